This design comes from an exercise in tuning for small area on the open sky130 flow, not from production work. Only simulation tests tie the RTL to the original design; equivalence was not proved. The runs stand in the order in which they began. Some may have run side by side, so a run need not build on the results above it, and the first need not be the original design. Not every run is shown, and edits may drop behaviour that the tests do not exercise.

==> design/flow/design.v <==
module tms6100_core (
    input  wire        clk,
    input  wire        rst,         
    input  wire        m0,
    input  wire        m1,
    input  wire        hclk,
    input  wire [3:0]  add,
    output wire        data_low,    
    input  wire        rise_ie,
    input  wire        fall_ie,
    input  wire        act_clr,
    output reg         act,
    input  wire        cfg_we,
    input  wire [5:0]  cfg_addr,
    input  wire [15:0] cfg_wdata,
    output wire [15:0] mem_addr,
    input  wire [7:0]  mem_rdata
);
    reg        bank_map  [0:15];
    reg [2:0]  bank_desc [0:15];
    reg [15:0] desc_base [0:7];
    reg [14:0] desc_win  [0:7];
    reg [14:0] desc_len  [0:7];
    always @(posedge clk) begin
        if (cfg_we) begin
            case (cfg_addr[5:3])
                3'b000, 3'b001: begin
                    bank_map[cfg_addr[3:0]]  <= cfg_wdata[3];
                    bank_desc[cfg_addr[3:0]] <= cfg_wdata[2:0];
                end
                3'b100: desc_base[cfg_addr[2:0]] <= cfg_wdata;
                3'b101: desc_win[cfg_addr[2:0]]  <= cfg_wdata[14:0];
                3'b110: desc_len[cfg_addr[2:0]]  <= cfg_wdata[14:0];
                default: ;
            endcase
        end
    end
    localparam [2:0] S_INIT  = 3'd0,
                     S_ADDR  = 3'd1,
                     S_DUMMY = 3'd2,
                     S_READY = 3'd3,
                     S_AOOB  = 3'd4;
    localparam [2:0] X_IDLE  = 3'd0,
                     X_FETCH = 3'd1,    
                     X_FDATA = 3'd2,    
                     X_IND0  = 3'd3,    
                     X_IND1  = 3'd4,    
                     X_IND2  = 3'd5;    
    reg [19:0] addr;
    reg [2:0]  nib_count;
    reg [2:0]  pstate;
    reg [7:0]  out_byte;
    reg [2:0]  bit_index;
    reg [2:0]  pending;       
    reg        out_en;
    reg        out_latch;
    reg [2:0]  xstate;
    reg [7:0]  ptr_lo;
    reg        m0_q, m1_q, hclk_q;
    wire m0_rise  = m0 & ~m0_q & rise_ie;
    wire m1_rise  = m1 & ~m1_q & rise_ie;
    wire hclk_fall = ~hclk & hclk_q & fall_ie;
    wire [3:0]  bank_a   = addr[17:14];
    wire [13:0] off_a    = addr[13:0];
    wire        map_a    = bank_map[bank_a];
    wire [2:0]  desc_a   = bank_desc[bank_a];
    wire        inwin_a  = {1'b0, off_a} < desc_win[desc_a];
    wire        pad_a    = {1'b0, off_a} >= desc_len[desc_a];
    wire        ok_a     = map_a & inwin_a;
    wire [7:0]  byte_a   = pad_a ? 8'h00 : mem_rdata;
    wire [15:0] phys_a   = desc_base[desc_a] + {2'b00, off_a};
    wire [19:0] addr_p1  = addr + 20'd1;
    wire [3:0]  bank_b   = addr_p1[17:14];
    wire [13:0] off_b    = addr_p1[13:0];
    wire        map_b    = bank_map[bank_b];
    wire [2:0]  desc_b   = bank_desc[bank_b];
    wire        inwin_b  = {1'b0, off_b} < desc_win[desc_b];
    wire        pad_b    = {1'b0, off_b} >= desc_len[desc_b];
    wire        ok_b     = map_b & inwin_b;
    wire [7:0]  byte_b   = pad_b ? 8'h00 : mem_rdata;
    wire [15:0] phys_b   = desc_base[desc_b] + {2'b00, off_b};
    wire [19:0] addr_nib = {add, addr[19:4]};
    wire        map_nib  = bank_map[addr_nib[17:14]];
    assign mem_addr = (xstate == X_IND1) ? phys_b : phys_a;
    assign data_low = out_en & ~out_latch;
    always @(posedge clk) begin
        m0_q   <= m0;
        m1_q   <= m1;
        hclk_q <= hclk;
        if (rst) begin
            addr      <= 20'd0;
            nib_count <= 3'd0;
            pstate    <= S_INIT;
            out_byte  <= 8'h00;
            bit_index <= 3'd0;
            pending   <= 3'b000;
            out_en    <= 1'b0;
            out_latch <= 1'b1;
            act       <= 1'b0;
            xstate    <= X_IDLE;
            ptr_lo    <= 8'h00;
        end else begin
            if (act_clr)
                act <= 1'b0;
            if (m1_rise) begin
                out_en     <= 1'b0;
                pending[0] <= 1'b1;
                act        <= 1'b1;
            end
            if (m0_rise) begin
                act <= 1'b1;
                case (pstate)
                    S_INIT, S_ADDR: begin
                        pstate    <= S_INIT;
                        nib_count <= 3'd0;
                        addr      <= 20'd0;
                        bit_index <= 3'd0;
                        out_en    <= 1'b0;
                    end
                    S_DUMMY: pending[1] <= 1'b1;
                    S_READY: begin
                        out_latch  <= out_byte[bit_index];
                        pending[2] <= 1'b1;
                    end
                    default: begin   
                        pending[2] <= 1'b1;
                        out_en     <= 1'b0;
                    end
                endcase
            end
            if (hclk_fall) begin
                pending <= 3'b000;
                case (pending)
                    3'b000: ;
                    3'b001: begin    
                        addr <= addr_nib;
                        if (nib_count == 3'd4) begin
                            nib_count <= 3'd0;
                            if (map_nib) begin
                                pstate <= S_DUMMY;
                            end else begin
                                pstate    <= S_AOOB;
                                bit_index <= 3'd0;
                                out_en    <= 1'b0;
                            end
                        end else begin
                            nib_count <= nib_count + 3'd1;
                            pstate    <= S_ADDR;
                        end
                    end
                    3'b010: xstate <= X_FETCH;       
                    3'b011: xstate <= X_IND0;        
                    3'b100: begin                    
                        if (bit_index == 3'd7) begin
                            addr   <= addr_p1;
                            xstate <= X_FETCH;
                        end else begin
                            bit_index <= bit_index + 3'd1;
                        end
                    end
                    default: begin                   
                        pstate    <= S_INIT;
                        nib_count <= 3'd0;
                        addr      <= 20'd0;
                        bit_index <= 3'd0;
                        out_en    <= 1'b0;
                    end
                endcase
            end
            case (xstate)
                X_FETCH: xstate <= X_FDATA;
                X_FDATA: begin
                    xstate    <= X_IDLE;
                    bit_index <= 3'd0;
                    if (ok_a) begin
                        out_byte <= byte_a;
                        pstate   <= S_READY;
                        out_en   <= 1'b1;
                    end else begin
                        pstate   <= S_AOOB;
                        out_en   <= 1'b0;
                    end
                end
                X_IND0: begin
                    if (map_a) begin
                        xstate <= X_IND1;
                    end else begin
                        xstate    <= X_IDLE;
                        pstate    <= S_INIT;
                        nib_count <= 3'd0;
                        addr      <= 20'd0;
                        bit_index <= 3'd0;
                        out_en    <= 1'b0;
                    end
                end
                X_IND1: begin
                    ptr_lo <= ok_a ? byte_a : 8'h00;
                    if (map_b) begin
                        xstate <= X_IND2;
                    end else begin
                        xstate    <= X_IDLE;
                        pstate    <= S_INIT;
                        nib_count <= 3'd0;
                        addr      <= 20'd0;
                        bit_index <= 3'd0;
                        out_en    <= 1'b0;
                    end
                end
                X_IND2: begin
                    addr   <= {addr[19:14], (ok_b ? byte_b[5:0] : 6'd0), ptr_lo};
                    xstate <= X_FETCH;
                end
                default: ;
            endcase
        end
    end
endmodule
==> design/flow/run.sh <==
#!/bin/bash
# synth_recipe.tcl (not shown) runs the flow's synth.tcl, then flattens the netlist and writes it again
# the make line also repeats each setting of config.mk as NAME=value (left out here)
make -C /OpenROAD-flow-scripts/flow DESIGN_CONFIG=/design/flow/config.mk WORK_HOME=/design/flow/orfs CLKGATE_MAP_FILE= SYNTH_SCRIPT=/design/flow/synth_recipe.tcl finish
==> design/flow/config.mk <==
export PLATFORM = sky130hd
export DESIGN_NAME = tms6100_core
export DESIGN_NICKNAME = tms6100_core
export VERILOG_FILES = /design/flow/design.v
export SDC_FILE = /design/flow/constraint.sdc
export NUM_CORES = 4
export LEC_CHECK = 0
export CAP_MARGIN = 20
export CORE_MARGIN = 2
export CORE_UTILIZATION = 40
export SLEW_MARGIN = 20
==> design/flow/constraint.sdc <==
create_clock -name core_clock -period 12.0 [get_ports {clk}]
set_input_delay 2.4000 -clock core_clock [delete_from_list [all_inputs] [get_ports {clk}]]
set_output_delay 2.4000 -clock core_clock [all_outputs]
set_load 0.01 [all_outputs]
==> notes.md, run 1 <==
- The run finished with no timing, DRC or antenna violations.
- The post-synthesis net count is 2324.
- The delay of the slowest cell on the worst path is 0.70 ns.
- The count of state elements after synthesis is 493.
- The slowest cell on the critical path is mux2_4.
- Once detail routing completed, the nets flagged for antenna violations numbered 0.
- The share of synthesized flip-flops with an asynchronous set or reset is 0%.
- For the pin with the worst max-slew slack, the measured transition is 1.19 ns.
- The clock slew seen by the registers of the worst setup and hold paths is 0.07 ns.
- The total number of vias is 18908.
- The most used flip-flop cell after synthesis is edfxtp_1.
- The die width is 261 um.
- The met3 usage is 3.64%.
- The final hold violation count is 0.
- After filler insertion, the fill cell instance count of the layout stands at 5793.
- The category of the worst setup path launch point is a flip-flop.
- Routability-driven placement finished with a final weighted congestion of 0.906.
- The die is 261 um tall.
- The clock sink count is 493.
- met2 is the most crowded layer.
- The final period demand of the worst path is 10.14 ns.
- The worst setup path is of the flip-flop to output pin kind.
- After legalization and detailed placement, the total HPWL measured 52.0 mm.
- For this run, the register share of the synthesized area comes to 53.8%.
- The maximum number of pins on one net before global-route repair is 123.
- The hold-critical path depth is 2.
- The first routing iteration left 2035 violations.
- The area growth from synthesis to final layout is 13.3%.
- The number of buffers inserted by hold repair at cts is 0.
- Summed over all layers, the routed wires come to 80.5 mm.
- Input and output buffers added on the ports amount to 60.
- The worst slew margin relative to its limit is 19.9%.
- The initial core utilization is 40.3%.
- The global-route track usage on met2 is 38.3%.
- TritonCTS built the clock tree.
- Once the clock tree was built, the setup fixing pass inserted 0 buffers.
- For hold timing, the worst endpoint is out_byte[5].
- The endpoint identified for the worst register-to-register timing path is addr[9].
- The first global-routing pass estimated 119 mm of wire.
- The path depth of the worst reg2reg path is 26.
- Summing all flip-flop and latch instances after layout gives 14200 sq um.
- Counting every instance in the synthesized netlist gives 2190.
- Dividing the detail-routed wire length by the instance count gives 25.7 um.
- The H-tree was split into 2 levels.
- For the final routed database, the setup TNS stands at 0 ns.
- In this run the most critical hold path is launched from out_byte[5].
- For this run, global-route usage on met1 was measured as 32.2%.
- The number of pins with negative max-slew slack in the final report is 0.
- The per-cell via count in the routed design is 6.02.
- The total die area is 68100 sq um.
- The register-to-register path setup slack is 4.43 ns.
- The clock buffer count from CTS is 54.
- Clock tree synthesis selected as its root buffer the cell clkbuf_16.
- The area of the multi-input gates is 11600 sq um.
- In this run the core area contains 94 standard-cell rows.
- The I/O pin total is 61.
- The total area inside the core boundary comes to 65500 sq um.
- STA puts the critical path data required time at 9.60 ns.
- Timing would allow up to 98.6 MHz.
- The total iterations of the first detailed-routing run is 7.
- The later-pin clock latency in the skew report is 0.65 ns.
- The number of nets in the final layout is 2365.
- The area of the mapped netlist is 26400 sq um.
- In the routed design, unresolved DRC markers number 0.
- The period utilization is 84.5%.
- Summed over all layers, the global routing overflow is 0.
- Max-cap violations in this run came to 0.
- Setup violations remaining at the end of the flow were counted as 0.
- The number of warnings issued by yosys is 1.
- The via count of the first global-routing pass is 18517.
- In this run the worst path has a maximum fanout of 52.
- The deepest clock path buffer count is 3.
- The initial antenna violation count is 1.
- The ratio of cells with drive above 1 in the final layout is 14.3%.
- The netlist uses 73 different library cells.
- STA puts the critical path data arrival time at 7.74 ns.
- Setup repair after global routing left no endpoint under its margin.
- STA classifies the critical path endpoint as an output pin.
- The worst hold path belongs to the class flip-flop to flip-flop.
- After clock tree synthesis, the repair step resized 0 gates.
- By instance count, the cell type seen most on the critical path is mux2i_1.
- The final worst clock skew is 0.0276 ns.
- The number of flops mapped to enable cells by yosys is 432.
- For this run, the total global-route usage over all layers was measured as 23.6%.
- The worst register-to-register path begins at addr[1].
- In this run the mean area of a mapped cell was 12.1 sq um.
- The number of antenna diodes in the final layout is 0.
-- sequential cells by signal (all words and copies together) (netlist names), 8 cells and up, named ones only --
register   count
bank_map      16
out_byte       8
ptr_lo         8
desc_len     120
bank_desc     48
desc_win     120
addr          20
desc_base    128
-- cells in the final DEF, fill, tap and decap left out, types with 18 or more instances in the layout --
master and n:
a211oi_1 34, a21o_1 24, a21oi_1 63, a22oi_1 23
a31oi_1 31, and3_1 34, buf_4 54, clkbuf_16 55
clkdlybuf4s50_1 58, dfxtp_1 60, edfxtp_1 432, ha_1 89
inv_1 28, mux2_2 19, mux2i_1 112, mux4_2 116
nand2_1 390, nand3_1 169, nand4_1 18, nor2_1 113
nor2b_1 18, nor3_1 18, o21ai_0 69, xnor2_1 26
-- cell usage after synthesis, types with 5 or more instances --
cell	instances	area, sq um
a211oi_1	34	255
nor3_1	19	95.1
nand3b_1	9	67.6
dfxtp_1	61	1220
mux4_2	118	2660
and3_1	35	219
buf_2	38	190
ha_1	89	1110
nand4_1	18	113
nand3_1	169	846
a22oi_1	23	173
buf_1	23	86.3
o21bai_1	8	60.1
o31ai_1	10	75.1
xor2_1	13	114
o211ai_1	5	37.5
xnor2_1	27	236
o21a_1	6	45.0
nor2b_1	18	113
a22oi_2	6	75.1
a31oi_1	31	194
nand2b_1	11	68.8
clkbuf_1	66	248
nand2_1	390	1460
mux2_2	20	225
or3_1	6	37.5
o21ai_0	69	345
a32oi_1	7	61.3
nor4_1	5	31.3
a21o_1	24	180
or2_2	5	31.3
a2111oi_0	5	43.8
mux2i_1	113	1130
a21oi_1	64	320
inv_1	28	105
nor2_1	121	454
edfxtp_1	432	13000
-- final cells by class --
type,count,share of cell area [%]
Timing Repair Buffer,116,3.46
Tap cell,864,3.62
Clock inverter,35,1.46
Clock buffer,65,4.76
Inverter,29,0.364
Sequential cell,493,47.5
Multi-Input combinational cell,1537,38.9
-- metal layers --
layer  vias up  wire length, um
li1       8427                -
met1      9536            33900
met2       781            37800
met3       162             6120
met4         2             2790
met5         -               15
-- worst max-delay path by stage --
stage                   end  startpoint
2_1_floorplan  mem_addr[14]   flip-flop
3_3_place_gp   mem_addr[13]     addr[1]
3_5_place_dp   mem_addr[13]     addr[1]
4_1_cts        mem_addr[13]     addr[1]
5_1_grt        mem_addr[13]     addr[1]
6_report       mem_addr[13]     addr[1]
-- per-stage QoR --
| step | hold slack [ns] | utilization, % | setup WS [ns] | instance area [sq um] | std cells |
|---|---|---|---|---|---|
| 3_5_place_dp | 0.446 | 42.8 | 2.52 | 28000 | 3039 |
| 5_1_grt | 0.474 | 45.6 | 1.19 | 29900 | 3139 |
| 4_1_cts | 0.452 | 45.6 | 1.81 | 29900 | 3139 |
| 3_3_place_gp | 0.440 | 42.8 | 2.68 | 28000 | 3039 |
| 6_report | 0.451 | 45.6 | 1.86 | 29900 | 3139 |
| 2_1_floorplan | 0.429 | - | 3.88 | 26400 | 2190 |
-- critical path: cells and delay by family, from the launching register on --
family,cells,cell delay (ns)
compound gates,7,1.47
xor+xnor,2,0.49
fa+ha+maj,2,0.67
buf+inv,1,0.58
flops,1,0.56
mux,4,1.40
simple gates,9,1.87
-- kinds of logic after synthesis --
kind of cell	count (synthesis)	share of synthesized area (%)
DFF	493	53.8
AOI/OAI and AO/OA	327	8.40
and+or+nand+nor	822	14.1
xor gates and xnor gates	43	1.51
buffers and inverters	160	2.55
adders and majority gates	91	4.37
muxes	254	15.3
Power of run 1 is not shown: the default activity estimate is doubtful for this run.
==> run 2, diff against run 1 <==
==> design/flow/design.v (replaced) <==
module tms6100_core (
    input  wire        clk,
    input  wire        rst,         
    input  wire        m0,
    input  wire        m1,
    input  wire        hclk,
    input  wire [3:0]  add,
    output wire        data_low,    
    input  wire        rise_ie,
    input  wire        fall_ie,
    input  wire        act_clr,
    output reg         act,
    input  wire        cfg_we,
    input  wire [5:0]  cfg_addr,
    input  wire [15:0] cfg_wdata,
    output wire [15:0] mem_addr,
    input  wire [7:0]  mem_rdata
);
    reg        bank_map  [0:15];
    reg [2:0]  bank_desc [0:15];
    reg [15:0] desc_base [0:7];
    reg [14:0] desc_win  [0:7];
    reg [14:0] desc_len  [0:7];
    always @(posedge clk) begin
        if (cfg_we) begin
            case (cfg_addr[5:3])
                3'b000, 3'b001: begin
                    bank_map[cfg_addr[3:0]]  <= cfg_wdata[3];
                    bank_desc[cfg_addr[3:0]] <= cfg_wdata[2:0];
                end
                3'b100: desc_base[cfg_addr[2:0]] <= cfg_wdata;
                3'b101: desc_win[cfg_addr[2:0]]  <= cfg_wdata[14:0];
                3'b110: desc_len[cfg_addr[2:0]]  <= cfg_wdata[14:0];
                default: ;
            endcase
        end
    end
    localparam [1:0] S_IA = 2'd0,    
                     S_DM = 2'd1,    
                     S_FE = 2'd2,    
                     S_SQ = 2'd3;    
    localparam [2:0] Q_INC  = 3'd0,   
                     Q_IND1 = 3'd1,   
                     Q_IND2 = 3'd2;   
    reg [17:0] addr;
    reg [1:0]  st;
    reg [2:0]  cnt;
    reg        pend_a;
    reg        pend_m;       
    reg        out_latch;
    reg        m0_q, m1_q, hclk_q;
    wire m0_rise   = m0 & ~m0_q & rise_ie;
    wire m1_rise   = m1 & ~m1_q & rise_ie;
    wire hclk_fall = ~hclk & hclk_q & fall_ie;
    wire        inc    = (st == S_SQ) & ~cnt[1];
    wire [17:0] raddr  = addr + {17'd0, inc};
    wire [3:0]  bank   = raddr[17:14];
    wire [13:0] off    = raddr[13:0];
    wire        map    = bank_map[bank];
    wire [2:0]  desc   = bank_desc[bank];
    wire        inwin  = {1'b0, off} < desc_win[desc];
    wire        pad    = {1'b0, off} >= desc_len[desc];
    wire        ok     = map & inwin;
    wire        val    = ok & ~pad;      
    assign mem_addr = desc_base[desc] + {2'b00, off};
    wire ready  = (st == S_FE) & ok;
    wire dummy  = (st == S_DM) & map;
    assign data_low = ready & ~pend_a & ~out_latch;
    wire [2:0] nib_count = (st == S_IA) ? cnt : 3'd0;
    always @(posedge clk) begin
        m0_q   <= m0;
        m1_q   <= m1;
        hclk_q <= hclk;
        if (rst) begin
            st        <= S_IA;
            cnt       <= 3'd0;
            pend_a    <= 1'b0;
            pend_m    <= 1'b0;
            out_latch <= 1'b1;
            act       <= 1'b0;
        end else if (st == S_SQ) begin
            case (cnt)
                Q_IND1: begin
                    addr[7:0] <= pend_m ? mem_rdata : 8'h00;
                    pend_m    <= val;
                    if (map) begin
                        cnt <= Q_IND2;
                    end else begin
                        st  <= S_IA;
                        cnt <= 3'd0;
                    end
                end
                Q_IND2: begin
                    addr[13:8] <= pend_m ? mem_rdata[5:0] : 6'd0;
                    pend_m     <= 1'b0;
                    st         <= S_FE;
                    cnt        <= 3'd0;
                end
                default: begin
                    addr <= raddr;
                    st   <= S_FE;
                    cnt  <= 3'd0;
                end
            endcase
        end else begin
            if (act_clr)
                act <= 1'b0;
            if (m1_rise) begin
                pend_a <= 1'b1;
                act    <= 1'b1;
            end
            if (m0_rise) begin
                act <= 1'b1;
                if (st == S_IA) begin
                    cnt <= 3'd0;             
                end else begin
                    pend_m <= 1'b1;
                    if (ready)
                        out_latch <= ~pad & mem_rdata[cnt];
                end
            end
            if (hclk_fall) begin
                pend_a <= 1'b0;
                pend_m <= 1'b0;
                if (pend_a & ~pend_m) begin
                    case (nib_count)
                        3'd0: addr[3:0]   <= add;
                        3'd1: addr[7:4]   <= add;
                        3'd2: addr[11:8]  <= add;
                        3'd3: addr[15:12] <= add;
                        default: addr[17:16] <= add[1:0];
                    endcase
                    if (nib_count == 3'd4) begin
                        st  <= S_DM;
                        cnt <= 3'd0;
                    end else begin
                        st  <= S_IA;
                        cnt <= nib_count + 3'd1;
                    end
                end else if (pend_a & pend_m) begin
                    if (dummy) begin
                        pend_m <= val;
                        st     <= S_SQ;
                        cnt    <= Q_IND1;
                    end else begin
                        st  <= S_IA;         
                        cnt <= 3'd0;
                    end
                end else if (pend_m) begin
                    if (dummy) begin
                        st  <= S_FE;         
                        cnt <= 3'd0;
                    end else if (cnt == 3'd7) begin
                        st  <= S_SQ;         
                        cnt <= Q_INC;
                    end else begin
                        cnt <= cnt + 3'd1;
                    end
                end
            end
        end
    end
endmodule
==> notes.md, run 2 <==
- The run finished with no timing, DRC or antenna violations.
- The deepest clock path buffer count is 3.
- The average instance in the mapped netlist occupies 12.3 sq um.
- The clock buffer count from CTS is 48.
- Setup repair after global routing left no endpoint under its margin.
- The accumulated negative setup slack is 0 ns.
- The worst slew margin relative to its limit is 20.8%.
- Setup violations remaining at the end of the flow were counted as 0.
- The via count of the first global-routing pass is 13147.
- The leading cell type in the layout, fill and taps excluded is edfxtp_1.
- The total iterations of the first detailed-routing run is 7.
- The largest delay contributor family on the critical path is compound AO/OA/AOI/OAI gates.
- The required time reported for the critical path endpoint is 9.60 ns.
- The upper clock frequency limit is 91.7 MHz.
- The maximum number of pins on one net before global-route repair is 63.
- The total die area is 53400 sq um.
- The routed layout has 13430 vias.
- Of all nets on the critical path, the largest fanout is 52.
- The area growth from synthesis to final layout is 15.1%.
- The worst path uses 90.8% of the clock period.
- The register with the most flip-flops in the layout has 128 of them.
- The last weighted congestion value of the routability-driven placer is 0.835.
- The category of the worst setup path launch point is a flip-flop.
- The path class of the tightest hold or removal check is flip-flop to flip-flop.
- The final hold violation count is 0.
- Synthesis produced a netlist whose cell count is 1682.
- The per-cell via count in the routed design is 5.45.
- For this run, the number of Yosys warnings is 1.
- After synthesis the netlist holds a flip-flop and latch count of 462.
- The die width is 231 um.
- The largest individual stage delay along the critical path comes from the cell or4_2.
- The clock sink count is 462.
- The total detailed-routing wirelength is 51.5 mm.
- The final period demand of the worst path is 10.90 ns.
- The area of the mapped netlist is 20600 sq um.
- The tree is rooted in a clkbuf_16.
- Dividing the detail-routed wire length by the instance count gives 20.9 um.
- The number of gates resized after CTS was 0.
- Global routing used 19.5% of the available tracks across all layers.
- The standard cell core area is 51200 sq um.
- At the placement stage, the worst setup path has a slack of 1.70 ns.
- Summed over all layers, the global routing overflow is 0.
- The cell with the most instances after synthesis is edfxtp_1.
- The number of levels the H-tree was split into is 2.
- The most used flip-flop cell after synthesis is edfxtp_1.
- Post-CTS timing repair inserted 0 buffers for setup.
- The worst setup slack after layout is 1.10 ns.
- The ratio of cells with drive above 1 in the final layout is 9.36%.
- After the last flow step, the layout net total stands at 1847.
- The share of synthesized flip-flops with an asynchronous set or reset is 0%.
- The initial antenna violation count was 0.
- The commonest cells after synthesis are edfxtp_1, nand2_1, nand3_1.
- After clock tree synthesis, the clock-pin slew on the worst setup and hold paths is 0.06 ns.
- Synthesis instantiated 75 different standard cells from the library.
- After detailed routing, the number of remaining DRC violations is 0.
- The clock tree from TritonCTS is done.
- By area the synthesized netlist is led by edfxtp_1, nand2_1, nand3_1, ha_1, nor2_1.
- Across the run, the number of max-cap violations was 0.
- The number of buffers inserted by hold repair at cts is 0.
- Yosys mapped a number of flops with a built-in enable equal to 450.
- The die is 231 um tall.
- The detailed placer's ending HPWL is 32.0 mm.
- The largest area contributor in the synthesized netlist is edfxtp_1.
- The number of nets in the synthesized netlist is 1783.
- In this design, the stage delay of the slowest critical-path cell is 0.85 ns.
- The initial utilization of the core area, before any placement, comes to 40.3%.
- The post-placement cell area is 22100 sq um.
- Buffers placed on the I/O ports in this run total 60.
- After the first detailed-routing iteration, the DRC count stood at 1179.
- The worst-margin pin slew is 1.18 ns.
- 0 antenna diodes ended up in the layout.
- For this design the top-level I/O count stands at 61.
- The top cell type by area accounts for 65.5% of the synthesized area.
- The remaining antenna violation count after routing is 0.
- Together, buffers and inverters on the worst path number 2.
- In the layout the commonest cells are edfxtp_1, nand2_1, nand3_1.
- On the final layout, the worst clock skew is 0.0108 ns.
- The worst setup path is captured at an output pin.
- The number of pins with negative max-slew slack in the final report is 0.
- With fillers left out, the area of the finished cells amounts to 23800 sq um.
- The critical path is of the flip-flop to output pin type.
- The clock reaches the later pin of the worst-skew pair after 0.58 ns.
- The first-pass GRT wire length is 79.0 mm.
- The portion of the post-synthesis area used by sequential elements is 66.6%.
- For the worst setup path, the data arrival time is 8.50 ns.
- The placement row count is 83.
## run 2: cell types whose count changed in the layout (fill, tap and decap cells not counted), moves of 27 or more
cell and change:
a311oi_1 +27, dfxtp_1 -48, nor2_1 -27, mux4_2 -110, o21ai_0 -34, nand2_1 +36
a21oi_1 -27, mux2i_1 -88, ha_1 -32
## run 2: layer usage
layer / part of all wire (%) / global-route usage, % / up-vias
met3: 6.7 / 3.14 / 97
met2: 47 / 31.1 / 445
met1: 44 / 27.1 / 6581
met4: 2.9 / 6.73 / 0
met5: 0 / 0 / -
li1: - / - / 6307
## run 2: layout make-up
type | instances | area, sq um
clock buffer | 62 | 1270
clock inverter | 27 | 332
fill | 4539 | 27400
inverter | 21 | 78.8
multi-input combinational | 1109 | 6490
sequential | 462 | 13800
tap | 680 | 851
timing repair buffer | 104 | 983
## run 2: kinds of logic (layout without fill, tap and decap cells)
kind of cell | Yosys count | count (layout) | share of synthesized area [%]
adders and majority gates | 58 | 58 | 3.55
DFF | 462 | 462 | 66.6
buffers and inverters | 111 | 214 | 2.30
xor gates and xnor gates | 28 | 28 | 1.35
AOI/OAI and AO/OA | 206 | 206 | 7.01
muxes | 36 | 36 | 2.16
and+or+nand+nor | 781 | 781 | 17.0
## run 2: through the flow
stage          std cells  util, %  hold WS, ns
3_5_place_dp        2375     43.2        0.491
4_1_cts             2464     46.4        0.500
3_3_place_gp        2374     43.2        0.480
5_1_grt             2465     46.4        0.543
2_1_floorplan       1682        -        0.466
6_report            2465     46.4        0.496
## run 2: worst reg2reg max path, delay by kind of cell, from the launching register on
kind,cells,cell delay (ns)
AOI/OAI and AO/OA,13,3.43
and+or+nand+nor,8,1.63
muxes,1,0.20
xor gates and xnor gates,1,0.78
buffers and inverters,2,0.65
adders and majority gates,4,0.93
DFF,1,0.37
## run 2: worst paths after layout
path         depth (start not counted)            to   from  slack, ns
max                                 26  mem_addr[15]  st[0]       1.10
min                                  2         st[0]  st[0]       0.50
max reg2reg                         29        pend_m  st[0]       3.94
min reg2reg                          2         st[0]  st[0]       0.50
Power of run 2 is not shown: the default activity estimate is doubtful for this run.
==> run 3, diff against run 2 <==
==> design/flow/config.mk (replaced) <==
export PLATFORM = sky130hd
export DESIGN_NAME = tms6100_core
export DESIGN_NICKNAME = tms6100_core
export VERILOG_FILES = /design/flow/design.v
export SDC_FILE = /design/flow/constraint.sdc
export NUM_CORES = 4
export LEC_CHECK = 0
export CAP_MARGIN = 5
export CORE_MARGIN = 2
export CORE_UTILIZATION = 65
export SLEW_MARGIN = 5
==> notes.md, run 3 <==
- The flow ran to the end and the layout has no timing, DRC or antenna violations.
- The share of the Yosys chip area taken by registers is 66.6%.
- The number of violations reported at the end of detailed-routing iteration 0 is 1338.
- The number of setup buffers added after CTS is 0.
- The total die area is 33200 sq um.
- In the final design database the tool counted 1841 nets.
- Summed over all instances, the cell type with the most area after synthesis is edfxtp_1.
- The delay of the slowest cell on the worst path is 0.80 ns.
- The path depth of the worst reg2reg path is 29.
- For this run, the share of the core covered by cells in the final layout is 73.9%.
- The number of unique standard cell types used by synthesis is 75.
- The initial antenna violation count is 0.
- Once detailed placement completed, the half-perimeter wirelength came to 30.4 mm.
- The final hold violation count is 0.
- Yosys mapped a number of flops with a built-in enable equal to 450.
- Counting every net in the synthesized netlist gives 1783.
- The clock buffer count from CTS is 47.
- Based on the critical path, the design can be clocked at up to 90.6 MHz.
- The total number of vias is 13603.
- At the worst endpoint, the required time is 9.60 ns.
- The cell at the root of the clock tree is clkbuf_16.
- The end of the worst register-to-register path is pend_m.
- The worst hold path begins at act.
- Buffers inserted to repair hold after CTS numbered 0.
- Global routing used 30.2% of the available tracks across all layers.
- STA classifies the critical path startpoint as a flip-flop.
- The number of cells produced by synthesis is 1682.
- The worst-margin pin slew is 1.19 ns.
- Data on the critical path arrives at its endpoint at 8.63 ns.
- Entering global routing, the biggest net connects 103 pins.
- The most used flip-flop cell after synthesis is edfxtp_1.
- Along the worst hold path, the cell count comes to 2.
- The leading cell type in the layout, fill and taps excluded is edfxtp_1.
- The clock slew seen by the registers of the worst setup and hold paths is 0.06 ns.
- The via count of the first global-routing pass is 13051.
- The commonest cells after synthesis are edfxtp_1, nand2_1, nand3_1.
- The number of warnings issued by yosys is 1.
- Compared with the post-synthesis result, the final layout area differs by 12.4%.
- The die width is 182 um.
- The worst setup path is of the flip-flop to output pin kind.
- The critical-path maximum fanout is 102.
- Across the run, the number of max-cap violations was 0.
- The synthesized design contains 462 register bits.
- The share of synthesized flip-flops with an asynchronous set or reset is 0%.
- The die extent in y is 182 um.
- The fraction of synthesized cell area taken by the top area cell type is 65.5%.
- The worst hold path class is flip-flop to flip-flop.
- The number of pins with negative max-slew slack in the final report was 0.
- The initial utilization of the core area, before any placement, comes to 65.8%.
- Input and output buffers added on the ports amount to 60.
- Setup violations remaining at the end of the flow were counted as 0.
- The accumulated negative setup slack is 0 ns.
- The average cell area after synthesis is 12.3 sq um.
- Summing every instance area after synthesis gives 20600 sq um.
- The number of diodes added for antenna fixing is 0.
- The last weighted congestion value of the routability-driven placer is 0.896.
- The ratio of cells with drive above 1 in the final layout is 9.30%.
- The worst hold endpoint is act.
- Summed over all layers, the global routing overflow is 0.
- Setup repair after global routing left no endpoint under its margin.
- In this run the count of I/O pins placed on the die edge is 61.
- The first TritonRoute pass finished after 7 iterations.
- The post-CTS resize count is 0.
- The placement row count is 65.
- The standard cell core area is 31400 sq um.
- The top cell types in the final layout, fill and taps aside, are edfxtp_1, nand2_1, nand3_1.
- The worst setup path is captured at an output pin.
- The cell with the most instances after synthesis is edfxtp_1.
- The slowest stage of the critical path belongs to the cell o21bai_4.
- In this run the remaining antenna-violating nets after routing total 0.
- The per-cell via count in the routed design is 6.25.
- Across the routed clock network, the largest skew measured is 0.0144 ns.
- In this run the number of H-tree levels came out at 2.
- The worst path uses 92.0% of the clock period.
- The register with the most flip-flops in the layout has 128 of them.
- For flop-to-flop paths, the worst setup slack is 3.79 ns.
- After detailed routing, the average wire length per cell comes to 22.7 um.
- For the finished layout, the period the worst path requires is 11.03 ns.
- The clock reaches the later pin of the worst-skew pair after 0.56 ns.
- The first global-routing pass estimated 75.4 mm of wire.
- The deepest clock path buffer count is 3.
- In the routed design, unresolved DRC markers number 0.
- The clock tree from TritonCTS is done.
- The start of the worst register-to-register path is st[0].
- The dominant cell type by count on the critical path is ha_1.
- The total detailed-routing wirelength is 49.4 mm.
- The clock sink count is 462.
- Measured against its own limit, the worst slew margin works out to 20.4%.
- Yosys attributes the largest share of cell area to edfxtp_1, nand2_1, nand3_1, ha_1, nor2_1.
run 3: worst max-delay path by stage:
stage                     start            to  cells past startpoint
after global placement    st[0]      data_low                     29
after floorplan           st[0]  mem_addr[14]                     37
after detailed placement  st[0]      data_low                     29
after global routing      st[1]  mem_addr[15]                     29
after CTS                 st[0]      data_low                     29
final                     st[0]      data_low                     29
run 3: final cells by class:
cell class / count / area, sq um
clock buffer: 55 / 1230
timing repair buffer: 99 / 918
multi-input combinational: 1109 / 6470
sequential: 462 / 13800
fill: 2081 / 8180
tap: 402 / 503
clock inverter: 29 / 260
inverter: 21 / 78.8
run 3: through the flow:
stage / setup slack [ns] / cell area (sq um) / std cells / hold slack (ns)
floorplan: 2.54 / 20600 / 1682 / 0.466
global placement: 1.84 / 21700 / 2093 / 0.482
detailed placement: 1.61 / 21700 / 2093 / 0.498
CTS: 1.01 / 23200 / 2177 / 0.507
global route: 0.410 / 23200 / 2177 / 0.521
finish: 0.965 / 23200 / 2177 / 0.504
run 3: kinds of logic after synthesis:
kind of cell / count (synthesis) / share of synthesized area (%)
compound gates: 206 / 7.01
mux: 36 / 2.16
fa+ha+maj: 58 / 3.55
xor+xnor: 28 / 1.35
flops: 462 / 66.6
buf+inv: 111 / 2.30
simple gates: 781 / 17.0
run 3: worst max-delay path, delay by kind of cell (launching register included):
family / cells / cell delay (ns)
compound gates: 10 / 2.34
simple gates: 10 / 1.86
buf+inv: 3 / 1.50
fa+ha+maj: 4 / 0.86
xor+xnor: 1 / 0.76
flops: 1 / 0.38
mux: 1 / 0.29
run 3: per-layer routing:
metal	part of all wire [%]	GRT usage (%)	routed length [um]
met1	41	42.3	20300
met2	49	50.3	24200
met5	0	0	0
met4	2.4	9.00	1170
met3	7.5	4.21	3690
Power of run 3 is not shown: the default activity estimate is doubtful for this run.
==> run 4, diff against run 3 <==
==> design/flow/design.v (replaced) <==
module tms6100_core (
    input  wire        clk,
    input  wire        rst,         
    input  wire        m0,
    input  wire        m1,
    input  wire        hclk,
    input  wire [3:0]  add,
    output wire        data_low,    
    input  wire        rise_ie,
    input  wire        fall_ie,
    input  wire        act_clr,
    output reg         act,
    input  wire        cfg_we,
    input  wire [5:0]  cfg_addr,
    input  wire [15:0] cfg_wdata,
    output wire [15:0] mem_addr,
    input  wire [7:0]  mem_rdata
);
    reg        bank_map  [0:15];
    reg [2:0]  bank_desc [0:15];
    reg [15:0] desc_base [0:7];
    reg [14:0] desc_win  [0:7];
    reg [14:0] desc_len  [0:7];
    always @(posedge clk) begin
        if (cfg_we) begin
            case (cfg_addr[5:3])
                3'b000, 3'b001: begin
                    bank_map[cfg_addr[3:0]]  <= cfg_wdata[3];
                    bank_desc[cfg_addr[3:0]] <= cfg_wdata[2:0];
                end
                3'b100: desc_base[cfg_addr[2:0]] <= cfg_wdata;
                3'b101: desc_win[cfg_addr[2:0]]  <= cfg_wdata[14:0];
                3'b110: desc_len[cfg_addr[2:0]]  <= cfg_wdata[14:0];
                default: ;
            endcase
        end
    end
    function automatic [17:0] inc18(input [17:0] x, input ci);
        integer i;
        reg c;
        begin
            c = ci;
            for (i = 0; i < 18; i = i + 1) begin
                inc18[i] = x[i] ^ c;
                c = x[i] & c;
            end
        end
    endfunction
    function automatic [15:0] add16(input [15:0] x, input [13:0] y);
        integer i;
        reg c, yi;
        begin
            c = 1'b0;
            for (i = 0; i < 16; i = i + 1) begin
                yi = (i < 14) ? y[i] : 1'b0;
                add16[i] = x[i] ^ yi ^ c;
                c = (x[i] & yi) | (x[i] & c) | (yi & c);
            end
        end
    endfunction
    function automatic less15(input [13:0] x, input [14:0] y);
        integer i;
        reg r, nx;
        begin
            r = 1'b0;
            for (i = 0; i < 15; i = i + 1) begin
                nx = (i < 14) ? ~x[i] : 1'b1;
                r = (nx & y[i]) | (nx & r) | (y[i] & r);
            end
            less15 = r;
        end
    endfunction
    localparam [1:0] S_IA = 2'd0,    
                     S_DM = 2'd1,    
                     S_FE = 2'd2,    
                     S_SQ = 2'd3;    
    localparam [2:0] Q_IND1 = 3'd1,   
                     Q_IND2 = 3'd2;   
    reg [17:0] addr;
    reg [1:0]  st;
    reg [2:0]  cnt;
    reg        pend_a;
    reg        pend_m;       
    reg        out_latch;
    reg        map;          
    reg [7:0]  dsel;         
    reg        m0_q, m1_q, hclk_q;
    wire m0_rise   = m0 & ~m0_q & rise_ie;
    wire m1_rise   = m1 & ~m1_q & rise_ie;
    wire hclk_fall = ~hclk & hclk_q & fall_ie;
    wire [13:0] off    = addr[13:0];
    wire [17:0] addr_p1 = inc18(addr, 1'b1);
    reg  [15:0] base;
    reg  [14:0] win, len;
    integer k;
    always @* begin
        base = 16'd0;
        win  = 15'd0;
        len  = 15'd0;
        for (k = 0; k < 8; k = k + 1) begin
            base = base | (desc_base[k] & {16{dsel[k]}});
            win  = win  | (desc_win[k]  & {15{dsel[k]}});
            len  = len  | (desc_len[k]  & {15{dsel[k]}});
        end
    end
    wire        inwin  = less15(off, win);
    wire        pad    = ~less15(off, len);
    wire        ok     = map & inwin;
    wire        val    = ok & ~pad;      
    assign mem_addr = add16(base, off);
    wire ready  = (st == S_FE) & ok;
    wire dummy  = (st == S_DM) & map;
    assign data_low = ready & ~pend_a & ~out_latch;
    wire [2:0] nib_count = (st == S_IA) ? cnt : 3'd0;
    reg [17:0] addr_n;
    reg [1:0]  st_n;
    reg [2:0]  cnt_n;
    reg        pend_a_n, pend_m_n, out_latch_n, act_n;
    reg        step_n;       
    always @* begin
        addr_n      = addr;
        st_n        = st;
        cnt_n       = cnt;
        pend_a_n    = pend_a;
        pend_m_n    = pend_m;
        out_latch_n = out_latch;
        act_n       = act;
        step_n      = 1'b0;
        if (rst) begin
            st_n        = S_IA;
            cnt_n       = 3'd0;
            pend_a_n    = 1'b0;
            pend_m_n    = 1'b0;
            out_latch_n = 1'b1;
            act_n       = 1'b0;
        end else if (st == S_SQ) begin
            case (cnt)
                Q_IND1: begin
                    addr_n[7:0] = pend_m ? mem_rdata : 8'h00;
                    pend_m_n    = val;
                    if (map) begin
                        cnt_n = Q_IND2;
                    end else begin
                        st_n  = S_IA;
                        cnt_n = 3'd0;
                    end
                end
                Q_IND2: begin
                    addr_n[13:8] = pend_m ? mem_rdata[5:0] : 6'd0;
                    pend_m_n     = 1'b0;
                    st_n         = S_FE;
                    cnt_n        = 3'd0;
                end
                default: begin
                    st_n        = S_IA;
                    cnt_n       = 3'd0;
                end
            endcase
        end else begin
            if (act_clr)
                act_n = 1'b0;
            if (m1_rise) begin
                pend_a_n = 1'b1;
                act_n    = 1'b1;
            end
            if (m0_rise) begin
                act_n = 1'b1;
                if (st == S_IA) begin
                    cnt_n = 3'd0;            
                end else begin
                    pend_m_n = 1'b1;
                    if (ready)
                        out_latch_n = ~pad & mem_rdata[cnt];
                end
            end
            if (hclk_fall) begin
                pend_a_n = 1'b0;
                pend_m_n = 1'b0;
                if (pend_a & ~pend_m) begin
                    case (nib_count)
                        3'd0: addr_n[3:0]   = add;
                        3'd1: addr_n[7:4]   = add;
                        3'd2: addr_n[11:8]  = add;
                        3'd3: addr_n[15:12] = add;
                        default: addr_n[17:16] = add[1:0];
                    endcase
                    if (nib_count == 3'd4) begin
                        st_n  = S_DM;
                        cnt_n = 3'd0;
                    end else begin
                        st_n  = S_IA;
                        cnt_n = nib_count + 3'd1;
                    end
                end else if (pend_a & pend_m) begin
                    if (dummy) begin
                        pend_m_n     = val;
                        st_n         = S_SQ;
                        cnt_n        = Q_IND1;
                        addr_n[13:0] = addr_p1[13:0];
                        step_n       = 1'b1;
                    end else begin
                        st_n  = S_IA;        
                        cnt_n = 3'd0;
                    end
                end else if (pend_m) begin
                    if (dummy) begin
                        st_n  = S_FE;        
                        cnt_n = 3'd0;
                    end else if (cnt == 3'd7) begin
                        addr_n = addr_p1;    
                        st_n   = S_FE;
                        cnt_n  = 3'd0;
                    end else begin
                        cnt_n = cnt + 3'd1;
                    end
                end
            end
        end
    end
    wire [3:0] bank_n = step_n ? addr_p1[17:14] : addr_n[17:14];
    always @(posedge clk) begin
        m0_q      <= m0;
        m1_q      <= m1;
        hclk_q    <= hclk;
        addr      <= addr_n;
        st        <= st_n;
        cnt       <= cnt_n;
        pend_a    <= pend_a_n;
        pend_m    <= pend_m_n;
        out_latch <= out_latch_n;
        act       <= act_n;
        map       <= bank_map[bank_n];
        dsel      <= 8'd1 << bank_desc[bank_n];
    end
endmodule
--- a/design/flow/config.mk
+++ b/design/flow/config.mk
@@ -5,7 +5,9 @@
 export SDC_FILE = /design/flow/constraint.sdc
 export NUM_CORES = 4
 export LEC_CHECK = 0
-export CAP_MARGIN = 5
+export CAP_MARGIN = 20
 export CORE_MARGIN = 2
 export CORE_UTILIZATION = 65
-export SLEW_MARGIN = 5
+export CTS_CLUSTER_DIAMETER = 80
+export CTS_CLUSTER_SIZE = 30
+export SLEW_MARGIN = 20
==> notes.md, run 4 <==
- The run finished with no timing, DRC or antenna violations.
- The number of violations reported at the end of detailed-routing iteration 0 is 1620.
- Across all hold checks on the routed design, the worst slack comes to 0.516 ns.
- For this design the top-level I/O count stands at 61.
- The most common cell in the synthesized netlist is edfxtp_1.
- The remaining antenna violation count after routing is 0.
- Post-CTS timing repair inserted 0 buffers for setup.
- For this run, the total global-route usage over all layers was measured as 31.0%.
- After detailed routing, the number of remaining DRC violations is 0.
- After technology mapping, the gate count stands at 1231.
- The total die area is 31000 sq um.
- The max capacitance violation total is 0.
- Row generation in the floorplan step produced 62 rows.
- Counting flops with a built-in enable in the synthesized netlist gives 446.
- The startpoint-to-endpoint class of the critical path is flip-flop to output pin.
- The per-cell via count in the routed design is 6.91.
- By count the netlist is led by edfxtp_1, a22oi_1, nor2_1.
- The final hold violation count is 0.
- The die is 176 um tall.
- The final period demand of the worst path is 10.62 ns.
- The later-pin clock latency in the skew report is 0.57 ns.
- Fill cells in the final layout number 1837.
- Across all layers, the routed design uses 11621 vias.
- The total iterations of the first detailed-routing run is 5.
- Dividing the synthesized area by the synthesized cell count gives 15.6 sq um.
- After clock tree synthesis, the clock-pin slew on the worst setup and hold paths is 0.10 ns.
- For this run, the number of Yosys warnings is 1.
- The ratio of cells with drive above 1 in the final layout is 7.24%.
- For the worst setup path, the data arrival time is 8.22 ns.
- Entering global routing, the biggest net connects 46 pins.
- The standard cell core area is 28900 sq um.
- Counting along the longest clock path gives a buffer depth of 3.
- In this run, post-CTS repair resized a total of 0 instances.
- The kind of capture point of the worst setup path is an output pin.
- After detailed routing, the average wire length per cell comes to 28.0 um.
- For this block, the routed nets add up to 47.1 mm of wire.
- The clock tree from TritonCTS is done.
- Hold repair after CTS inserted 0 buffers.
- The number of nets in the final layout is 1376.
- The fraction of synthesized cell area taken by the top area cell type is 69.7%.
- The most used flip-flop cell after synthesis is edfxtp_1.
- The area growth from synthesis to final layout is 8.97%.
- The finished cells cover 21000 sq um.
- The first-pass GRT wire length is 70.4 mm.
- The accumulated negative setup slack is 0 ns.
- Detailed placement ended at an HPWL of 28.6 mm.
- The initial core utilization is 66.5%.
- After synthesis the cells add up to 19200 sq um.
- The count of state elements after synthesis is 471.
- By area the synthesized netlist is led by edfxtp_1, a22oi_1, dfxtp_1, ha_1, nor2_1.
- The synthesized design spends more area on one cell type than any other, namely edfxtp_1.
- The die width is 176 um.
- The via count of the first global-routing pass is 11244.
- Leaving out fill and tap cells, the most frequent cells in the layout are edfxtp_1, a22oi_1, nor2_1.
- The initial antenna violation count was 0.
- In this run the tightest slew margin relative to its limit is 25.9%.
- Setup violations remaining at the end of the flow were counted as 0.
- CTS saw 471 sinks.
- For the pin with the worst max-slew slack, the measured transition is 1.11 ns.
- At the worst endpoint, the required time is 9.60 ns.
- In this run the number of H-tree levels came out at 1.
- The last weighted congestion value of the routability-driven placer is 0.871.
- The share of synthesized flip-flops with an asynchronous set or reset is 0%.
- Synthesis produced a netlist with a net count of 1318.
- Dividing the final minimum period by the clock period gives 88.5%.
- The category of the worst setup path launch point is a flip-flop.
- The number of unique standard cell types used by synthesis is 77.
- The clock buffer count from CTS is 21.
- Summed over all layers, the global routing overflow is 0.
- Setup repair after global routing left no endpoint under its margin.
- The final worst clock skew is 0.0319 ns.
- The number of pins with negative max-slew slack in the final report is 0.
- The post-placement cell area is 20300 sq um.
- Derived from the worst setup path, the maximum achievable clock frequency is 94.2 MHz.
- During placement, the flow inserted port buffers numbering 60.
- The register with the most flip-flops in the layout has 128 of them.
- The critical-path maximum fanout is 45.
- The leading cell type in the layout, fill and taps excluded is edfxtp_1.
- The portion of the post-synthesis area used by sequential elements is 72.3%.
- The number of antenna diodes in the final layout is 0.
- The min-delay analysis places its worst path in the category flip-flop to flip-flop.
- The cell at the root of the clock tree is clkbuf_16.
-- run 4: critical path, stage by stage (launching register included) --
cell and delay (ns):
dfxtp_2 0.34, buf_4 0.56, a22oi_1 0.21, nand4_1 0.16, fa_1 0.18, inv_1 0.06, fa_1 0.42, fa_1 0.46
fa_1 0.48, fa_1 0.44, fa_1 0.43, fa_1 0.43, fa_1 0.45, fa_1 0.43, fa_1 0.44, fa_1 0.43
fa_1 0.43, fa_1 0.40, inv_1 0.07, ha_1 0.16, xor2_1 0.14, clkdlybuf4s50_1 0.55
-- run 4: logic make-up (layout without fill, tap and decap cells) --
family / after synthesis / count (layout) / synth area share (%)
AO/OA/AOI/OAI: 334 / 334 / 13.3
XOR/XNOR: 3 / 3 / 0.137
adder cells (fa/ha/maj): 51 / 51 / 3.75
buffers and inverters: 98 / 165 / 2.29
flip-flops: 471 / 471 / 72.3
multiplexers: 19 / 19 / 1.19
AND/OR/NAND/NOR: 255 / 255 / 7.04
-- run 4: per-stage QoR --
step / utilization, % / instances / worst slack, ns
floorplan: - / 1231 / 2.30
global placement: 70.1 / 1649 / 2.11
detailed placement: 70.1 / 1649 / 1.93
CTS: 72.3 / 1681 / 1.34
global route: 72.4 / 1682 / 1.11
finish: 72.4 / 1682 / 1.38
-- run 4: routing by layer --
metal | GRT usage [%] | wire length, um | vias to the layer above | share of wire [%]
met2 | 48.7 | 22100 | 653 | 47
li1 | - | - | 5065 | -
met1 | 46.1 | 19000 | 5843 | 40
met3 | 5.92 | 4990 | 60 | 11
met5 | 0 | 0 | - | 0
met4 | 7.27 | 1090 | 0 | 2.3
-- run 4: final cells by class --
cell class | instances | area [sq um] | share of cell area (%)
clock inverter | 5 | 83.8 | 0.400
inverter | 41 | 154 | 0.735
timing repair buffer | 92 | 848 | 4.05
clock buffer | 27 | 548 | 2.62
multi-input combinational | 662 | 4930 | 23.6
sequential | 471 | 13900 | 66.4
tap | 384 | 480 | 2.29
-- run 4: path summary, 6_finish.rpt --
| check | start | end | slack, ns | cells after the start |
|---|---|---|---|---|
| setup / recovery | dsel[1] | mem_addr[15] | 1.38 | 21 |
| setup reg to reg | addr[0] | dsel[4] | 5.84 | 24 |
| hold reg to reg | addr[16] | addr[16] | 0.52 | 2 |
| hold / removal | addr[16] | addr[16] | 0.52 | 2 |
Power of run 4 is not shown: the default activity estimate is doubtful for this run.
==> run 5, diff against run 4 <==
==> design/flow/flow/run.sh (new file) <==
#!/bin/bash
# Standard synthesis and layout, with two changes to how the layout is made:
# - port buffers use the smallest buffer cell instead of the default one;
# - the clock tree clusters up to 30 sinks within 80 um per leaf buffer and
#   inserts no dummy loads.
# Each step's full output goes to a log file of its own in the work folder.
set -euo pipefail
export BUFFER_PORTS_ARGS="-buffer_cell sky130_fd_sc_hd__buf_1"
export CTS_ARGS="-sink_clustering_enable -repair_clock_nets -sink_clustering_size 30 -sink_clustering_max_diameter 80 -dont_use_dummy_load"
bash standard.sh synth > synth.log 2>&1
bash standard.sh floorplan > floorplan.log 2>&1
bash standard.sh place > place.log 2>&1
bash standard.sh cts > cts.log 2>&1
bash standard.sh route > route.log 2>&1
bash standard.sh finish > finish.log 2>&1
==> design/flow/standard.sh (new file) <==
#!/bin/bash
# synth_recipe.tcl (not shown) runs the flow's synth.tcl, then flattens the netlist and writes it again
# the make line also repeats each setting of config.mk as NAME=value (left out here)
make -C /OpenROAD-flow-scripts/flow DESIGN_CONFIG=/design/flow/config.mk WORK_HOME=/design/flow/orfs CLKGATE_MAP_FILE= SYNTH_SCRIPT=/design/flow/synth_recipe.tcl "${@:-finish}"
--- a/design/flow/config.mk
+++ b/design/flow/config.mk
@@ -8,6 +8,4 @@
 export CAP_MARGIN = 20
 export CORE_MARGIN = 2
 export CORE_UTILIZATION = 65
-export CTS_CLUSTER_DIAMETER = 80
-export CTS_CLUSTER_SIZE = 30
 export SLEW_MARGIN = 20
removed: design/flow/run.sh
==> notes.md, run 5 <==
- The run finished with no timing, DRC or antenna violations.
- The maximum number of pins on one net before global-route repair is 46.
- The synthesized design contains 471 register bits.
- Sequential cells were found to cover 72.3% of the synthesized design area.
- For this run the aggregate overflow at the end of global routing stands at 0.
- The placement row count is 62.
- The total detailed-routing wirelength is 46.8 mm.
- The commonest cells after synthesis are edfxtp_1, a22oi_1, nor2_1.
- At the pin with the least slew margin, the transition time is 1.08 ns.
- Setup repair after global routing left no endpoint under its margin.
- The register with the most flip-flops in the layout has 128 of them.
- The die is 176 um wide.
- The via count of the first global-routing pass is 10990.
- The number of pins with negative max-slew slack in the final report came to 0.
- The average wire per cell in the routed design is 28.0 um.
- The final hold violation count was 0.
- The required time reported for the critical path endpoint is 9.60 ns.
- The slowest cell on the critical path is dfxtp_2.
- The clock passes through at most 3 buffers.
- The first global-routing pass estimated 69.5 mm of wire.
- During I/O placement, the number of pins put on the boundary was 61.
- The remaining routing DRC violations is 0.
- The post-placement cell area is 19900 sq um.
- The total die area is 31000 sq um.
- The largest area contributor in the synthesized netlist is edfxtp_1.
- Measured in cells, the most critical reg-to-reg path has a length of 24.
- The dominant cell type by count on the critical path is fa_1.
- The average cell area after synthesis is 15.6 sq um.
- On the final layout, the worst hold slack is 0.512 ns.
- Leaving out fill and tap cells, the most frequent cell in the layout is edfxtp_1.
- The area of the mapped netlist is 19200 sq um.
- The die is 176 um tall.
- CTS placed an instance of clkbuf_16 at the clock tree root.
- Along the worst path, the maximum fanout reaches 28.
- The count of nets left with antenna violations once routing finished came out at 0.
- Sorting the synthesized cells by area gives the leading types as edfxtp_1, a22oi_1, dfxtp_1, ha_1, nor2_1.
- The cell with the most instances after synthesis is edfxtp_1.
- The initial antenna violation count is 0.
- Synthesis produced a netlist whose cell count is 1231.
- The number of flops mapped to enable cells by yosys is 446.
- The area growth from synthesis to final layout is 6.45%.
- The most used flip-flop cell after synthesis is edfxtp_1.
- The delay of the slowest cell on the worst path is 0.84 ns.
- Routability-driven placement finished with a final weighted congestion of 0.862.
- In this run the tool buffered the top-level ports with 60 buffer cells.
- The clock buffer count from CTS is 20.
- The clock sink count is 471.
- In the layout the commonest cells are edfxtp_1, a22oi_1, nor2_1.
- The post-layout instance area is 20500 sq um.
- The total iterations of the first detailed-routing run is 5.
- After the last flow step, the layout net total stands at 1377.
- In this run the number of H-tree levels came out at 1.
- The accumulated negative setup slack is 0 ns.
- The max capacitance violation total is 0.
- The initial utilization of the core area, before any placement, comes to 66.5%.
- The number of nets handed over by synthesis was 1318.
- Clock latency on the worst-skew pair, taken at its later pin, is 0.56 ns.
- The number of warnings issued by yosys is 1.
- After clock tree synthesis, the clock-pin slew on the worst setup and hold paths is 0.09 ns.
- The first routing iteration left 1660 violations.
- The clock tree from TritonCTS is done.
- The number of unique standard cell types used by synthesis is 77.
- The worst hold path was traced through 2 stages.
- The signal on the critical path passes through buf_4 -> a22oi_1 -> and4_1 -> fa_1 -> fa_1 -> fa_1 -> fa_1 -> fa_1 -> fa_1 -> fa_1 -> fa_1 -> fa_1 -> fa_1 -> fa_1 -> fa_1 -> inv_1 -> ha_1 -> xor2_1 -> buf_1.
- Detailed placement finished with a half-perimeter wire length of 29.0 mm.
- The post-CTS resize count is 0.
- The worst path needs 10.27 ns of the cycle, external delays included.
- The total of endpoints with negative setup slack in the final report is 0.
- The standard cell core area is 28900 sq um.
- In the global route stage, overall resource usage came out at 30.5%.
- STA classifies the critical path startpoint as a flip-flop.
- The setup fix buffers added after clock tree synthesis is 0.
- The worst setup path is captured at an output pin.
- Data on the critical path arrives at its endpoint at 7.87 ns.
- The share of synthesized area in the top cell type comes to 69.7%.
- Measured against its own limit, the worst slew margin works out to 28.0%.
- The share of synthesized flip-flops with an asynchronous set or reset is 0%.
- The number of diodes added for antenna fixing is 0.
- The upper clock frequency limit is 97.4 MHz.
- The period utilization is 85.6%.
- The startpoint-to-endpoint class of the critical path is flip-flop to output pin.
- Clock skew on the completed layout was measured at 0.0838 ns.
- The total number of vias is 11755.
- The worst hold path class is flip-flop to flip-flop.
- The ratio of cells with drive above 1 in the final layout is 7.14%.
- The per-cell via count in the routed design is 7.03.
- The number of buffers inserted by hold repair at cts is 0.
[run 5: stage by stage]
step,std cells,setup WS [ns],util (%)
after floorplan,1231,2.30,-
after global placement,1647,2.33,68.8
after detailed placement,1647,2.30,68.8
after CTS,1667,1.69,70.5
after global routing,1672,1.40,70.7
final,1672,1.73,70.7
[run 5: cell families after synthesis]
kind of cell | after synthesis | share of synthesized area, %
xor gates and xnor gates | 3 | 0.137
AOI/OAI and AO/OA | 334 | 13.3
DFF | 471 | 72.3
muxes | 19 | 1.19
adders and majority gates | 51 | 3.75
and+or+nand+nor | 255 | 7.04
buffers and inverters | 98 | 2.29
[run 5: layout make-up]
type / count / area (sq um)
clock buffers: 20 / 500
flip-flops and latches: 471 / 13900
well taps: 384 / 480
multi-input cells: 662 / 4930
fillers: 1909 / 8470
repair buffers: 94 / 502
inverters: 41 / 154
[run 5: worst paths after layout]
path                                from      endpoint  slack, ns
worst max-delay path             dsel[1]  mem_addr[15]       1.73
worst min-delay path            addr[16]      addr[16]       0.51
worst max register to register   addr[0]       dsel[0]       5.84
worst min register to register  addr[16]      addr[16]       0.51
[run 5: critical path: cells and delay by family (launching register included)]
kind	cells	cell delay, ns
AND/OR/NAND/NOR	1	0.25
XOR/XNOR	1	0.13
flip-flops	1	0.84
adder cells (fa/ha/maj)	13	5.29
AO/OA/AOI/OAI	1	0.13
buffers and inverters	3	0.63
[run 5: routing by layer]
layer / up-vias / routed length [um] / global-route usage, %
met4: 0 / 824 / 6.03
met1: 5927 / 18900 / 47.4
met5: - / 0 / 0
met2: 724 / 21600 / 47.4
met3: 53 / 5490 / 4.44
li1: 5051 / - / -
Power of run 5 is not shown: the default activity estimate is doubtful for this run.
==> run 6, diff against run 5 <==
--- a/design/flow/design.v
+++ b/design/flow/design.v
@@ -74,7 +74,8 @@
                      S_DM = 2'd1,    
                      S_FE = 2'd2,    
                      S_SQ = 2'd3;    
-    localparam [2:0] Q_IND1 = 3'd1,   
+    localparam [2:0] Q_PRE  = 3'd0,   
+                     Q_IND1 = 3'd1,   
                      Q_IND2 = 3'd2;   
     reg [17:0] addr;
     reg [1:0]  st;
@@ -116,7 +117,6 @@
     reg [1:0]  st_n;
     reg [2:0]  cnt_n;
     reg        pend_a_n, pend_m_n, out_latch_n, act_n;
-    reg        step_n;       
     always @* begin
         addr_n      = addr;
         st_n        = st;
@@ -125,7 +125,6 @@
         pend_m_n    = pend_m;
         out_latch_n = out_latch;
         act_n       = act;
-        step_n      = 1'b0;
         if (rst) begin
             st_n        = S_IA;
             cnt_n       = 3'd0;
@@ -151,6 +150,10 @@
                     st_n         = S_FE;
                     cnt_n        = 3'd0;
                 end
+                Q_PRE: begin
+                    addr_n[13:0] = addr_p1[13:0];
+                    cnt_n        = Q_IND1;
+                end
                 default: begin
                     st_n        = S_IA;
                     cnt_n       = 3'd0;
@@ -195,9 +198,7 @@
                     if (dummy) begin
                         pend_m_n     = val;
                         st_n         = S_SQ;
-                        cnt_n        = Q_IND1;
-                        addr_n[13:0] = addr_p1[13:0];
-                        step_n       = 1'b1;
+                        cnt_n        = Q_PRE;
                     end else begin
                         st_n  = S_IA;        
                         cnt_n = 3'd0;
@@ -217,7 +218,8 @@
             end
         end
     end
-    wire [3:0] bank_n = step_n ? addr_p1[17:14] : addr_n[17:14];
+    wire       step   = (st == S_SQ) & (cnt == Q_PRE);
+    wire [3:0] bank_l = step ? addr_p1[17:14] : addr[17:14];
     always @(posedge clk) begin
         m0_q      <= m0;
         m1_q      <= m1;
@@ -229,7 +231,7 @@
         pend_m    <= pend_m_n;
         out_latch <= out_latch_n;
         act       <= act_n;
-        map       <= bank_map[bank_n];
-        dsel      <= 8'd1 << bank_desc[bank_n];
+        map       <= bank_map[bank_l];
+        dsel      <= 8'd1 << bank_desc[bank_l];
     end
 endmodule
==> notes.md, run 6 <==
- The via count of the first global-routing pass came to 10720.
- The remaining routing DRC violations is 0.
- From left edge to right edge, the die measures 174 um.
- Cells with a size suffix above 1 make up 8.43% of the layout.
- The clock tree from TritonCTS is done.
- After detailed routing, the number of vias per cell comes to 6.69.
- The number of nets in the synthesized netlist is 1247.
- In this run the worst hold path is classified as flip-flop to flip-flop.
- Counting instances in the post-synthesis netlist gives the leading cell types as edfxtp_1, a22oi_1, nor2_1.
- For the final database, setup skew stands at 0.0475 ns.
- The run finished with no timing, DRC or antenna violations.
- The startpoint-to-endpoint class of the critical path is flip-flop to output pin.
- The top cell types in the final layout, fill and taps aside, are edfxtp_1, a22oi_1, nor2_1.
- The cell at the root of the clock tree is clkbuf_16.
- Counting instances, the worst hold path has a depth of 3.
- For this run, the total global-route usage over all layers was measured as 28.7%.
- By area the synthesized netlist is led by edfxtp_1, a22oi_1, mux4_2, dfxtp_1, ha_1.
- The fraction of synthesized cell area taken by the top area cell type is 71.6%.
- The number of pins with negative max-slew slack in the final report is 0.
- The cell with the most instances after synthesis is edfxtp_1.
- After detailed routing, the average wire length per cell comes to 26.7 um.
- The die extent in y is 174 um.
- Summing all placed instances gives a cell area of 19600 sq um.
- The area of the mapped netlist is 18900 sq um.
- The dominant cell type by count on the critical path is fa_1.
- The number of levels the H-tree was split into is 1.
- Detailed routing inserted a total of 10749 vias.
- Once the clock tree was built, the setup fixing pass inserted 0 buffers.
- Setup violations remaining at the end of the flow were counted as 0.
- STA classifies the critical path endpoint as an output pin.
- The total placed cells including tap cells is 1585.
- The synthesized design contains 450 enable-type register cells.
- For the worst setup path, the data arrival time is 7.81 ns.
- The first global-routing pass estimated 64.7 mm of wire.
- The final hold violation count is 0.
- Counting every sink on the clock net gives 471.
- The die covers 30400 sq um.
- After legalization and detailed placement, the total HPWL measured 26.5 mm.
- The routed design could run at a clock period as short as 10.21 ns.
- Of all cell types, the one taking the most synthesized area is edfxtp_1.
- Data on the critical path is required at its endpoint by 9.60 ns.
- The area growth from synthesis to final layout is 6.70%.
- After the last flow step, the layout net total stands at 1312.
- Setup slack on the critical path of the routed design comes to 1.79 ns.
- The detailed router finished its first iteration with 1286 violations.
- The post-layout instance area is 20200 sq um.
- The congestion estimate from routability-driven global placement came to 0.860.
- The category of the worst setup path launch point is a flip-flop.
- In the synthesized netlist, the number of instances is 1159.
- The post-CTS resize count is 0.
- The worst-margin pin slew is 1.11 ns.
- The share of synthesized flip-flops with an asynchronous set or reset is 0%.
- The max capacitance violation total is 0.
- In this run the remaining antenna-violating nets after routing total 0.
- The standard cell core area is 28600 sq um.
- The largest single stage delay on the critical path is 0.53 ns.
- The upper clock frequency limit is 97.9 MHz.
- The port buffer count is 60.
- The routed design has 42.8 mm of wire.
- The I/O pin total is 61.
- The initial antenna violation count is 0.
- The total iterations of the first detailed-routing run is 5.
- The portion of the post-synthesis area used by sequential elements is 73.8%.
- Counting distinct cell types in the post-synthesis netlist gives 63.
- For this run, the number of Yosys warnings is 1.
- Setup repair after global routing left no endpoint under its margin.
- The synthesized design contains 471 register bits.
- OpenSTA, run right after detailed placement, puts the worst setup slack at 2.31 ns.
- The critical-path maximum fanout is 38.
- In this run, post-CTS hold repair placed 0 buffers.
- The worst slew margin relative to its limit is 25.9%.
- The clock slew seen by the registers of the worst setup and hold paths is 0.10 ns.
- After synthesis, the mean cell area works out to 16.3 sq um.
- The non-filler instance count after layout is 1606.
- The leading cell type in the layout, fill and taps excluded is edfxtp_1.
- Of the available clock period, the critical path in the final layout requires 85.1%.
- Counting along the longest clock path gives a buffer depth of 3.
- The accumulated negative setup slack is 0 ns.
- The slowest cell on the critical path is buf_4.
- The signal on the critical path passes through buf_4 -> a22oi_1 -> nand4_1 -> fa_1 -> inv_1 -> fa_1 -> fa_1 -> fa_1 -> fa_1 -> fa_1 -> fa_1 -> fa_1 -> fa_1 -> fa_1 -> fa_1 -> fa_1 -> fa_1 -> inv_1 -> ha_1 -> xor2_1 -> buf_1.
- For this run, the leading register cell type out of synthesis is edfxtp_1.
- After floorplanning, the core was divided into 62 placement rows.
- The path depth of the worst reg2reg path is 18.
- Clock tree synthesis inserted a total of 20 buffers.
- The overflow left after global routing is 0.
- The later-pin clock latency in the skew report is 0.54 ns.
- Entering global routing, the biggest net connects 47 pins.
- The flip-flop count of the largest register after layout is 128.
- The initial core utilization is 66.0%.
- 0 antenna diodes ended up in the layout.
-- run 6: cells by family after synthesis --
kind of cell	after synthesis	share of synthesized area (%)
simple gates	225	6.09
fa+ha+maj	52	3.88
flops	471	73.8
buf+inv	103	2.29
compound gates	277	10.8
mux	28	3.03
xor+xnor	3	0.139
-- run 6: worst paths after layout --
path            from  slack, ns           end
min reg2reg     m1_q       0.51        pend_a
max reg2reg  addr[0]       6.31       dsel[2]
min             m1_q       0.51        pend_a
max          dsel[0]       1.79  mem_addr[15]
-- run 6: layer usage --
layer	vias to the layer above	track usage, %	share of wire [%]	wire length [um]
met3	55	3.08	7.4	3170
li1	4746	-	-	-
met1	5487	42.8	42	18200
met5	-	0	0	0
met4	0	7.95	2.5	1070
met2	461	46.1	48	20400
-- run 6: through the flow --
step                util, %  hold WS [ns]
global placement       68.6         0.492
global route           70.4         0.566
detailed placement     68.6         0.518
finish                 70.4         0.511
CTS                    70.3         0.524
floorplan                 -         0.500
-- run 6: layout make-up --
| type | count | area (sq um) |
|---|---|---|
| flip-flops and latches | 471 | 13900 |
| fillers | 1867 | 8470 |
| well taps | 384 | 480 |
| clock buffers | 20 | 500 |
| inverters | 47 | 176 |
| repair buffers | 99 | 524 |
| multi-input cells | 585 | 4530 |
-- run 6: worst max-delay path: cells and delay by family (launching register included) --
kind                     cells  cell delay, ns
AO/OA/AOI/OAI                1            0.20
buffers and inverters        4            0.82
XOR/XNOR                     1            0.13
flip-flops                   1            0.46
adder cells (fa/ha/maj)     14            5.48
AND/OR/NAND/NOR              1            0.17
Power of run 6 is not shown: the default activity estimate is doubtful for this run.
==> run 7, diff against run 6 <==
--- a/design/flow/design.v
+++ b/design/flow/design.v
@@ -18,21 +18,36 @@
 );
     reg        bank_map  [0:15];
     reg [2:0]  bank_desc [0:15];
-    reg [15:0] desc_base [0:7];
-    reg [14:0] desc_win  [0:7];
-    reg [14:0] desc_len  [0:7];
     always @(posedge clk) begin
-        if (cfg_we) begin
-            case (cfg_addr[5:3])
-                3'b000, 3'b001: begin
-                    bank_map[cfg_addr[3:0]]  <= cfg_wdata[3];
-                    bank_desc[cfg_addr[3:0]] <= cfg_wdata[2:0];
-                end
-                3'b100: desc_base[cfg_addr[2:0]] <= cfg_wdata;
-                3'b101: desc_win[cfg_addr[2:0]]  <= cfg_wdata[14:0];
-                3'b110: desc_len[cfg_addr[2:0]]  <= cfg_wdata[14:0];
-                default: ;
-            endcase
+        if (cfg_we && cfg_addr[5:4] == 2'b00) begin
+            bank_map[cfg_addr[3:0]]  <= cfg_wdata[3];
+            bank_desc[cfg_addr[3:0]] <= cfg_wdata[2:0];
+        end
+    end
+    reg  [1:0]  ph;                  
+    reg  [45:0] ring_e [0:3];        
+    reg  [45:0] ring_o [0:3];        
+    wire [1:0]  wpos   = cfg_addr[2:1] + ph + 2'd1;
+    wire        we_b   = cfg_we & (cfg_addr[5:3] == 3'b100);
+    wire        we_w   = cfg_we & (cfg_addr[5:3] == 3'b101);
+    wire        we_l   = cfg_we & (cfg_addr[5:3] == 3'b110);
+    integer p;
+    always @(posedge clk) begin
+        ph <= ph + 2'd1;
+        for (p = 0; p < 4; p = p + 1) begin
+            ring_e[p] <= ~ring_e[(p + 3) % 4];
+            ring_o[p] <= ~ring_o[(p + 3) % 4];
+            if (wpos == p[1:0]) begin
+                if (!cfg_addr[0]) begin
+                    if (we_b) ring_e[p][45:30] <= p[0] ? ~cfg_wdata        : cfg_wdata;
+                    if (we_w) ring_e[p][29:15] <= p[0] ? ~cfg_wdata[14:0]  : cfg_wdata[14:0];
+                    if (we_l) ring_e[p][14:0]  <= p[0] ? ~cfg_wdata[14:0]  : cfg_wdata[14:0];
+                end else begin
+                    if (we_b) ring_o[p][45:30] <= p[0] ? ~cfg_wdata        : cfg_wdata;
+                    if (we_w) ring_o[p][29:15] <= p[0] ? ~cfg_wdata[14:0]  : cfg_wdata[14:0];
+                    if (we_l) ring_o[p][14:0]  <= p[0] ? ~cfg_wdata[14:0]  : cfg_wdata[14:0];
+                end
+            end
         end
     end
     function automatic [17:0] inc18(input [17:0] x, input ci);
@@ -74,57 +89,58 @@
                      S_DM = 2'd1,    
                      S_FE = 2'd2,    
                      S_SQ = 2'd3;    
-    localparam [2:0] Q_PRE  = 3'd0,   
-                     Q_IND1 = 3'd1,   
-                     Q_IND2 = 3'd2;   
+    localparam [2:0] Q_W0  = 3'd0,   
+                     Q_C0  = 3'd1,   
+                     Q_W1D = 3'd2,   
+                     Q_W1  = 3'd3,   
+                     Q_C1  = 3'd4;   
     reg [17:0] addr;
     reg [1:0]  st;
     reg [2:0]  cnt;
-    reg        pend_a;
+    reg        pend_a;       
     reg        pend_m;       
     reg        out_latch;
+    reg        lat_pend;     
     reg        map;          
-    reg [7:0]  dsel;         
+    reg [2:0]  dcur;         
+    reg        ok_q;         
+    reg        pad_q;        
+    reg        match_q;      
+    reg [7:0]  ptr_lo;       
     reg        m0_q, m1_q, hclk_q;
     wire m0_rise   = m0 & ~m0_q & rise_ie;
     wire m1_rise   = m1 & ~m1_q & rise_ie;
     wire hclk_fall = ~hclk & hclk_q & fall_ie;
-    wire [13:0] off    = addr[13:0];
+    wire [13:0] off     = addr[13:0];
     wire [17:0] addr_p1 = inc18(addr, 1'b1);
-    reg  [15:0] base;
-    reg  [14:0] win, len;
-    integer k;
-    always @* begin
-        base = 16'd0;
-        win  = 15'd0;
-        len  = 15'd0;
-        for (k = 0; k < 8; k = k + 1) begin
-            base = base | (desc_base[k] & {16{dsel[k]}});
-            win  = win  | (desc_win[k]  & {15{dsel[k]}});
-            len  = len  | (desc_len[k]  & {15{dsel[k]}});
-        end
-    end
+    wire        match   = (dcur[2:1] + ph) == 2'd0;
+    wire [45:0] fld     = dcur[0] ? ring_o[0] : ring_e[0];
+    wire [15:0] base    = fld[45:30];
+    wire [14:0] win     = fld[29:15];
+    wire [14:0] len     = fld[14:0];
     wire        inwin  = less15(off, win);
     wire        pad    = ~less15(off, len);
-    wire        ok     = map & inwin;
-    wire        val    = ok & ~pad;      
+    wire        val    = map & inwin & ~pad;     
     assign mem_addr = add16(base, off);
-    wire ready  = (st == S_FE) & ok;
+    wire ready  = (st == S_FE) & ok_q;
     wire dummy  = (st == S_DM) & map;
     assign data_low = ready & ~pend_a & ~out_latch;
     wire [2:0] nib_count = (st == S_IA) ? cnt : 3'd0;
     reg [17:0] addr_n;
     reg [1:0]  st_n;
     reg [2:0]  cnt_n;
-    reg        pend_a_n, pend_m_n, out_latch_n, act_n;
+    reg [7:0]  ptr_lo_n;
+    reg        pend_a_n, pend_m_n, out_latch_n, act_n, lat_pend_n;
     always @* begin
         addr_n      = addr;
         st_n        = st;
         cnt_n       = cnt;
+        ptr_lo_n    = ptr_lo;
         pend_a_n    = pend_a;
         pend_m_n    = pend_m;
         out_latch_n = out_latch;
         act_n       = act;
+        lat_pend_n  = lat_pend;
         if (rst) begin
             st_n        = S_IA;
             cnt_n       = 3'd0;
@@ -132,36 +148,53 @@
             pend_m_n    = 1'b0;
             out_latch_n = 1'b1;
             act_n       = 1'b0;
+            lat_pend_n  = 1'b0;
         end else if (st == S_SQ) begin
             case (cnt)
-                Q_IND1: begin
-                    addr_n[7:0] = pend_m ? mem_rdata : 8'h00;
-                    pend_m_n    = val;
-                    if (map) begin
-                        cnt_n = Q_IND2;
-                    end else begin
-                        st_n  = S_IA;
-                        cnt_n = 3'd0;
-                    end
-                end
-                Q_IND2: begin
+                Q_W0: begin
+                    if (match) begin
+                        pend_m_n = val;
+                        cnt_n    = Q_C0;
+                    end
+                end
+                Q_C0: begin
+                    ptr_lo_n     = pend_m ? mem_rdata : 8'h00;
+                    addr_n[13:0] = addr_p1[13:0];
+                    pend_a_n     = &addr[13:0];
+                    cnt_n        = Q_W1D;
+                end
+                Q_W1D: begin
+                    cnt_n = Q_W1;
+                end
+                Q_W1: begin
+                    if (match) begin
+                        pend_m_n = val;
+                        if (map) begin
+                            cnt_n = Q_C1;
+                        end else begin
+                            st_n     = S_IA;     
+                            cnt_n    = 3'd0;
+                            pend_a_n = 1'b0;
+                            pend_m_n = 1'b0;
+                        end
+                    end
+                end
+                default: begin
+                    addr_n[7:0]  = ptr_lo;
                     addr_n[13:8] = pend_m ? mem_rdata[5:0] : 6'd0;
+                    pend_a_n     = 1'b0;
                     pend_m_n     = 1'b0;
                     st_n         = S_FE;
                     cnt_n        = 3'd0;
-                end
-                Q_PRE: begin
-                    addr_n[13:0] = addr_p1[13:0];
-                    cnt_n        = Q_IND1;
-                end
-                default: begin
-                    st_n        = S_IA;
-                    cnt_n       = 3'd0;
                 end
             endcase
         end else begin
             if (act_clr)
                 act_n = 1'b0;
+            if (lat_pend & match_q) begin
+                out_latch_n = ~pad_q & mem_rdata[cnt];
+                lat_pend_n  = 1'b0;
+            end
             if (m1_rise) begin
                 pend_a_n = 1'b1;
                 act_n    = 1'b1;
@@ -173,7 +206,7 @@
                 end else begin
                     pend_m_n = 1'b1;
                     if (ready)
-                        out_latch_n = ~pad & mem_rdata[cnt];
+                        lat_pend_n = 1'b1;
                 end
             end
             if (hclk_fall) begin
@@ -196,9 +229,8 @@
                     end
                 end else if (pend_a & pend_m) begin
                     if (dummy) begin
-                        pend_m_n     = val;
-                        st_n         = S_SQ;
-                        cnt_n        = Q_PRE;
+                        st_n  = S_SQ;        
+                        cnt_n = Q_W0;
                     end else begin
                         st_n  = S_IA;        
                         cnt_n = 3'd0;
@@ -218,8 +250,8 @@
             end
         end
     end
-    wire       step   = (st == S_SQ) & (cnt == Q_PRE);
-    wire [3:0] bank_l = step ? addr_p1[17:14] : addr[17:14];
+    wire       nxbank = (st == S_SQ) & pend_a & (cnt != Q_C1);
+    wire [3:0] bank_l = addr[17:14] + {3'd0, nxbank};
     always @(posedge clk) begin
         m0_q      <= m0;
         m1_q      <= m1;
@@ -227,11 +259,18 @@
         addr      <= addr_n;
         st        <= st_n;
         cnt       <= cnt_n;
+        ptr_lo    <= ptr_lo_n;
         pend_a    <= pend_a_n;
         pend_m    <= pend_m_n;
         out_latch <= out_latch_n;
         act       <= act_n;
+        lat_pend  <= lat_pend_n;
         map       <= bank_map[bank_l];
-        dsel      <= 8'd1 << bank_desc[bank_l];
+        dcur      <= bank_desc[bank_l];
+        match_q   <= match;
+        if (match) begin
+            ok_q  <= map & inwin;
+            pad_q <= pad;
+        end
     end
 endmodule
==> notes.md, run 7 <==
- Counting along the longest clock path gives a buffer depth of 3.
- The final hold violation count is 0.
- At the worst endpoint, the arrival time is 8.03 ns.
- The area of the mapped netlist is 18000 sq um.
- Global routing consumed, on the met1 layer, 40.0% of the routing resources.
- On the worst path, the slowest cell contributes a delay of 0.66 ns.
- For this run, global-route usage on met3 was measured as 3.15%.
- The total die area is 29100 sq um.
- Max-cap violations in this run came to 0.
- TritonCTS built the clock tree.
- The number of flops mapped to enable cells by yosys is 92.
- The number of filler instances in the final layout is 2090.
- The total buffers and inverters traversed by the critical path is 3.
- Of the cells placed in the final design, the portion with a size suffix greater than 1 is 7.15%.
- After layout, the worst path uses 87.0% of the clock period.
- At the worst endpoint, the required time is 9.60 ns.
- Counting buffers and inverters, the worst setup path is 19 cells deep.
- For the pin with the worst max-slew slack, the measured transition is 1.07 ns.
- The share of synthesized flip-flops with an asynchronous set or reset is 0%.
- The number of nets in the final layout is 1686.
- The worst setup path is launched from a flip-flop.
- The detailed placer's ending HPWL is 25.8 mm.
- The largest area contributor in the synthesized netlist is dfxtp_1.
- For this configuration, the core starts out at a cell density of 66.5%.
- After clock tree synthesis, the setup repair step added 0 buffers.
- After detailed routing, the total wire length is 38.2 mm.
- The synthesized-area fraction occupied by adder cells is 3.79%.
- Based on the critical path, the design can be clocked at up to 95.8 MHz.
- The end of the worst register-to-register path is addr[17].
- After clock tree synthesis, the clock-pin slew on the worst setup and hold paths is 0.11 ns.
- Broken down by cell family, the worst path's largest delay share belongs to adder cells.
- The tree is rooted in a clkbuf_16.
- The synthesized netlist devotes 0.437% of its cell area to XOR and XNOR gates.
- The kind of capture point of the worst setup path is an output pin.
- The die extent in y is 171 um.
- The via count of the first global-routing pass is 10747.
- The worst slew margin relative to its limit is 28.4%.
- The number of diodes added for antenna fixing is 0.
- The startpoint-to-endpoint class of the critical path is flip-flop to output pin.
- The first detailed-routing pass took 5 iterations.
- By count the netlist is led by dfxtp_1, nor2_1, mux2i_1.
- By area, the combinational part of the netlist is dominated by multiplexers.
- For this run, the leading register cell type out of synthesis is dfxtp_1.
- The final period demand of the worst path is 10.43 ns.
- The first global-routing pass estimated 59.9 mm of wire.
- The number of warnings issued by yosys is 3.
- The I/O pin total is 61.
- For this run, global-route usage on met2 was measured as 41.4%.
- Setup repair after global routing left no endpoint under its margin.
- The initial antenna violation count is 1.
- Among the stages of the critical path, the cell type that occurs most often is fa_1.
- The clock buffer count from CTS is 20.
- The placement row count is 60.
- The detail route stage leaves a number of antenna-violating nets equal to 0.
- Leaving out fill and tap cells, the most frequent cells in the layout are dfxtp_1, nor2_1, mux2i_1.
- The worst register-to-register path has a depth of 18.
- The share of the Yosys chip area taken by registers is 58.4%.
- The flow ran to the end and the layout has no timing, DRC or antenna violations.
- The number of buffers inserted by hold repair at cts is 0.
- The port buffer count is 60.
- CTS built an H-tree with a depth of 1.
- Routability-driven placement finished with a final weighted congestion of 0.885.
- Compared with the post-synthesis result, the final layout area differs by 4.97%.
- The fraction of synthesized cell area taken by the top area cell type is 43.1%.
- The total overflow left after global routing is 0.
- In this run the worst setup path begins at dcur[0].
- Global routing consumed, over all layers together, 26.6% of the routing resources.
- The mux share of post-synthesis cell area is 15.6%.
- Among all cell types in the netlist, the one instantiated most often is dfxtp_1.
- The standard cell core area is 27100 sq um.
- By area the synthesized netlist is led by dfxtp_1, edfxtp_1, mux2i_1, a21oi_1, nor2_1.
- The per-cell via count in the routed design is 5.77.
- The clock net in this run drives a total of 480 sinks.
- Entering global routing, the biggest net connects 46 pins.
- The number of nets in the synthesized netlist is 1695.
- Traced cell by cell, the critical path runs through buf_4 -> mux2i_1 -> fa_1 -> inv_1 -> fa_1 -> fa_1 -> fa_1 -> fa_1 -> fa_1 -> fa_1 -> fa_1 -> fa_1 -> fa_1 -> fa_1 -> fa_1 -> fa_1 -> ha_1 -> xnor2_1 -> buf_1.
- The synthesized netlist devotes 9.78% of its cell area to simple gates.
- The cell count after synthesis came out at 1606.
- Post-CTS repair changed the size of 0 cells.
- The number of pins with negative max-slew slack in the final report is 0.
- From left edge to right edge, the die measures 171 um.
- The total of endpoints with negative setup slack in the final report is 0.
- Summing over every cut layer, the via total after detailed routing is 11349.
- The critical path ends at mem_addr[15].
- Of all nets on the critical path, the largest fanout is 45.
- The accumulated negative setup slack is 0 ns.
- After synthesis the netlist holds a flip-flop and latch count of 480.
- On the final layout, the worst clock skew is 0.0719 ns.
- Leaving out fill and tap cells, the most frequent cell in the layout is dfxtp_1.
- In this run, the number of DRC markers left after iteration 0 of detailed routing was 953.
- The later-pin clock latency in the skew report is 0.53 ns.
- The worst hold path class is flip-flop to flip-flop.
- The average wire per cell in the routed design is 19.4 um.
- After synthesis, the netlist uses 66 different library cells.
- The startpoint identified for the worst register-to-register timing path is addr[0].
- The average cell area after synthesis is 11.2 sq um.
- met2 is the most crowded layer.
- The share of the synthesized area in compound gates (AO/OA/AOI/OAI) is 8.90%.
- The remaining routing DRC violations is 0.
- The register-to-register path setup slack is 7.88 ns.
- The slowest cell on the critical path is buf_4.
[run 7: cell type report]
class                      count  area (sq um)  area share (%)
multi-input combinational   1001          6970            36.8
sequential                   480         10500            55.7
timing repair buffer          79           397            2.10
inverter                      15          56.3           0.298
tap                          372           465            2.46
clock buffer                  20           500            2.64
[run 7: how the worst min path moves through the flow]
stage | endpoint | startpoint | depth (start not counted)
after CTS | ring_e[3][17] | ring_e[2][17] | 1
after global routing | ring_e[3][17] | ring_e[2][17] | 1
final | ring_e[3][17] | ring_e[2][17] | 1
after global placement | ring_o[2][4] | ring_o[1][4] | 1
after floorplan | ring_e[0][27] | ring_e[3][27] | 1
after detailed placement | ring_o[2][1] | ring_o[1][1] | 1
[run 7: routing by layer]
layer  vias to the layer above  share of wire [%]
met4                         0                2.1
li1                       5549                  -
met5                         -                  0
met3                        46                5.3
met2                       279                 44
met1                      5475                 49
[run 7: kinds of logic (layout without fill, tap and decap cells)]
kind of cell / Yosys count / count (layout)
AO/OA/AOI/OAI: 281 / 281
XOR/XNOR: 9 / 9
adder cells (fa/ha/maj): 47 / 47
buffers and inverters: 125 / 114
flip-flops: 480 / 480
multiplexers: 252 / 252
AND/OR/NAND/NOR: 412 / 412
[run 7: stage by stage]
step | instance area [sq um] | setup slack, ns | utilization (%) | cells | hold WS, ns
finish | 18900 | 1.57 | 69.8 | 1967 | 0.309
global route | 18900 | 1.15 | 69.8 | 1967 | 0.314
CTS | 18900 | 1.45 | 69.6 | 1965 | 0.314
detailed placement | 18400 | 2.07 | 67.8 | 1945 | 0.390
global placement | 18400 | 2.13 | 67.7 | 1944 | 0.384
floorplan | 18000 | 2.09 | - | 1606 | 0.383
Power of run 7 is not shown: the default activity estimate is doubtful for this run.
==> run 8, diff against run 7 <==
==> design/flow/flow/run.sh (replaced) <==
#!/bin/bash
# Standard synthesis and layout, with two changes to how the layout is made:
# - port buffers use the smallest buffer cell instead of the default one;
# - the clock tree clusters up to 28 sinks within 70 um per leaf buffer and
#   inserts no dummy loads.
# Each step's full output goes to a log file of its own in the work folder.
set -euo pipefail
export BUFFER_PORTS_ARGS="-buffer_cell sky130_fd_sc_hd__buf_1"
export CTS_ARGS="-sink_clustering_enable -repair_clock_nets -sink_clustering_size 28 -sink_clustering_max_diameter 70 -dont_use_dummy_load"
bash standard.sh synth > synth.log 2>&1
bash standard.sh floorplan > floorplan.log 2>&1
bash standard.sh place > place.log 2>&1
bash standard.sh cts > cts.log 2>&1
bash standard.sh route > route.log 2>&1
bash standard.sh finish > finish.log 2>&1
--- a/design/flow/config.mk
+++ b/design/flow/config.mk
@@ -7,5 +7,5 @@
 export LEC_CHECK = 0
 export CAP_MARGIN = 20
 export CORE_MARGIN = 2
-export CORE_UTILIZATION = 65
+export CORE_UTILIZATION = 72
 export SLEW_MARGIN = 20
==> notes.md, run 8 <==
- After layout, the worst path uses 84.0% of the clock period.
- The total iterations of the first detailed-routing run is 5.
- In this run the cell area of the synthesized design comes to 18000 sq um.
- The max capacitance violation total is 0.
- In the post-synthesis netlist, the biggest area contributors are dfxtp_1, edfxtp_1, mux2i_1, a21oi_1, nor2_1.
- The initial utilization of the core area, before any placement, comes to 73.7%.
- Clock-pin slew was measured on the worst setup and hold paths at 0.09 ns.
- At the pin with the least slew margin, the transition time is 1.07 ns.
- The upper clock frequency limit is 99.1 MHz.
- The area of the multi-input gates is 6970 sq um.
- In this run the number of H-tree levels came out at 1.
- The number of warnings issued by yosys is 3.
- In this run the vertical extent of the chip is 162 um.
- The floorplan step defined a die boundary enclosing 26300 sq um.
- The via count of the first global-routing pass is 11105.
- In the synthesized netlist, the cells that appear most often are dfxtp_1, nor2_1, mux2i_1.
- The setup fix buffers added after clock tree synthesis is 0.
- For this run, asynchronously set or reset flops after synthesis account for 0%.
- The congestion estimate from routability-driven global placement came to 0.938.
- The startpoint-to-endpoint class of the critical path is flip-flop to output pin.
- The smallest clock period supported by the final layout is computed as 10.09 ns.
- The final core utilization is 77.6%.
- The average wire per cell in the routed design is 19.8 um.
- The number of nets in the synthesized netlist is 1695.
- The worst path arrival time is 7.69 ns.
- The count of state elements after synthesis is 480.
- The total number of vias is 11724.
- The most used flip-flop cell after synthesis is dfxtp_1.
- Detailed placement ended at an HPWL of 25.7 mm.
- Clock latency on the worst-skew pair, taken at its later pin, is 0.55 ns.
- The total track usage is 29.2%.
- The number of pins with negative max-slew slack in the final report is 0.
- After the last flow step, the layout net total stands at 1691.
- For the worst setup path, the data required time is 9.60 ns.
- The number of unique standard cell types used by synthesis is 66.
- The detailed router finished its first iteration with 1113 violations.
- The remaining routing DRC violations is 0.
- The synthesized design spends more area on one cell type than any other, namely dfxtp_1.
- The final worst clock skew is 0.0599 ns.
- The run finished with no timing, DRC or antenna violations.
- Measured against its own limit, the worst slew margin works out to 28.5%.
- In this run the horizontal extent of the chip is 162 um.
- The remaining antenna violation count after routing is 0.
- The cell with the most instances after synthesis is dfxtp_1.
- The library cells used most frequently in the layout, excluding fill and tap cells, are dfxtp_1, nor2_1, mux2i_1.
- Input and output buffers added on the ports amount to 60.
- The placement row count is 57.
- The total detailed-routing wirelength is 38.2 mm.
- The per-cell via count in the routed design is 6.09.
- The number of cells produced by synthesis is 1606.
- The floorplan step defined a core boundary enclosing 24500 sq um.
- The average cell area after synthesis is 11.2 sq um.
- The clock net in this run drives a total of 480 sinks.
- The accumulated negative setup slack is 0 ns.
- The cell at the root of the clock tree is clkbuf_16.
- After global routing the overflow that remains totals 0.
- The layout has 1633 filler cells.
- Counting the buffers created by CTS gives 24.
- After synthesis, flip-flops and latches occupy 58.4% of the total area.
- The critical-path maximum fanout is 12.
- Hold repair after CTS inserted 0 buffers.
- The leading cell type in the layout, fill and taps excluded is dfxtp_1.
- The worst hold path class is flip-flop to flip-flop.
- In this run the count of I/O pins placed on the die edge is 61.
- TritonCTS built the clock tree.
- Yosys mapped a number of flops with a built-in enable equal to 92.
- Entering global routing, the biggest net connects 43 pins.
- Summing all flip-flop and latch instances after layout gives 10500 sq um.
- The deepest clock path buffer count is 3.
- The area growth from synthesis to final layout is 5.23%.
- STA classifies the critical path startpoint as a flip-flop.
- The first-pass GRT wire length is 60.3 mm.
- The post-CTS resize count is 0.
- Setup violations remaining at the end of the flow were counted as 0.
- The kind of capture point of the worst setup path is an output pin.
- Of the cells placed in the final design, the portion with a size suffix greater than 1 is 7.19%.
- Setup repair after global routing left no endpoint under its margin.
- The initial antenna violation count came to 1.
- The fraction of synthesized cell area taken by the top area cell type is 43.1%.
- The final hold violation count is 0.
==> run 8: path summary, 6_finish.rpt <==
path	cells past startpoint	slack [ns]	startpoint	to
worst min-delay path	1	0.35	ring_e[2][18]	ring_e[3][18]
worst max-delay path	20	1.91	dcur[0]	mem_addr[15]
worst min register to register	1	0.35	ring_e[2][18]	ring_e[3][18]
worst max register to register	18	7.91	addr[0]	addr[17]
==> run 8: worst max-delay path, stage by stage, from the launching register on <==
cell and delay, ns:
dfxtp_2 0.56, mux2_2 0.38, ha_1 0.17, inv_1 0.07, fa_1 0.16, inv_1 0.06, fa_1 0.41, fa_1 0.43
fa_1 0.42, fa_1 0.44, fa_1 0.44, fa_1 0.44, fa_1 0.43, fa_1 0.44, fa_1 0.48, fa_1 0.44
fa_1 0.43, fa_1 0.43, ha_1 0.22, xnor2_1 0.14, buf_1 0.16
==> run 8: metrics by stage <==
stage                     worst slack, ns  cell area, sq um  instances  hold WS (ns)
final                                1.91             19000       1925         0.351
after floorplan                      2.09             18000       1606         0.383
after global routing                 1.64             19000       1924         0.376
after detailed placement             2.46             18300       1897         0.391
after CTS                            1.83             18900       1921         0.356
after global placement               2.48             18300       1896         0.385
==> run 8: layout make-up <==
cell class | instances | area share, %
multi-input cells | 1001 | 36.7
clock buffers | 24 | 3.17
inverters | 15 | 0.297
diodes | 1 | 0.0132
flip-flops and latches | 480 | 55.5
well taps | 324 | 2.14
repair buffers | 80 | 2.13
==> run 8: kinds of logic after synthesis <==
logic type	share of synthesized area, %
simple gates	9.78
fa+ha+maj	3.79
xor+xnor	0.437
compound gates	8.90
flops	58.4
mux	15.6
buf+inv	3.06
==> run 8: routing by layer <==
layer  routed length [um]  GRT usage [%]  vias up
met1                17300           43.2     5681
met3                 2620           3.70       63
li1                     -              -     5561
met5                    0              0        -
met2                17200           46.0      419
met4                 1090           8.29        0
Power of run 8 is not shown: the default activity estimate is doubtful for this run.
==> run 9, diff against run 8 <==
--- a/design/flow/design.v
+++ b/design/flow/design.v
@@ -91,7 +91,6 @@
                      S_SQ = 2'd3;    
     localparam [2:0] Q_W0  = 3'd0,   
                      Q_C0  = 3'd1,   
-                     Q_W1D = 3'd2,   
                      Q_W1  = 3'd3,   
                      Q_C1  = 3'd4;   
     reg [17:0] addr;
@@ -101,8 +100,6 @@
     reg        pend_m;       
     reg        out_latch;
     reg        lat_pend;     
-    reg        map;          
-    reg [2:0]  dcur;         
     reg        ok_q;         
     reg        pad_q;        
     reg        match_q;      
@@ -113,6 +110,10 @@
     wire hclk_fall = ~hclk & hclk_q & fall_ie;
     wire [13:0] off     = addr[13:0];
     wire [17:0] addr_p1 = inc18(addr, 1'b1);
+    wire        nxbank  = (st == S_SQ) & pend_a & (cnt != Q_C1);
+    wire [3:0]  bank_l  = addr[17:14] + {3'd0, nxbank};
+    wire        map     = bank_map[bank_l];        
+    wire [2:0]  dcur    = bank_desc[bank_l];       
     wire        match   = (dcur[2:1] + ph) == 2'd0;
     wire [45:0] fld     = dcur[0] ? ring_o[0] : ring_e[0];
     wire [15:0] base    = fld[45:30];
@@ -161,10 +162,7 @@
                     ptr_lo_n     = pend_m ? mem_rdata : 8'h00;
                     addr_n[13:0] = addr_p1[13:0];
                     pend_a_n     = &addr[13:0];
-                    cnt_n        = Q_W1D;
-                end
-                Q_W1D: begin
-                    cnt_n = Q_W1;
+                    cnt_n        = Q_W1;
                 end
                 Q_W1: begin
                     if (match) begin
@@ -250,8 +248,6 @@
             end
         end
     end
-    wire       nxbank = (st == S_SQ) & pend_a & (cnt != Q_C1);
-    wire [3:0] bank_l = addr[17:14] + {3'd0, nxbank};
     always @(posedge clk) begin
         m0_q      <= m0;
         m1_q      <= m1;
@@ -265,8 +261,6 @@
         out_latch <= out_latch_n;
         act       <= act_n;
         lat_pend  <= lat_pend_n;
-        map       <= bank_map[bank_l];
-        dcur      <= bank_desc[bank_l];
         match_q   <= match;
         if (match) begin
             ok_q  <= map & inwin;
==> design/flow/flow/run.sh (replaced) <==
#!/bin/bash
# Standard synthesis and layout, with two changes to how the layout is made:
# - port buffers use the smallest buffer cell instead of the default one;
# - the clock tree clusters up to 30 sinks within 80 um per leaf buffer and
#   inserts no dummy loads.
# Each step's full output goes to a log file of its own in the work folder.
set -euo pipefail
export BUFFER_PORTS_ARGS="-buffer_cell sky130_fd_sc_hd__buf_1"
export CTS_ARGS="-sink_clustering_enable -repair_clock_nets -sink_clustering_size 30 -sink_clustering_max_diameter 80 -dont_use_dummy_load"
bash standard.sh synth > synth.log 2>&1
bash standard.sh floorplan > floorplan.log 2>&1
bash standard.sh place > place.log 2>&1
bash standard.sh cts > cts.log 2>&1
bash standard.sh route > route.log 2>&1
bash standard.sh finish > finish.log 2>&1
--- a/design/flow/config.mk
+++ b/design/flow/config.mk
@@ -7,5 +7,5 @@
 export LEC_CHECK = 0
 export CAP_MARGIN = 20
 export CORE_MARGIN = 2
-export CORE_UTILIZATION = 72
+export CORE_UTILIZATION = 65
 export SLEW_MARGIN = 20
==> notes.md, run 9 <==
- The flow ran to the end and the layout has no timing, DRC or antenna violations.
- The area growth from synthesis to layout is 5.68%.
- The cell that appears most often on the critical path is fa_1.
- The tool flagged a number of max-cap violations equal to 0.
- For this run, the register share of the synthesized area comes to 57.3%.
- In this run, the number of DRC markers left after iteration 0 of detailed routing was 828.
- The via count of the first global-routing pass was 11113.
- The clock sink count is 476.
- The first detailed-routing pass ran for 5 iterations.
- The remaining antenna violation count after routing is 0.
- The startpoint-to-endpoint class of the critical path is flip-flop to output pin.
- The total detailed-routing wirelength is 40.6 mm.
- The accumulated negative setup slack is 0 ns.
- The largest individual stage delay along the critical path comes from the cell mux4_2.
- The fraction of synthesized cell area taken by the top area cell type is 42.2%.
- After legalization and detailed placement, the total HPWL measured 27.6 mm.
- The worst setup path is launched from a flip-flop.
- Measured against its own limit, the worst slew margin works out to 26.8%.
- The clock slew seen by the registers of the worst setup and hold paths is 0.11 ns.
- The final hold violation count is 0.
- After synthesis, the netlist uses 69 different library cells.
- Timing would allow up to 86.6 MHz.
- By count the netlist is led by dfxtp_1, nor2_1, mux2i_1.
- The worst hold path belongs to the class flip-flop to flip-flop.
- The die width is 171 um.
- The initial antenna violation count is 0.
- In the routed layout, each cell is associated on average with a via count of 5.86.
- The number of cells produced by synthesis is 1636.
- The ratio of cells with drive above 1 in the final layout is 7.35%.
- Setup repair after global routing left no endpoint under its margin.
- The standard cell core area is 27700 sq um.
- After routing the design area is 19300 sq um.
- The number of pins with negative max-slew slack in the final report was 0.
- The worst path arrival time is 9.15 ns.
- The total of endpoints with negative setup slack in the final report is 0.
- The post-synthesis net count is 1724.
- The final worst clock skew is 0.0381 ns.
- In the post-synthesis netlist, the biggest area contributors are dfxtp_1, edfxtp_1, mux2i_1, a21oi_1, nor2_1.
- For this run, the leading register cell type out of synthesis is dfxtp_1.
- The kind of capture point of the worst setup path is an output pin.
- The synthesized design spends more area on one cell type than any other, namely dfxtp_1.
- Global routing used 28.0% of the available tracks across all layers.
- TritonCTS built the clock tree.
- The deepest clock path buffer count is 3.
- For this design the top-level I/O count stands at 61.
- In this design, the stage delay of the slowest critical-path cell is 0.56 ns.
- The maximum number of pins on one net before global-route repair is 41.
- The placed instances occupy a cell area of 18700 sq um.
- The die covers 29400 sq um.
- At the pin with the least slew margin, the transition time is 1.10 ns.
- Leaving out fill and tap cells, the most frequent cell in the layout is dfxtp_1.
- The placement row count is 61.
- The number of levels the H-tree was split into is 1.
- At the end of the flow, the number of nets in the layout was 1722.
- The number of buffers inserted by hold repair at cts is 0.
- The first-pass GRT wire length is 63.0 mm.
- The required time reported for the critical path endpoint is 9.60 ns.
- The top cell types in the final layout, fill and taps aside, are dfxtp_1, mux2i_1, nor2_1.
- The period utilization is 96.3%.
- The Yosys step of the flow raised 3 warnings.
- The area of the mapped netlist is 18200 sq um.
- Summed over all layers, the global routing overflow is 0.
- Port buffering added 60 buffers.
- In this run the vertical extent of the chip is 171 um.
- The count of state elements after synthesis is 476.
- The share of synthesized flip-flops with an asynchronous set or reset is 0%.
- The cell with the most instances after synthesis is dfxtp_1.
- The remaining routing DRC violations is 0.
- CTS placed an instance of clkbuf_16 at the clock tree root.
- 0 antenna diodes ended up in the layout.
- Of all nets on the critical path, the largest fanout is 6.
- The routed layout has 11769 vias.
- For the worst-skew pair, the clock arrives at the later sink with an insertion delay of 0.55 ns.
- Buffers inserted during clock tree synthesis total 20.
- The final period demand of the worst path is 11.55 ns.
- The last weighted congestion value of the routability-driven placer is 0.947.
- The average wire per cell in the routed design is 20.2 um.
- Yosys mapped a number of flops with a built-in enable equal to 92.
- The average cell area after synthesis is 11.1 sq um.
- Once the floorplan was initialized, standard cells occupied 65.8% of the core.
==> run 9: timing repair <==
action	in CTS	in global routing
setup endpoints to repair	1	3
setup buffers	0	1
hold endpoints to repair	0	0
pin swaps	0	1
gates resized for setup	1	6
==> run 9: critical path: cells and delay by family, from the launching register on <==
kind	cells	cell delay, ns
adder cells (fa/ha/maj)	17	6.26
multiplexers	4	1.16
buffers and inverters	4	0.41
flip-flops	1	0.38
AND/OR/NAND/NOR	2	0.31
XOR/XNOR	1	0.11
==> run 9: final timing paths <==
path	startpoint	end	slack, ns	depth (start not counted)
setup / recovery	cnt[1]	mem_addr[15]	0.45	28
hold / removal	ring_e[2][30]	ring_e[3][30]	0.37	1
setup reg to reg	cnt[1]	pend_m	6.74	18
hold reg to reg	ring_e[2][30]	ring_e[3][30]	0.37	1
==> run 9: per-layer routing <==
layer | GRT usage [%] | routed length [um] | vias to the layer above
met5 | 0 | 0 | -
met1 | 41.5 | 19300 | 5710
met2 | 43.1 | 17800 | 311
met3 | 4.51 | 2450 | 61
li1 | - | - | 5687
met4 | 7.04 | 1060 | 0
==> run 9: logic make-up after synthesis <==
group,count (synthesis),share of synthesized area [%]
flip-flops,476,57.3
multiplexers,267,16.4
AND/OR/NAND/NOR,394,9.34
adder cells (fa/ha/maj),47,3.74
XOR/XNOR,10,0.686
AO/OA/AOI/OAI,296,9.32
buffers and inverters,146,3.20
==> run 9: layout make-up <==
cell class	instances	area, sq um
tap	378	473
sequential	476	10500
timing repair buffer	83	427
multi-input combinational	1014	7270
fill	2102	8430
clock buffer	20	500
inverter	39	146
==> run 9: metrics by stage <==
stage	hold WS (ns)	util, %	setup WS [ns]	instances
after floorplan	0.383	-	0.633	1636
after CTS	0.370	69.2	0.0312	2006
after detailed placement	0.388	67.4	0.518	1986
final	0.365	69.6	0.449	2010
after global routing	0.379	69.6	0.0445	2010
after global placement	0.384	67.4	0.623	1986
Power of run 9 is not shown: the default activity estimate is doubtful for this run.

==> port drivers added, routing unchanged <==
The results above use ideal ports. As a check the final layouts listed here were re-extracted and re-timed, cells and wires unchanged.
Step 1 assumes that a clkbuf_16 drives the clock port and a buf_2 every other input.
Step 2 times the ports against the registers' clock, not the clock port: input delays grow and output delays shrink by t, the midpoint of the rising clock arrivals with the driver on.
Three values: ideal, step 1, step 2; two values: the first two.
run	t (ns)	setup slack, ns	worst setup path at the end	slew at the worst register clock pin (ns)	worst data-port slew with drivers (ns)
run 1	0.691	1.861 / 1.796 / 2.487	register to output	0.07 / 0.07	0.09
run 2	0.629	1.099 / 1.045 / 1.674	register to output	0.06 / 0.06	0.05
run 3	0.603	0.965 / 0.913 / 1.517	register to output	0.06 / 0.06	0.06
run 4	0.607	1.384 / 1.334 / 1.942	register to output	0.12 / 0.12	0.06
run 5	0.575	1.732 / 1.679 / 2.254	register to output	0.11 / 0.11	0.06
run 6	0.568	1.785 / 1.732 / 2.300	register to output	0.12 / 0.12	0.05
run 7	0.554	1.565 / 1.515 / 2.069	register to output	0.11 / 0.11	0.07
run 8	0.572	1.914 / 1.864 / 2.436	register to output	0.10 / 0.10	0.08
run 9	0.583	0.449 / 0.398 / 0.980	register to output	0.11 / 0.11	0.05
After both steps setup and hold are still met in every run listed.
